Context: an optimization exercise on an open-source flow, tuned for small area, a short achievable clock period and few clock cycles. The choices shown serve that exercise and are no tape-out recipe. In this exercise RTL edits were held to simulation tests only and were not proved equivalent to the original. Runs are listed by start time; runs that overlapped did not see each other's results, and the first one shown may already differ from the original design. The series may have gaps, and a smaller design here may also do less where the tests do not look. Power and IR drop assume default switching activity.

## flow/design.v

```verilog
module ptvr_fadd (
    input  wire        clk,
    input  wire [31:0] a,
    input  wire [31:0] b,
    output reg  [31:0] y
);
    wire       a_nan = (a[30:23] == 8'hFF) && (a[22:0] != 0);
    wire       b_nan = (b[30:23] == 8'hFF) && (b[22:0] != 0);
    wire       a_inf = (a[30:23] == 8'hFF) && (a[22:0] == 0);
    wire       b_inf = (b[30:23] == 8'hFF) && (b[22:0] == 0);
    wire        swap = a[30:0] < b[30:0];
    wire [31:0] big  = swap ? b : a;
    wire [31:0] sml  = swap ? a : b;
    wire [7:0]  eb   = (big[30:23] == 0) ? 8'd1 : big[30:23];
    wire [7:0]  es   = (sml[30:23] == 0) ? 8'd1 : sml[30:23];
    wire [23:0] mb   = {big[30:23] != 0, big[22:0]};
    wire [23:0] ms   = {sml[30:23] != 0, sml[22:0]};
    wire [7:0]  d    = eb - es;
    reg  [26:0] x;
    reg         st;
    integer     k;
    always @(*) begin
        x  = {ms, 3'b000};
        st = 1'b0;
        for (k = 0; k < 5; k = k + 1) begin
            if (d[k]) begin
                st = st | |(x & ((27'd1 << (1 << k)) - 27'd1));
                x  = x >> (1 << k);
            end
        end
    end
    wire [26:0] ms_sh = (d[7:5] != 3'd0) ? {26'd0, |ms} : {x[26:1], x[0] | st};
    reg  [23:0] p_mb;
    reg  [26:0] p_ms;
    reg  [7:0]  p_eb;
    reg         p_sg, p_sub, p_sp, p_spn, p_sps;
    always @(posedge clk) begin
        p_mb  <= mb;
        p_ms  <= ms_sh;
        p_eb  <= eb;
        p_sg  <= big[31];
        p_sub <= big[31] ^ sml[31];
        p_sp  <= a_nan || b_nan || a_inf || b_inf;
        p_spn <= a_nan || b_nan || (a_inf && b_inf && (a[31] != b[31]));
        p_sps <= a_inf ? a[31] : b[31];
    end
    reg [27:0] sum;
    reg [26:0] m27;
    reg [9:0]  e;
    reg [4:0]  lz;
    reg [4:0]  sh;
    reg        inc;
    reg [24:0] m24;
    reg [9:0]  ef;
    integer    i;
    always @(*) begin
        sum = 28'd0;
        m27 = 27'd0;
        e   = 10'd0;
        lz  = 5'd0;
        sh  = 5'd0;
        if (!p_sub) begin
            sum = {1'b0, p_mb, 3'b000} + {1'b0, p_ms};
            if (sum[27]) begin
                m27 = {sum[27:2], sum[1] | sum[0]};
                e   = {2'b00, p_eb} + 10'd1;
            end else begin
                m27 = sum[26:0];
                e   = {2'b00, p_eb};
            end
        end else begin
            sum = {1'b0, p_mb, 3'b000} - {1'b0, p_ms};
            lz = 5'd27;
            for (i = 0; i < 27; i = i + 1)
                if (sum[i]) lz = 5'd26 - i[4:0];
            sh = ({3'b000, lz} > (p_eb - 8'd1)) ? (p_eb[4:0] - 5'd1) : lz;
            m27 = sum[26:0] << sh;
            e   = {2'b00, p_eb} - {5'd0, sh};
        end
        inc = m27[2] & (m27[1] | m27[0] | m27[3]);
        m24 = {1'b0, m27[26:3]} + {24'd0, inc};
        if (m24[24]) ef = e + 10'd1;
        else if (!m24[23]) ef = 10'd0;
        else ef = e;
        if (p_sp)
            y = p_spn ? 32'h7FC00000 : {p_sps, 8'hFF, 23'd0};
        else if (ef >= 10'd255)
            y = {p_sg, 8'hFF, 23'd0};
        else if (m24 == 25'd0)
            y = {(p_sub ? 1'b0 : p_sg), 31'd0};
        else
            y = {p_sg, ef[7:0], m24[24] ? m24[23:1] : m24[22:0]};
    end
endmodule
module ptvr_fdiv #(parameter DB = 2) (
    input  wire        clk,
    input  wire        rst,
    input  wire        ld_b,
    input  wire        ld_a,
    input  wire [31:0] v,
    output wire        rdy,
    output reg  [31:0] y
);
    localparam NIT = (26 + DB - 1) / DB;
    localparam QW  = NIT * DB;
    localparam [2:0] D_DONE = 3'd0, D_NORM = 3'd1, D_ALGN = 3'd2, D_ITER = 3'd3, D_DEN = 3'd4;
    wire v_nan  = (v[30:23] == 8'hFF) && (v[22:0] != 0);
    wire v_inf  = (v[30:23] == 8'hFF) && (v[22:0] == 0);
    wire v_zero = (v[30:0] == 0);
    reg  [2:0]  ds;
    reg  [24:0] rem;
    reg  [23:0] dvs;
    reg  [QW:0] q;           
    reg  [3:0]  cnt;
    reg  signed [10:0] qe;
    reg  [7:0]  be;
    reg         bs, b_nan, b_inf, b_zero;
    reg         qs;
    reg  [1:0]  spk;         
    assign rdy = (ds == D_DONE);
    reg  [24:0] r_n;
    reg  [QW-1:0] q_n;
    integer j;
    always @(*) begin
        r_n = rem;
        q_n = q[QW-1:0];
        for (j = 0; j < DB; j = j + 1) begin
            if (r_n >= {1'b0, dvs}) begin
                r_n = (r_n - {1'b0, dvs}) << 1;
                q_n = {q_n[QW-2:0], 1'b1};
            end else begin
                r_n = r_n << 1;
                q_n = {q_n[QW-2:0], 1'b0};
            end
        end
    end
    wire rem_lt = rem < {1'b0, dvs};
    localparam EX = QW - 26;
    wire [QW-1:0] q_top = q_n >> EX;
    wire [QW-1:0] q_exm = (({{(QW-1){1'b0}}, 1'b1}) << EX) - 1;
    wire [26:0]   m27_n = {q_top[25:0], (|(q_n & q_exm)) | (r_n != 25'd0)};
    wire [26:0] m27 = q[26:0];
    wire        inc = m27[2] & (m27[1] | m27[0] | m27[3]);
    wire [24:0] m24 = {1'b0, m27[26:3]} + {24'd0, inc};
    reg  signed [10:0] ef;
    always @(*) begin
        ef = qe;
        if (m24[24]) ef = qe + 11'sd1;
        else if (!m24[23]) ef = 11'sd0;
        case (spk)
        2'd1:    y = 32'h7FC00000;
        2'd2:    y = {qs, 8'hFF, 23'd0};
        2'd3:    y = {qs, 31'd0};
        default: begin
            if (ef >= 11'sd255) y = {qs, 8'hFF, 23'd0};
            else y = {qs, ef[7:0], m24[24] ? m24[23:1] : m24[22:0]};
        end
        endcase
    end
    always @(posedge clk) begin
        if (rst) begin
            ds <= D_DONE;
        end else begin
            if (ld_b) begin
                dvs    <= {v[30:23] != 0, v[22:0]};
                be     <= (v[30:23] == 0) ? 8'd1 : v[30:23];
                bs     <= v[31];
                b_nan  <= v_nan;
                b_inf  <= v_inf;
                b_zero <= v_zero;
            end
            if (ld_a) begin
                rem <= {1'b0, v[30:23] != 0, v[22:0]};
                qe  <= $signed({3'b000, (v[30:23] == 0) ? 8'd1 : v[30:23]}) - $signed({3'b000, be}) + 11'sd127;
                qs  <= v[31] ^ bs;
                q   <= {(QW+1){1'b0}};
                cnt <= 4'd0;
                ds  <= D_DONE;
                if (b_zero) begin
                    spk <= 2'd3;
                    qs  <= 1'b0;
                end else if (v_nan || b_nan || (v_inf && b_inf)) spk <= 2'd1;
                else if (v_inf) spk <= 2'd2;
                else if (v_zero || b_inf) spk <= 2'd3;
                else begin
                    spk <= 2'd0;
                    ds  <= D_NORM;
                end
            end else begin
                case (ds)
                D_NORM: begin
                    if (!rem[23]) begin
                        rem <= rem << 1;
                    end
                    if (!dvs[23]) begin
                        dvs <= dvs << 1;
                    end
                    qe <= qe - {10'd0, !rem[23]} + {10'd0, !dvs[23]};
                    if (rem[23] && dvs[23]) ds <= D_ALGN;
                end
                D_ALGN: begin
                    if (rem_lt) begin
                        rem <= rem << 1;
                        qe  <= qe - 11'sd1;
                    end
                    ds <= D_ITER;
                end
                D_ITER: begin
                    rem <= r_n;
                    cnt <= cnt + 4'd1;
                    if (cnt == NIT - 1) begin
                        q  <= m27_n;
                        ds <= D_DEN;
                    end else begin
                        q  <= {1'b0, q_n};
                    end
                end
                D_DEN: begin
                    if (qe < -11'sd30) begin
                        q  <= {{QW{1'b0}}, 1'b1};
                        qe <= 11'sd1;
                        ds <= D_DONE;
                    end else if (qe < 11'sd1) begin
                        q  <= (q >> 1) | {{QW{1'b0}}, q[0]};
                        qe <= qe + 11'sd1;
                    end else begin
                        ds <= D_DONE;
                    end
                end
                default: ;
                endcase
            end
        end
    end
endmodule
module ptvr_rast (
    input  wire        clk,
    input  wire        rst,
    input  wire        host_valid,
    input  wire        host_write,
    input  wire [3:0]  host_addr,
    input  wire [31:0] host_wdata,
    output wire        host_ready,
    output reg  [31:0] host_rdata,
    output reg         mem_valid,
    output reg         mem_write,
    output reg  [31:0] mem_addr,
    output reg  [31:0] mem_wdata,
    input  wire        mem_ready,
    input  wire [31:0] mem_rdata
);
    localparam VTX_MAX = 16;
    localparam A_CMD = 4'd0, A_STATUS = 4'd1, A_FB = 4'd2, A_COLOR = 4'd3,
               A_ARG0 = 4'd4, A_ARG1 = 4'd5, A_ARG2 = 4'd6, A_NVERT = 4'd7,
               A_GW = 4'd8, A_GH = 4'd9, A_GS = 4'd10, A_CAP = 4'd11;
    localparam [3:0] G_IDLE  = 4'd0,
                     G_FIND  = 4'd1,
                     G_INIT  = 4'd2,
                     G_N1    = 4'd3,
                     G_N2    = 4'd4,
                     G_N3    = 4'd5,
                     G_BAND  = 4'd6,
                     G_ROW1  = 4'd7,
                     G_ROW2  = 4'd8,
                     G_ADV   = 4'd9,
                     G_DSPAN = 4'd10,
                     G_DONE  = 4'd11;
    function is_nan(input [31:0] v);
        is_nan = (v[30:23] == 8'hFF) && (v[22:0] != 0);
    endfunction
    function [31:0] fkey(input [31:0] v);
        fkey = v[31] ? ~v : {1'b1, v[30:0]};
    endfunction
    function f_lt(input [31:0] p, input [31:0] q);
        if (is_nan(p) || is_nan(q)) f_lt = 1'b0;
        else if (p[30:0] == 0 && q[30:0] == 0) f_lt = 1'b0;
        else f_lt = fkey(p) < fkey(q);
    endfunction
    function f_le(input [31:0] p, input [31:0] q);
        if (is_nan(p) || is_nan(q)) f_le = 1'b0;
        else if (p[30:0] == 0 && q[30:0] == 0) f_le = 1'b1;
        else f_le = fkey(p) <= fkey(q);
    endfunction
    function [31:0] ceil_i32(input [31:0] v);
        reg [30:0] mag;
        reg        frac;
        reg [23:0] fm;
        begin
            mag = 31'd0;
            frac = 1'b0;
            fm = 24'd0;
            if (is_nan(v)) ceil_i32 = 32'd0;
            else if (v[30:23] >= 8'd158) ceil_i32 = v[31] ? 32'h80000000 : 32'h7FFFFFFF;
            else if (v[30:0] == 0) ceil_i32 = 32'd0;
            else if (v[30:23] < 8'd127) ceil_i32 = v[31] ? 32'd0 : 32'd1;
            else begin
                if (v[30:23] >= 8'd150) begin
                    mag = {7'd0, 1'b1, v[22:0]} << (v[30:23] - 8'd150);
                end else begin
                    mag = {7'd0, 1'b1, v[22:0]} >> (8'd150 - v[30:23]);
                    fm = (24'd1 << (8'd150 - v[30:23])) - 24'd1;
                    frac = |(v[22:0] & fm[22:0]);
                end
                if (v[31]) ceil_i32 = -{1'b0, mag};
                else ceil_i32 = {1'b0, mag} + {31'd0, frac};
            end
        end
    endfunction
    function [9:0] rnd_x(input [31:0] v);
        reg [9:0]  f2;        
        reg [10:0] h;
        begin
            f2 = 10'd0;
            h  = 11'd0;
            if (is_nan(v)) rnd_x = 10'd0;
            else if (v[31]) begin
                if (v[30:23] >= 8'd128 || (v[30:23] == 8'd127 && v[22])) rnd_x = 10'h3FF;
                else rnd_x = 10'd0;
            end else if (v[30:23] >= 8'd136) rnd_x = 10'd400;
            else begin
                if (v[30:23] >= 8'd126)
                    f2 = {1'b1, v[22:14]} >> (8'd135 - v[30:23]);
                h = {1'b0, f2} + 11'd1;
                rnd_x = (h[10:1] >= 10'd400) ? 10'd400 : h[10:1];
            end
        end
    endfunction
    function [9:0] clamp_x(input [31:0] v);
        if (v[31]) clamp_x = 10'h3FF;
        else if (v >= 32'd400) clamp_x = 10'd400;
        else clamp_x = {1'b0, v[8:0]};
    endfunction
    reg [31:0] fb_base;
    reg [31:0] color;
    reg [31:0] arg0, arg1, arg2;
    reg        pvalid;
    reg [4:0]  nvert;
    reg [31:0] vx [0:VTX_MAX-1];
    reg [31:0] vy [0:VTX_MAX-1];
    reg [3:0]  gs;
    reg        busy;
    reg [3:0]  idx;
    reg [3:0]  top, bot;
    reg [3:0]  cl, cln, cr, crn;
    reg [31:0] xl, xr, sl, sr;
    reg [31:0] nx;            
    reg [31:0] yln, yrn;      
    reg signed [31:0] yrow, yend;
    reg        side;          
    reg        last;          
    reg [1:0]  ini;           
    assign host_ready = !busy;
    always @(*) begin
        case (host_addr)
            A_STATUS: host_rdata = {31'd0, pvalid};
            A_FB:     host_rdata = fb_base;
            A_COLOR:  host_rdata = color;
            A_ARG0:   host_rdata = arg0;
            A_ARG1:   host_rdata = arg1;
            A_ARG2:   host_rdata = arg2;
            A_NVERT:  host_rdata = {27'd0, nvert};
            A_GW:     host_rdata = 32'd400;
            A_GH:     host_rdata = 32'd240;
            A_GS:     host_rdata = 32'd52;
            A_CAP:    host_rdata = VTX_MAX;
            default:  host_rdata = 32'd0;
        endcase
    end
    wire [3:0] nvm1   = nvert[3:0] - 4'd1;    
    wire [3:0] cln_nx = (cln == nvm1) ? 4'd0 : cln + 4'd1;
    wire [3:0] crn_nx = (crn == 4'd0) ? nvm1 : crn - 4'd1;
    wire [3:0] np     = side ? crn : cln;          
    wire [3:0] nq     = side ? crn_nx : cln_nx;    
    reg  [3:0] rd_idx;
    always @(*) begin
        case (gs)
            G_FIND:  rd_idx = idx;
            G_N1:    rd_idx = np;
            default: rd_idx = nq;
        endcase
    end
    wire [31:0] rvx = vx[rd_idx];
    wire [31:0] rvy = vy[rd_idx];
    localparam [1:0] T_NONE = 2'd0, T_XL = 2'd1, T_XR = 2'd2, T_DIV = 2'd3;
    reg  [31:0] add_a, add_b;
    reg  [1:0]  add_t;        
    reg  [1:0]  p_t;          
    reg         p_b;          
    wire [31:0] add_y;
    ptvr_fadd u_fadd (.clk(clk), .a(add_a), .b(add_b), .y(add_y));
    wire row_in  = (yrow < yend);
    wire row_vis = (yrow[31:8] == 24'd0) && (yrow[7:0] < 8'd240);
    always @(*) begin
        add_t = T_NONE;
        case (gs)
            G_N2:    begin add_a = rvy; add_b = (side ? yrn : yln) ^ 32'h80000000; add_t = T_DIV; end
            G_N3:    begin add_a = rvx; add_b = nx ^ 32'h80000000; add_t = T_DIV; end
            G_ROW1:  begin add_a = xl;  add_b = sl;
                           if (row_in && !(row_vis && q_v)) add_t = T_XL; end
            default: begin add_a = xr;  add_b = sr; if (gs == G_ROW2) add_t = T_XR; end
        endcase
    end
    always @(posedge clk) begin
        if (rst) begin
            p_t <= T_NONE;
            p_b <= 1'b0;
        end else begin
            p_t <= add_t;
            p_b <= (gs == G_N2);
        end
    end
    wire        div_rdy;
    wire [31:0] div_y;
    ptvr_fdiv #(.DB(2)) u_fdiv (.clk(clk), .rst(rst),
                                .ld_b(p_t == T_DIV && p_b), .ld_a(p_t == T_DIV && !p_b),
                                .v(add_y), .rdy(div_rdy), .y(div_y));
    reg         q_v;
    reg [7:0]   q_y;
    reg [3:0]   q_k;       
    reg [3:0]   q_n;       
    reg [4:0]   q_lo;      
    reg [4:0]   q_hm1;     
    wire        fillsp = (gs != G_DSPAN);
    wire [31:0] sp_y   = fillsp ? yrow : arg0;
    wire [9:0]  sp_c1  = fillsp ? rnd_x(xl) : clamp_x(arg1);
    wire [9:0]  sp_c2  = fillsp ? rnd_x(xr) : clamp_x(arg2);
    wire        sp_yok = (sp_y[31:8] == 24'd0) && (sp_y[7:0] < 8'd240);
    wire [8:0]  sp_x1  = sp_c1[9] ? 9'd0 : sp_c1[8:0];
    wire [8:0]  sp_x2  = sp_c2[8:0];
    wire        sp_go  = sp_yok && !sp_c2[9] && !(sp_c1 >= 10'd400 && !sp_c1[9]) && (sp_x1 < sp_x2);
    wire [8:0]  sp_x2m1 = sp_x2 - 9'd1;
    wire        push = (gs == G_ROW2) || (gs == G_DSPAN);
    reg  [3:0]  w_n;       
    reg  [4:0]  w_lo;
    reg  [4:0]  w_hm1;
    function [31:0] mk_mask(input [4:0] lo, input [4:0] hm1);
        reg [31:0] ml;
        begin
            ml = (32'hFFFFFFFF >> lo) & (32'hFFFFFFFF << (5'd31 - hm1));
            mk_mask = {ml[7:0], ml[15:8], ml[23:16], ml[31:24]};
        end
    endfunction
    wire [31:0] cur_mask = mk_mask(w_lo, (w_n == 4'd0) ? w_hm1 : 5'd31);
    wire        w_last   = (w_n == 4'd0);
    wire        w_end    = mem_valid && mem_write && mem_ready && w_last;
    wire        w_load   = q_v && (!mem_valid || w_end);
    wire        q_full0  = (q_lo == 5'd0) && (q_n != 4'd0 || q_hm1 == 5'd31);
    wire        n_full   = (w_n != 4'd1) || (w_hm1 == 5'd31);
    wire [13:0] q_r52    = {1'b0, q_y, 5'd0} + {2'b0, q_y, 4'd0} + {4'b0, q_y, 2'd0};
    wire [31:0] q_addr   = fb_base + {18'd0, q_r52} + {26'd0, q_k, 2'b00};
    always @(posedge clk) begin
        if (rst) begin
            mem_valid <= 1'b0;
            mem_write <= 1'b0;
        end else begin
            if (w_load) begin
                mem_valid <= 1'b1;
                mem_addr  <= q_addr;
                w_n       <= q_n;
                w_lo      <= q_lo;
                w_hm1     <= q_hm1;
                mem_write <= q_full0;
                mem_wdata <= color;
            end else if (mem_valid && mem_ready) begin
                if (!mem_write) begin
                    mem_write <= 1'b1;
                    mem_wdata <= (mem_rdata & ~cur_mask) | (color & cur_mask);
                end else if (w_last) begin
                    mem_valid <= 1'b0;
                    mem_write <= 1'b0;
                end else begin
                    mem_addr  <= mem_addr + 32'd4;
                    w_n       <= w_n - 4'd1;
                    w_lo      <= 5'd0;
                    mem_write <= n_full;
                    mem_wdata <= color;
                end
            end
        end
    end
    always @(posedge clk) begin
        if (rst) begin
            q_v <= 1'b0;
        end else begin
            if (push && sp_go) begin
                q_v   <= 1'b1;
                q_y   <= sp_y[7:0];
                q_k   <= sp_x1[8:5];
                q_n   <= sp_x2m1[8:5] - sp_x1[8:5];
                q_lo  <= sp_x1[4:0];
                q_hm1 <= sp_x2m1[4:0];
            end else if (w_load) begin
                q_v <= 1'b0;
            end
        end
    end
    wire        b_le    = f_le(yln, yrn);
    wire [31:0] ceil_in = (gs == G_INIT) ? yln : (b_le ? yln : yrn);
    wire [31:0] ceil_y  = ceil_i32(ceil_in);
    always @(posedge clk) begin
        if (p_t == T_XL) xl <= add_y;
        if (p_t == T_XR) xr <= add_y;
        if (rst) begin
            gs        <= G_IDLE;
            busy      <= 1'b0;
            fb_base   <= 32'd0;
            color     <= 32'hFFFFFFFF;
            arg0      <= 32'd0;
            arg1      <= 32'd0;
            arg2      <= 32'd0;
            pvalid    <= 1'b0;
            nvert     <= 5'd0;
        end else begin
            case (gs)
            G_IDLE: begin
                if (host_valid && host_write) begin
                    case (host_addr)
                    A_FB:    fb_base <= {host_wdata[31:2], 2'b00};
                    A_COLOR: color <= host_wdata;
                    A_ARG0:  arg0 <= host_wdata;
                    A_ARG1:  arg1 <= host_wdata;
                    A_ARG2:  arg2 <= host_wdata;
                    A_CMD: begin
                        case (host_wdata)
                        32'h01: if (!pvalid && arg0 != 0 && arg0 <= VTX_MAX) begin
                            pvalid <= 1'b1;
                            nvert  <= arg0[4:0];
                        end
                        32'h02: if (pvalid && arg0 < {27'd0, nvert}) begin
                            vx[arg0[3:0]] <= arg1;
                            vy[arg0[3:0]] <= arg2;
                        end
                        32'h03: begin
                            pvalid <= 1'b0;
                            nvert  <= 5'd0;
                        end
                        32'h10: begin
                            busy <= 1'b1;
                            gs   <= G_DSPAN;
                        end
                        32'h11: if (pvalid && nvert >= 5'd3) begin
                            idx   <= 4'd0;
                            busy  <= 1'b1;
                            gs    <= G_FIND;
                        end
                        default: ;
                        endcase
                    end
                    default: ;
                    endcase
                end
            end
            G_DSPAN: gs <= G_DONE;
            G_FIND: begin
                if (idx == 4'd0) begin
                    top <= 4'd0;
                    bot <= 4'd0;
                    yln <= rvy;
                    yrn <= rvy;
                end else begin
                    if (f_lt(rvy, yln)) begin
                        top <= idx;
                        yln <= rvy;
                    end
                    if (f_lt(yrn, rvy)) begin
                        bot <= idx;
                        yrn <= rvy;
                    end
                end
                idx <= idx + 4'd1;
                if (idx == nvm1) gs <= G_INIT;
            end
            G_INIT: begin
                cl   <= top;
                cr   <= top;
                cln  <= top;
                crn  <= top;
                yrn  <= yln;
                yrow <= ceil_y;
                side <= 1'b0;
                last <= 1'b0;
                ini  <= 2'd2;
                gs   <= (top == bot) ? G_DONE : G_N1;
            end
            G_N1: begin
                nx <= rvx;
                gs <= G_N2;
            end
            G_N2: gs <= G_N3;
            G_N3: gs <= (ini != 2'd0) ? G_ADV : G_ROW1;
            G_BAND: begin
                side <= !b_le;
                yend <= ceil_y;
                if ((b_le ? cln : crn) == bot) begin
                    last <= 1'b1;
                    gs   <= G_ROW1;
                end else begin
                    gs   <= G_N1;
                end
            end
            G_ROW1: begin
                if (!row_in) gs <= G_ADV;
                else if (!(row_vis && q_v)) gs <= G_ROW2;
            end
            G_ROW2: begin
                yrow <= yrow + 1;
                gs   <= G_ROW1;
            end
            G_ADV: begin
                if (last) begin
                    gs <= G_DONE;
                end else if (div_rdy && p_t != T_DIV) begin
                    if (side) begin
                        cr  <= crn;
                        crn <= crn_nx;
                        xr  <= nx;
                        sr  <= div_y;
                        yrn <= rvy;
                    end else begin
                        cl  <= cln;
                        cln <= cln_nx;
                        xl  <= nx;
                        sl  <= div_y;
                        yln <= rvy;
                    end
                    if (ini == 2'd2) begin
                        ini  <= 2'd1;
                        side <= 1'b1;
                        gs   <= G_N1;
                    end else begin
                        ini <= 2'd0;
                        gs  <= G_BAND;
                    end
                end
            end
            G_DONE: begin
                if (!q_v && (!mem_valid || w_end)) begin
                    busy <= 1'b0;
                    gs   <= G_IDLE;
                end
            end
            default: gs <= G_IDLE;
            endcase
        end
    end
endmodule
```

## flow/config.mk

```make
export PLATFORM = sky130hd
export DESIGN_NAME = ptvr_rast
export DESIGN_NICKNAME = ptvr_rast
export VERILOG_FILES = /design/flow/design.v
export SDC_FILE = /design/flow/constraint.sdc
export NUM_CORES = 4
export LEC_CHECK = 0
export CAP_MARGIN = 20
export CORE_MARGIN = 2
export CORE_UTILIZATION = 40
export SLEW_MARGIN = 20
```

## flow/run.sh

```bash
#!/bin/bash
# synth_recipe.tcl (not shown) runs the flow's synth.tcl, then flattens the netlist and writes it again
# the make line also repeats each setting of config.mk as NAME=value (left out here)
make -C /OpenROAD-flow-scripts/flow DESIGN_CONFIG=/design/flow/config.mk WORK_HOME=/design/flow/orfs CLKGATE_MAP_FILE= SYNTH_SCRIPT=/design/flow/synth_recipe.tcl finish
```

## flow/constraint.sdc

```tcl
create_clock -name core_clock -period 30.0 [get_ports {clk}]
set_input_delay 6.0000 -clock core_clock [delete_from_list [all_inputs] [get_ports {clk}]]
set_output_delay 6.0000 -clock core_clock [all_outputs]
set_load 0.01 [all_outputs]
```

==> results of run 1 <==
-- state kept, by name, summed over array words and instances (netlist names), 25 cells and up --
| name | cells |
|---|---|
| u_fdiv.rem | 25 |
| sl | 32 |
| mem_wdata | 32 |
| yln | 32 |
| arg0 | 32 |
| sr | 32 |
| vy | 512 |
| arg1 | 32 |
| nx | 32 |
| u_fadd.p_ms | 27 |
| yend | 32 |
| arg2 | 32 |
| yrn | 32 |
| mem_addr | 30 |
| yrow | 32 |
| u_fdiv.q | 27 |
| xl | 32 |
| color | 32 |
| fb_base | 30 |
| vx | 512 |
| xr | 32 |
-- routing by layer --
layer | GRT usage | up-vias
met5 | 0 | -
met4 | 0.121 | 18
met3 | 0.0513 | 897
met2 | 0.441 | 4482
met1 | 0.383 | 44400
li1 | - | 40300
-- worst register-to-register path: cells and delay by family (launching register included) --
kind	cells	cell delay, ps
DFF	1	690
xor gates and xnor gates	2	820
adders and majority gates	4	1350
and+or+nand+nor	9	1740
buffers and inverters	8	4090
muxes	7	2120
AOI/OAI and AO/OA	12	4070
-- cells in the final DEF (no fill, tap or decap), drive strengths merged, types with 47 or more instances in the layout --
cell type      Yosys  final
o21ai            514    514
xnor2            214    214
o22ai             53     53
nor2             691    691
edfxtp          1480   1480
o21a              47     47
and2             103    103
xor2             190    190
mux2             217    217
a22oi             97     97
nand2b            73     73
dfxtp            306    306
mux2i            662    662
nand3            476    476
clkdlybuf4s50      0    168
nor2b             61     61
a221oi            52     52
buf              151    243
or3               60     60
nand2           1606   1606
a31oi            133    133
nor4             123    123
a21o             122    122
and3             175    175
clkinv             2     72
a211oi           101    101
nand4            148    148
clkbuf           555    262
nor3             196    196
ha               398    398
a311oi            91     91
a21oi            662    662
o211ai            61     61
inv              444    454
-- how the worst max path moves through the flow --
stage	from	endpoint	slack (ps)	cells after the start
finish	host_addr[1]	host_rdata[6]	14620	7
global route	nvert[0]	u_fadd.p_ms[0]	13890	43
CTS	host_addr[1]	host_rdata[6]	14730	7
detailed placement	host_addr[1]	host_rdata[6]	14750	7
global placement	host_addr[1]	host_rdata[6]	14750	7
floorplan	host_addr[3]	host_rdata[14]	16470	8
-- logic make-up after synthesis --
kind of cell / after synthesis / synth area share
AND/OR/NAND/NOR: 3874 / 0.167
AO/OA/AOI/OAI: 2404 / 0.147
flip-flops: 1786 / 0.470
buffers and inverters: 1152 / 0.0411
multiplexers: 909 / 0.0906
adder cells (fa/ha/maj): 424 / 0.0511
XOR/XNOR: 405 / 0.0331
other: 1 / 0.0000348
-- through the flow --
stage	worst slack (ps)	hold WS [ps]	cell area [sq um]	std cells	utilization
final	14620	484	120000	14600	0.448
after global routing	13890	499	120000	14600	0.447
after CTS	14730	488	120000	14600	0.447
after detailed placement	14750	464	113000	14200	0.423
after global placement	14750	467	113000	14200	0.423
after floorplan	16470	426	108000	11000	-
-- layout make-up --
type	count	area (sq um)	area share
diodes	7	17.5	0.000146
clock inverters	99	1090	0.00910
multi-input cells	8018	53100	0.443
clock buffers	261	5380	0.0449
flip-flops and latches	1786	50600	0.422
well taps	3552	4440	0.0371
inverters	446	1680	0.0140
repair buffers	412	3600	0.0301
==> impl_results.md, run 1 <==
- Run status: complete, no violations
- Number of global-route vias before repair: between 80000 and 90000
- Category of cells accounting for the largest share of critical-path delay: buffers and inverters
- Wire length on met1: roughly 170000 microns
- Number of detailed-route iterations in the first pass: 6
- Number of buffers inserted by port buffering: ~170
- Crit path buf inv count: 3
- Endpoint arrival time on the critical path: roughly 9400 ps
- Number of instances in the synthesized netlist: approximately 11000
- Number of placement rows: 190
- Vias/cell: 6.18
- Setup Crit Path Kind: input port to output port
- Internal reg-to-reg setup slack: roughly 15000 ps
- Pin count of the biggest net entering global routing: approximately 160
- Clock-pin transition on the worst setup and hold timing paths: roughly 60 ps
- RSZ-0062 raised after global routing: no
- Share of Yosys cell area claimed by the top area cell type: 0.413
- Count of clock tree sinks: 1786
- Top-Level Pins: 172
- Detailed placement HPWL: between 200000 and 300000 microns
- Depth of the most critical reg-to-reg path: 42
- Final count of hold timing violations: 0
- DR WL/cell: between 20 and 30 microns
- # hold bufs at CTS: 0
- CTS Buffer Depth: 3
- Wire length of the first global-routing pass: a little under 600000 microns
- Number of flip-flops and latches in the synthesized netlist: 1786
- Number of violations reported at the end of detailed-routing iteration 0: around 11000
- Skew-Pair Late Insertion Delay: just under 900 ps
- Slew headroom: 0.154
- Weighted congestion at the end of routability-driven global placement: between 1 and 1.5
- CP endpoint kind: output port
- Share of the yosys chip area belonging to registers: 0.470
- Routed WL: 399000 microns
- Remaining antenna violation count after routing: 0
- Height of the die: around 520 microns
- Number of stages on the worst hold path: 0
- Layout net count: 11400
- Htree depth: 4
- Antenna violations before repair: 21
- R2r endpoint: u_fadd.p_ms[0]
- Hold WC Path Type: flip-flop to flip-flop
- Number of library cell types mapped by synthesis: approximately 130
- Total length of routed met2 wires: 179000 microns
- Number of gates resized after CTS: 0
- Total routing resource utilization after global routing: 0.282
- Post-CTS setup repair buffer count: 0
- Most used flip-flop cell after synthesis: edfxtp_1
- Post-synthesis instance area: 0.108 sq mm
- Average footprint of a synthesized cell: about 9.8 sq um
- Largest stage delay, worst path: about 740 ps
- Min Clock Period, post-route: roughly 15000 ps
- Placeable core region: 0.268 sq mm
- FFs w/ async S/R, synth: 0
- Length of routed met3 wiring: roughly 35000 microns
- Library cell with the largest summed area after synthesis: edfxtp_1
- Startpoint of the lowest-slack hold path: q_hm1[1]
- Worst EP required: ~24000 ps
- Worst setup skew after layout: approximately 84 ps
- Die X: between 500 and 600 microns
- Crit-path cells: clkdlybuf4s50_1 -> nor2_1 -> and2_1 -> buf_4 -> a222oi_1 -> a21oi_1 -> clkdlybuf4s50_1
- Total DRC errors in the routed layout: 0
- FMAX: 65.0 MHz
- Startpoint of the worst-slack reg-to-reg timing path: nvert[0]
- Final cycle utilization of the critical path: 0.513
- Worst hold endpoint: w_hm1[1]
- Worst slew pin tran: around 1300 ps
- Final count of pins violating max slew: 0
- Via count: around 90000
- Overflow left after global routing: 0
- Commonest cells in the netlist: nand2_1, edfxtp_1, nor2_1
- Top post-synthesis cells by area: edfxtp_1, mux2i_1, dfxtp_1
- TritonCTS Buffers: 192
- Slowest cell on crit path: clkdlybuf4s50_1
- Number of warnings reported in the yosys synthesis log: 3
- Most Frequent Cell on Critical Path: clkdlybuf4s50_1
- Crit Path Max Fanout: 15
- # setup viols final: 0
- Share of post-route cells with drive strength above 1: 0.0895
- Top Metal Used: met5
- Full die area: ~0.27 sq mm
- Number of max-cap violations: 0
- Starting Density: 0.402
- Total negative slack: 0 ps
- Layout filler cell count: roughly 25000
- Most used standard cell by instance count after synthesis: nand2_1
- Crit start category: input port
- Synthesis-to-finish area growth: 11.3%
- Cell chosen for the clock root: clkbuf_16
- Post-synth EDFFs: 1480
- TritonCTS clock tree: built
Testbench counts, summed over its fixed seeds: cycles 181,241.
Power of run 1 is not shown: the default activity estimate is doubtful for this run.
==> run 2, diff against run 1 <==
--- a/flow/design.v
+++ b/flow/design.v
@@ -5,30 +5,30 @@
     output reg  [31:0] y
 );
-    wire       a_nan = (a[30:23] == 8'hFF) && (a[22:0] != 0);
-    wire       b_nan = (b[30:23] == 8'hFF) && (b[22:0] != 0);
-    wire       a_inf = (a[30:23] == 8'hFF) && (a[22:0] == 0);
-    wire       b_inf = (b[30:23] == 8'hFF) && (b[22:0] == 0);
+    wire       a_e1  = (a[30:23] == 8'hFF);
+    wire       b_e1  = (b[30:23] == 8'hFF);
+    wire       a_nan = a_e1 && (a[22:0] != 0);
+    wire       b_nan = b_e1 && (b[22:0] != 0);
+    wire       a_inf = a_e1 && (a[22:0] == 0);
+    wire       b_inf = b_e1 && (b[22:0] == 0);
     wire        swap = a[30:0] < b[30:0];
     wire [31:0] big  = swap ? b : a;
     wire [31:0] sml  = swap ? a : b;
-    wire [7:0]  eb   = (big[30:23] == 0) ? 8'd1 : big[30:23];
-    wire [7:0]  es   = (sml[30:23] == 0) ? 8'd1 : sml[30:23];
-    wire [23:0] mb   = {big[30:23] != 0, big[22:0]};
-    wire [23:0] ms   = {sml[30:23] != 0, sml[22:0]};
-    wire [7:0]  d    = eb - es;
+    wire        bn   = (big[30:23] != 0);
+    wire        sn   = (sml[30:23] != 0);
+    wire [7:0]  eb   = {big[30:24], big[23] | !bn};
+    wire [7:0]  d    = eb - {sml[30:24], sml[23] | !sn};
+    wire [23:0] ms   = {sn, sml[22:0]};
     reg  [26:0] x;
     reg         st;
-    integer     k;
     always @(*) begin
         x  = {ms, 3'b000};
         st = 1'b0;
-        for (k = 0; k < 5; k = k + 1) begin
-            if (d[k]) begin
-                st = st | |(x & ((27'd1 << (1 << k)) - 27'd1));
-                x  = x >> (1 << k);
-            end
-        end
+        if (d[0]) begin st = st | x[0];      x = {1'b0,  x[26:1]}; end
+        if (d[1]) begin st = st | |x[1:0];   x = {2'b0,  x[26:2]}; end
+        if (d[2]) begin st = st | |x[3:0];   x = {4'b0,  x[26:4]}; end
+        if (d[3]) begin st = st | |x[7:0];   x = {8'b0,  x[26:8]}; end
+        if (d[4]) begin st = st | |x[15:0];  x = {16'b0, x[26:16]}; end
+        if (d[7:5] != 3'd0) begin st = |ms; x = 27'd0; end
     end
-    wire [26:0] ms_sh = (d[7:5] != 3'd0) ? {26'd0, |ms} : {x[26:1], x[0] | st};
     reg  [23:0] p_mb;
     reg  [26:0] p_ms;
@@ -36,56 +36,38 @@
     reg         p_sg, p_sub, p_sp, p_spn, p_sps;
     always @(posedge clk) begin
-        p_mb  <= mb;
-        p_ms  <= ms_sh;
+        p_mb  <= {bn, big[22:0]};
+        p_ms  <= {x[26:1], x[0] | st};
         p_eb  <= eb;
         p_sg  <= big[31];
         p_sub <= big[31] ^ sml[31];
-        p_sp  <= a_nan || b_nan || a_inf || b_inf;
+        p_sp  <= a_e1 || b_e1;
         p_spn <= a_nan || b_nan || (a_inf && b_inf && (a[31] != b[31]));
         p_sps <= a_inf ? a[31] : b[31];
     end
-    reg [27:0] sum;
-    reg [26:0] m27;
-    reg [9:0]  e;
-    reg [4:0]  lz;
-    reg [4:0]  sh;
-    reg        inc;
-    reg [24:0] m24;
-    reg [9:0]  ef;
-    integer    i;
+    wire [27:0] sum = {1'b0, p_mb, 3'b000} + ({1'b0, p_ms} ^ {28{p_sub}}) + {27'd0, p_sub};
+    wire [31:0] z0 = {sum[26:0], 5'b11111};
+    wire        l4 = (z0[31:16] == 16'd0);
+    wire [15:0] z1 = l4 ? z0[15:0] : z0[31:16];
+    wire        l3 = (z1[15:8] == 8'd0);
+    wire [7:0]  z2 = l3 ? z1[7:0] : z1[15:8];
+    wire        l2 = (z2[7:4] == 4'd0);
+    wire [3:0]  z3 = l2 ? z2[3:0] : z2[7:4];
+    wire        l1 = (z3[3:2] == 2'd0);
+    wire [1:0]  z4 = l1 ? z3[1:0] : z3[3:2];
+    wire        l0 = !z4[1];
+    wire [4:0]  lz = {l4, l3, l2, l1, l0};
+    wire [7:0]  ebm1 = p_eb - 8'd1;
+    wire [4:0]  sh = ({3'b000, lz} > ebm1) ? ebm1[4:0] : lz;
+    wire [26:0] m27 = sum[27] ? {sum[27:2], sum[1] | sum[0]} : (sum[26:0] << sh);
+    wire [8:0]  e   = sum[27] ? {1'b0, p_eb} + 9'd1 : {1'b0, p_eb} - {4'd0, sh};
+    wire        inc = m27[2] & (m27[1] | m27[0] | m27[3]);
+    wire [24:0] m24 = {1'b0, m27[26:3]} + {24'd0, inc};
+    wire [8:0]  ef  = m24[24] ? e + 9'd1 : (m24[23] ? e : 9'd0);
     always @(*) begin
-        sum = 28'd0;
-        m27 = 27'd0;
-        e   = 10'd0;
-        lz  = 5'd0;
-        sh  = 5'd0;
-        if (!p_sub) begin
-            sum = {1'b0, p_mb, 3'b000} + {1'b0, p_ms};
-            if (sum[27]) begin
-                m27 = {sum[27:2], sum[1] | sum[0]};
-                e   = {2'b00, p_eb} + 10'd1;
-            end else begin
-                m27 = sum[26:0];
-                e   = {2'b00, p_eb};
-            end
-        end else begin
-            sum = {1'b0, p_mb, 3'b000} - {1'b0, p_ms};
-            lz = 5'd27;
-            for (i = 0; i < 27; i = i + 1)
-                if (sum[i]) lz = 5'd26 - i[4:0];
-            sh = ({3'b000, lz} > (p_eb - 8'd1)) ? (p_eb[4:0] - 5'd1) : lz;
-            m27 = sum[26:0] << sh;
-            e   = {2'b00, p_eb} - {5'd0, sh};
-        end
-        inc = m27[2] & (m27[1] | m27[0] | m27[3]);
-        m24 = {1'b0, m27[26:3]} + {24'd0, inc};
-        if (m24[24]) ef = e + 10'd1;
-        else if (!m24[23]) ef = 10'd0;
-        else ef = e;
         if (p_sp)
             y = p_spn ? 32'h7FC00000 : {p_sps, 8'hFF, 23'd0};
-        else if (ef >= 10'd255)
+        else if (ef >= 9'd255)
             y = {p_sg, 8'hFF, 23'd0};
-        else if (m24 == 25'd0)
+        else if (sum == 28'd0)
             y = {(p_sub ? 1'b0 : p_sg), 31'd0};
         else
@@ -105,7 +87,9 @@
     localparam QW  = NIT * DB;
     localparam [2:0] D_DONE = 3'd0, D_NORM = 3'd1, D_ALGN = 3'd2, D_ITER = 3'd3, D_DEN = 3'd4;
-    wire v_nan  = (v[30:23] == 8'hFF) && (v[22:0] != 0);
-    wire v_inf  = (v[30:23] == 8'hFF) && (v[22:0] == 0);
+    wire v_e1   = (v[30:23] == 8'hFF);
+    wire v_nan  = v_e1 && (v[22:0] != 0);
+    wire v_inf  = v_e1 && (v[22:0] == 0);
     wire v_zero = (v[30:0] == 0);
+    wire v_n    = (v[30:23] != 0);
     reg  [2:0]  ds;
     reg  [24:0] rem;
@@ -114,6 +98,5 @@
     reg  [3:0]  cnt;
     reg  signed [10:0] qe;
-    reg  [7:0]  be;
-    reg         bs, b_nan, b_inf, b_zero;
+    reg         a_nan, a_inf, a_zero;
     reg         qs;
     reg  [1:0]  spk;         
@@ -121,19 +104,19 @@
     reg  [24:0] r_n;
     reg  [QW-1:0] q_n;
+    reg  [25:0] df;
+    reg         lt0;
     integer j;
     always @(*) begin
         r_n = rem;
         q_n = q[QW-1:0];
+        lt0 = 1'b0;
         for (j = 0; j < DB; j = j + 1) begin
-            if (r_n >= {1'b0, dvs}) begin
-                r_n = (r_n - {1'b0, dvs}) << 1;
-                q_n = {q_n[QW-2:0], 1'b1};
-            end else begin
-                r_n = r_n << 1;
-                q_n = {q_n[QW-2:0], 1'b0};
-            end
+            df = {1'b0, r_n} - {2'b00, dvs};
+            if (j == 0) lt0 = df[25];
+            if (!df[25]) r_n = df[24:0];
+            r_n = r_n << 1;
+            q_n = {q_n[QW-2:0], !df[25]};
         end
     end
-    wire rem_lt = rem < {1'b0, dvs};
     localparam EX = QW - 26;
     wire [QW-1:0] q_top = q_n >> EX;
@@ -143,9 +126,7 @@
     wire        inc = m27[2] & (m27[1] | m27[0] | m27[3]);
     wire [24:0] m24 = {1'b0, m27[26:3]} + {24'd0, inc};
-    reg  signed [10:0] ef;
+    wire [7:0]  ef  = m24[24] ? qe[7:0] + 8'd1 : (m24[23] ? qe[7:0] : 8'd0);
+    wire        ovf = (qe >= 11'sd255) || (m24[24] && qe == 11'sd254);
     always @(*) begin
-        ef = qe;
-        if (m24[24]) ef = qe + 11'sd1;
-        else if (!m24[23]) ef = 11'sd0;
         case (spk)
         2'd1:    y = 32'h7FC00000;
@@ -153,55 +134,58 @@
         2'd3:    y = {qs, 31'd0};
         default: begin
-            if (ef >= 11'sd255) y = {qs, 8'hFF, 23'd0};
-            else y = {qs, ef[7:0], m24[24] ? m24[23:1] : m24[22:0]};
+            if (ovf) y = {qs, 8'hFF, 23'd0};
+            else y = {qs, ef, m24[24] ? m24[23:1] : m24[22:0]};
         end
         endcase
     end
+    reg signed [10:0] qd;
+    always @(*) begin
+        case (ds)
+        D_NORM:  qd = (!dvs[23] && rem[23]) ? 11'sd1 : ((dvs[23] && !rem[23]) ? -11'sd1 : 11'sd0);
+        D_ALGN:  qd = lt0 ? -11'sd1 : 11'sd0;
+        default: qd = 11'sd1;
+        endcase
+    end
+    wire signed [10:0] qe_s = qe + qd;
     always @(posedge clk) begin
         if (rst) begin
             ds <= D_DONE;
         end else begin
-            if (ld_b) begin
-                dvs    <= {v[30:23] != 0, v[22:0]};
-                be     <= (v[30:23] == 0) ? 8'd1 : v[30:23];
-                bs     <= v[31];
-                b_nan  <= v_nan;
-                b_inf  <= v_inf;
-                b_zero <= v_zero;
-            end
             if (ld_a) begin
-                rem <= {1'b0, v[30:23] != 0, v[22:0]};
-                qe  <= $signed({3'b000, (v[30:23] == 0) ? 8'd1 : v[30:23]}) - $signed({3'b000, be}) + 11'sd127;
-                qs  <= v[31] ^ bs;
+                rem    <= {1'b0, v_n, v[22:0]};
+                qe     <= $signed({3'b000, v[30:24], v[23] | !v_n});
+                qs     <= v[31];
+                a_nan  <= v_nan;
+                a_inf  <= v_inf;
+                a_zero <= v_zero;
+            end
+            if (ld_b) begin
+                dvs <= {v_n, v[22:0]};
+                qe  <= qe - $signed({3'b000, v[30:24], v[23] | !v_n}) + 11'sd127;
+                qs  <= qs ^ v[31];
                 q   <= {(QW+1){1'b0}};
                 cnt <= 4'd0;
                 ds  <= D_DONE;
-                if (b_zero) begin
+                if (v_zero) begin
                     spk <= 2'd3;
                     qs  <= 1'b0;
-                end else if (v_nan || b_nan || (v_inf && b_inf)) spk <= 2'd1;
-                else if (v_inf) spk <= 2'd2;
-                else if (v_zero || b_inf) spk <= 2'd3;
+                end else if (a_nan || v_nan || (a_inf && v_inf)) spk <= 2'd1;
+                else if (a_inf) spk <= 2'd2;
+                else if (a_zero || v_inf) spk <= 2'd3;
                 else begin
                     spk <= 2'd0;
                     ds  <= D_NORM;
                 end
-            end else begin
+            end else if (!ld_a) begin
                 case (ds)
                 D_NORM: begin
-                    if (!rem[23]) begin
-                        rem <= rem << 1;
-                    end
-                    if (!dvs[23]) begin
-                        dvs <= dvs << 1;
-                    end
-                    qe <= qe - {10'd0, !rem[23]} + {10'd0, !dvs[23]};
+                    if (!rem[23]) rem <= rem << 1;
+                    if (!dvs[23]) dvs <= dvs << 1;
+                    qe <= qe_s;
                     if (rem[23] && dvs[23]) ds <= D_ALGN;
                 end
                 D_ALGN: begin
-                    if (rem_lt) begin
-                        rem <= rem << 1;
-                        qe  <= qe - 11'sd1;
-                    end
+                    if (lt0) rem <= rem << 1;
+                    qe <= qe_s;
                     ds <= D_ITER;
                 end
@@ -223,5 +207,5 @@
                     end else if (qe < 11'sd1) begin
                         q  <= (q >> 1) | {{QW{1'b0}}, q[0]};
-                        qe <= qe + 11'sd1;
+                        qe <= qe_s;
                     end else begin
                         ds <= D_DONE;
@@ -257,13 +241,11 @@
                      G_FIND  = 4'd1,
                      G_INIT  = 4'd2,
-                     G_N1    = 4'd3,
-                     G_N2    = 4'd4,
-                     G_N3    = 4'd5,
-                     G_BAND  = 4'd6,
-                     G_ROW1  = 4'd7,
-                     G_ROW2  = 4'd8,
-                     G_ADV   = 4'd9,
-                     G_DSPAN = 4'd10,
-                     G_DONE  = 4'd11;
+                     G_VW    = 4'd3,
+                     G_BAND  = 4'd7,
+                     G_ROW1  = 4'd8,
+                     G_ROW2  = 4'd9,
+                     G_ADV   = 4'd10,
+                     G_DSPAN = 4'd11,
+                     G_DONE  = 4'd12;
     function is_nan(input [31:0] v);
         is_nan = (v[30:23] == 8'hFF) && (v[22:0] != 0);
@@ -282,4 +264,7 @@
         else f_le = fkey(p) <= fkey(q);
     endfunction
+    function f_eq(input [31:0] p, input [31:0] q);
+        f_eq = (p == q) || (p[30:0] == 0 && q[30:0] == 0);
+    endfunction
     function [31:0] ceil_i32(input [31:0] v);
         reg [30:0] mag;
@@ -336,13 +321,32 @@
     reg        pvalid;
     reg [4:0]  nvert;
-    reg [31:0] vx [0:VTX_MAX-1];
-    reg [31:0] vy [0:VTX_MAX-1];
+    reg [31:0] rx [0:VTX_MAX-1];
+    reg [31:0] ry [0:VTX_MAX-1];
+    reg [3:0]  rot;
+    wire       vinj;          
+    wire [31:0] tx = rx[0];
+    wire [31:0] ty = ry[0];
+    integer s;
+    always @(posedge clk) begin
+        for (s = 0; s < VTX_MAX - 1; s = s + 1) begin
+            rx[s] <= rx[s + 1];
+            ry[s] <= ry[s + 1];
+        end
+        rx[VTX_MAX-1] <= vinj ? arg1 : rx[0];
+        ry[VTX_MAX-1] <= vinj ? arg2 : ry[0];
+    end
+    function [3:0] place(input [3:0] i);
+        place = {i[1:0], 2'b00} + i;
+    endfunction
+    function [3:0] vat(input [3:0] p);
+        vat = {p[0], 3'b000} + {p[1:0], 2'b00} + p;
+    endfunction
     reg [3:0]  gs;
     reg        busy;
-    reg [3:0]  idx;
     reg [3:0]  top, bot;
-    reg [3:0]  cl, cln, cr, crn;
+    reg [3:0]  cln, crn;
     reg [31:0] xl, xr, sl, sr;
     reg [31:0] nx;            
+    reg [31:0] qy;            
     reg [31:0] yln, yrn;      
     reg signed [31:0] yrow, yend;
@@ -350,4 +354,8 @@
     reg        last;          
     reg [1:0]  ini;           
+    reg [3:0]  fcnt;          
+    reg        tv, bv;        
+    reg        v0nan;         
+    reg        qf;            
     assign host_ready = !busy;
     always @(*) begin
@@ -372,15 +380,6 @@
     wire [3:0] np     = side ? crn : cln;          
     wire [3:0] nq     = side ? crn_nx : cln_nx;    
-    reg  [3:0] rd_idx;
-    always @(*) begin
-        case (gs)
-            G_FIND:  rd_idx = idx;
-            G_N1:    rd_idx = np;
-            default: rd_idx = nq;
-        endcase
-    end
-    wire [31:0] rvx = vx[rd_idx];
-    wire [31:0] rvy = vy[rd_idx];
     localparam [1:0] T_NONE = 2'd0, T_XL = 2'd1, T_XR = 2'd2, T_DIV = 2'd3;
+    wire        row_in, row_vis;
     reg  [31:0] add_a, add_b;
     reg  [1:0]  add_t;        
@@ -389,15 +388,24 @@
     wire [31:0] add_y;
     ptvr_fadd u_fadd (.clk(clk), .a(add_a), .b(add_b), .y(add_y));
-    wire row_in  = (yrow < yend);
-    wire row_vis = (yrow[31:8] == 24'd0) && (yrow[7:0] < 8'd240);
+    assign row_in  = (yrow < yend);
+    assign row_vis = (yrow[31:8] == 24'd0) && (yrow[7:0] < 8'd240);
+    localparam [1:0] F_IDLE = 2'd0, F_1 = 2'd1, F_2 = 2'd2, F_3 = 2'd3;
+    reg  [1:0]  fs;
+    wire [3:0]  pp = place(np);
+    wire [3:0]  pq = place(nq);
+    wire        f_dx = (fs == F_2) && (rot == (qf ? pp : pq)) && (gs != G_ROW2);
+    wire        f_dy = (fs == F_3) && (gs != G_ROW2);
+    wire        row_go = (gs == G_ROW1) && row_in && !(row_vis && q_v) && !f_dx && !f_dy;
     always @(*) begin
         add_t = T_NONE;
-        case (gs)
-            G_N2:    begin add_a = rvy; add_b = (side ? yrn : yln) ^ 32'h80000000; add_t = T_DIV; end
-            G_N3:    begin add_a = rvx; add_b = nx ^ 32'h80000000; add_t = T_DIV; end
-            G_ROW1:  begin add_a = xl;  add_b = sl;
-                           if (row_in && !(row_vis && q_v)) add_t = T_XL; end
-            default: begin add_a = xr;  add_b = sr; if (gs == G_ROW2) add_t = T_XR; end
-        endcase
+        if (f_dx) begin
+            add_a = qf ? nx : tx; add_b = (qf ? tx : nx) ^ 32'h80000000; add_t = T_DIV;
+        end else if (f_dy) begin
+            add_a = qy; add_b = (side ? yrn : yln) ^ 32'h80000000; add_t = T_DIV;
+        end else if (gs == G_ROW1) begin
+            add_a = xl; add_b = sl; if (row_go) add_t = T_XL;
+        end else begin
+            add_a = xr; add_b = sr; if (gs == G_ROW2) add_t = T_XR;
+        end
     end
     always @(posedge clk) begin
@@ -407,5 +415,5 @@
         end else begin
             p_t <= add_t;
-            p_b <= (gs == G_N2);
+            p_b <= f_dy;
         end
     end
@@ -413,5 +421,5 @@
     wire [31:0] div_y;
     ptvr_fdiv #(.DB(2)) u_fdiv (.clk(clk), .rst(rst),
-                                .ld_b(p_t == T_DIV && p_b), .ld_a(p_t == T_DIV && !p_b),
+                                .ld_a(p_t == T_DIV && !p_b), .ld_b(p_t == T_DIV && p_b),
                                 .v(add_y), .rdy(div_rdy), .y(div_y));
     reg         q_v;
@@ -498,8 +506,14 @@
     wire [31:0] ceil_in = (gs == G_INIT) ? yln : (b_le ? yln : yrn);
     wire [31:0] ceil_y  = ceil_i32(ceil_in);
+    assign      vinj    = (gs == G_VW) && (rot == place(arg0[3:0]));
+    wire [3:0]  fi      = vat(rot);               
+    wire        fin_n   = ({1'b0, fi} < nvert);
+    wire        ty_nan  = is_nan(ty);
     always @(posedge clk) begin
         if (p_t == T_XL) xl <= add_y;
         if (p_t == T_XR) xr <= add_y;
         if (rst) begin
+            rot       <= 4'd0;
+            fs        <= F_IDLE;
             gs        <= G_IDLE;
             busy      <= 1'b0;
@@ -512,4 +526,24 @@
             nvert     <= 5'd0;
         end else begin
+            rot <= rot + 4'd1;
+            case (fs)
+            F_1: begin
+                if (rot == pp || rot == pq) begin
+                    nx <= tx;
+                    qf <= (rot == pq);
+                    if (rot == pq) qy <= ty;
+                    fs <= F_2;
+                end
+            end
+            F_2: begin
+                if (f_dx) begin
+                    if (qf) nx <= tx;
+                    else qy <= ty;
+                    fs <= F_3;
+                end
+            end
+            F_3: if (f_dy) fs <= F_IDLE;
+            default: ;
+            endcase
             case (gs)
             G_IDLE: begin
@@ -528,6 +562,6 @@
                         end
                         32'h02: if (pvalid && arg0 < {27'd0, nvert}) begin
-                            vx[arg0[3:0]] <= arg1;
-                            vy[arg0[3:0]] <= arg2;
+                            busy <= 1'b1;
+                            gs   <= G_VW;
                         end
                         32'h03: begin
@@ -540,5 +574,8 @@
                         end
                         32'h11: if (pvalid && nvert >= 5'd3) begin
-                            idx   <= 4'd0;
+                            fcnt  <= 4'd0;
+                            tv    <= 1'b0;
+                            bv    <= 1'b0;
+                            v0nan <= 1'b0;
                             busy  <= 1'b1;
                             gs    <= G_FIND;
@@ -552,26 +589,30 @@
             end
             G_DSPAN: gs <= G_DONE;
+            G_VW: begin
+                if (vinj) begin
+                    busy <= 1'b0;
+                    gs   <= G_IDLE;
+                end
+            end
             G_FIND: begin
-                if (idx == 4'd0) begin
-                    top <= 4'd0;
-                    bot <= 4'd0;
-                    yln <= rvy;
-                    yrn <= rvy;
-                end else begin
-                    if (f_lt(rvy, yln)) begin
-                        top <= idx;
-                        yln <= rvy;
-                    end
-                    if (f_lt(yrn, rvy)) begin
-                        bot <= idx;
-                        yrn <= rvy;
+                if (fin_n) begin
+                    if (fi == 4'd0) v0nan <= ty_nan;
+                    if (!ty_nan) begin
+                        if (!tv || f_lt(ty, yln) || (f_eq(ty, yln) && fi < top)) begin
+                            top <= fi;
+                            yln <= ty;
+                            tv  <= 1'b1;
+                        end
+                        if (!bv || f_lt(yrn, ty) || (f_eq(ty, yrn) && fi < bot)) begin
+                            bot <= fi;
+                            yrn <= ty;
+                            bv  <= 1'b1;
+                        end
                     end
                 end
-                idx <= idx + 4'd1;
-                if (idx == nvm1) gs <= G_INIT;
+                fcnt <= fcnt + 4'd1;
+                if (fcnt == 4'd15) gs <= G_INIT;
             end
             G_INIT: begin
-                cl   <= top;
-                cr   <= top;
                 cln  <= top;
                 crn  <= top;
@@ -581,25 +622,20 @@
                 last <= 1'b0;
                 ini  <= 2'd2;
-                gs   <= (top == bot) ? G_DONE : G_N1;
-            end
-            G_N1: begin
-                nx <= rvx;
-                gs <= G_N2;
+                if (v0nan || top == bot) gs <= G_DONE;
+                else begin
+                    fs <= F_1;
+                    gs <= G_ADV;
+                end
             end
-            G_N2: gs <= G_N3;
-            G_N3: gs <= (ini != 2'd0) ? G_ADV : G_ROW1;
             G_BAND: begin
                 side <= !b_le;
                 yend <= ceil_y;
-                if ((b_le ? cln : crn) == bot) begin
-                    last <= 1'b1;
-                    gs   <= G_ROW1;
-                end else begin
-                    gs   <= G_N1;
-                end
+                if ((b_le ? cln : crn) == bot) last <= 1'b1;
+                else fs <= F_1;
+                gs <= G_ROW1;
             end
             G_ROW1: begin
                 if (!row_in) gs <= G_ADV;
-                else if (!(row_vis && q_v)) gs <= G_ROW2;
+                else if (row_go) gs <= G_ROW2;
             end
             G_ROW2: begin
@@ -610,22 +646,20 @@
                 if (last) begin
                     gs <= G_DONE;
-                end else if (div_rdy && p_t != T_DIV) begin
+                end else if (fs == F_IDLE && div_rdy && p_t != T_DIV) begin
                     if (side) begin
-                        cr  <= crn;
                         crn <= crn_nx;
                         xr  <= nx;
                         sr  <= div_y;
-                        yrn <= rvy;
+                        yrn <= qy;
                     end else begin
-                        cl  <= cln;
                         cln <= cln_nx;
                         xl  <= nx;
                         sl  <= div_y;
-                        yln <= rvy;
+                        yln <= qy;
                     end
                     if (ini == 2'd2) begin
                         ini  <= 2'd1;
                         side <= 1'b1;
-                        gs   <= G_N1;
+                        fs   <= F_1;
                     end else begin
                         ini <= 2'd0;
@@ -635,4 +669,5 @@
             end
             G_DONE: begin
+                fs <= F_IDLE;
                 if (!q_v && (!mem_valid || w_end)) begin
                     busy <= 1'b0;
==> impl_results.md, run 2 <==
- Run status: complete, no violations
- Number of violations reported at the end of detailed-routing iteration 0: 9102 (-14%)
- Final Instance Area: 0.101 sq mm (-16%)
- Overflow left after global routing: 0 (unchanged)
- Hold WC Path Type: flip-flop to flip-flop
- Number of global-route vias before repair: 71200 (-16%)
- Detailed placement HPWL: 245000 microns (-12%)
- TritonCTS clock tree: built
- Routed WL: 329000 microns (-18%)
- DR WL/cell: 26.0 microns (-5.0%)
- Most Frequent Cell on Critical Path: o21ai_0
- Worst vdd rail ir drop: 0.0655 mV
- Number of placement rows: 173 (-8.9%)
- FMAX: 64.6 MHz (-0.58%)
- Wire length of the first global-routing pass: 480000 microns (-17%)
- # setup viols final: 0 (unchanged)
- RSZ-0062 raised after global routing: no
- Die X: 477 microns (-8.8%)
- # hold bufs at CTS: 0 (unchanged)
- Library cell with the largest summed area after synthesis: dfxtp_1
- Largest stage delay, worst path: 1030 ps (+290 ps)
- Highest-count cells in the layout ignoring fill and taps: dfxtp_1, nand2_1, a21oi_1
- Number of detailed-route iterations in the first pass: 8 (+2)
- Worst EP required: 30580 ps (+6580 ps)
- Worst setup skew after layout: 83.2 ps (-1.26 ps)
- Number of library cell types mapped by synthesis: 137 (+9.6%)
- Remaining antenna violation count after routing: 0 (unchanged)
- Htree depth: 4 (unchanged)
- Height of the die: 477 microns (-8.8%)
- Number of flip-flops and latches in the synthesized netlist: 1819 (+1.8%)
- Antenna violations before repair: 27 (+29%)
- Pin count of the biggest net entering global routing: 80 (-51%)
- CP endpoint kind: flip-flop
- Skew-Pair Late Insertion Delay: 860 ps (-20 ps)
- Total DRC errors in the routed layout: 0 (unchanged)
- Final count of pins violating max slew: 0 (unchanged)
- Placed inst area: 0.0942 sq mm (-17%)
- Starting Density: 0.402 (about the same)
- Commonest cells in the netlist: dfxtp_1, nand2_1, a21oi_1
- Static leakage: roughly 40 nW
- Top post-synthesis cells by area: dfxtp_1, edfxtp_1, ha_1
- Endpoint arrival time on the critical path: 16050 ps (+6670 ps)
- Weighted congestion at the end of routability-driven global placement: 0.981 (-2.3%)
- Clock-pin transition on the worst setup and hold timing paths: 60 ps (about the same)
- Min Clock Period, post-route: 15470 ps (+90.1 ps)
- Total routing resource utilization after global routing: 0.278 (-0.00363)
- Slew headroom: 0.165 (+0.0114)
- Number of max-cap violations: 0 (unchanged)
- Placeable core region: 0.222 sq mm (-17%)
- Count of clock tree sinks: 1819 (+1.8%)
- Layout filler cell count: 21100 (-16%)
- Number of buffers inserted by port buffering: 169 (unchanged)
- Layout net count: 9993 (-12%)
- Full die area: 0.227 sq mm (-17%)
- Most used standard cell by instance count after synthesis: dfxtp_1
- Cell chosen for the clock root: clkbuf_16
- Average footprint of a synthesized cell: 9.34 sq um (-5.0%)
- Post-synthesis instance area: 0.0894 sq mm (-17%)
- Top-Level Pins: 172 (unchanged)
- FFs w/ async S/R, synth: 0 (unchanged)
- Via count: 75600 (-16%)
- Share of the yosys chip area belonging to registers: 0.461 (-0.00805)
- Sequential cell area: 0.0413 sq mm (-18%)
- Category of cells accounting for the largest share of critical-path delay: simple AND/OR/NAND/NOR gates
- Number of warnings reported in the yosys synthesis log: 5 (+2)
- Worst slew pin tran: 1220 ps (-40.2 ps)
- TritonCTS Buffers: 179 (-6.8%)
- Crit path buf inv count: 4 (+1)
- Power per unit of standard cell area: slightly above 60 mW/mm^2
- Crit Path Max Fanout: 35 (+20)
- Crit start category: flip-flop
- Synthesis-to-finish area growth: 12.5%
- Final cell count without fillers: 12700 (-13%)
- Number of gates resized after CTS: 0 (unchanged)
- CTS Buffer Depth: 3 (unchanged)
- Final count of hold timing violations: 0 (unchanged)
- Cells after DPL: 12300 (-13%)
- Vias/cell: 5.97 (-3.5%)
- Most common library cell in the layout ignoring fill and taps: dfxtp_1
- Post-synth EDFFs: 483 (-67%)
- Area of combinational cells with multiple inputs: 0.0447 sq mm (-16%)
- Setup Crit Path Kind: flip-flop to flip-flop
- Number of instances in the synthesized netlist: 9575 (-13%)
- Final cycle utilization of the critical path: 0.516 (+0.00300)
- Power, Total: between 0.006 and 0.007 W
- Share of post-route cells with drive strength above 1: 0.0918 (+0.00239)
- Most used flip-flop cell after synthesis: dfxtp_1
- Slowest cell on crit path: dfxtp_2
- Total negative slack: 0 ps (unchanged)
- Share of Yosys cell area claimed by the top area cell type: 0.299 (-0.113)
- Post-CTS setup repair buffer count: 0 (unchanged)
[run 2: changes by cell type in the layout (fill, tap and decap cells not counted), moves of 62 or more]
cell / delta
mux2i_1: -447
nand3_1: -208
edfxtp_1: -997
dfxtp_1: +1029
nor2_1: -87
nand2_1: -386
xnor2_1: +62
[run 2: kinds of logic (layout without fill, tap and decap cells)]
family | count (synthesis) | count (layout) | synth area share
compound gates | 2352 | 2352 | 0.171
xor+xnor | 532 | 532 | 0.0527
fa+ha+maj | 400 | 400 | 0.0580
buf+inv | 984 | 1087 | 0.0423
flops | 1819 | 1819 | 0.461
mux | 440 | 440 | 0.0547
other cells | 1 | 11 | 0.0000420
simple gates | 3047 | 3047 | 0.160
[run 2: layout make-up]
class                           count  share of cell area
Multi-Input combinational cell   6773               0.444
Tap cell                         2975              0.0370
Sequential cell                  1819               0.410
Inverter                          384              0.0143
Clock inverter                     98              0.0126
Timing Repair Buffer              363              0.0314
Clock buffer                      242              0.0502
Antenna cell                        9            0.000224
[run 2: path summary, 6_finish.rpt]
check,slack (ps),endpoint,from,depth (start not counted)
worst min register to register,280,ry[6][21],ry[7][21],0
worst min-delay path,280,ry[6][21],ry[7][21],0
worst max-delay path,14530,u_fdiv.qe[10],u_fadd.p_sub,51
worst max register to register,14530,u_fdiv.qe[10],u_fadd.p_sub,51
[run 2: stage by stage]
| step | util | setup WS (ps) | hold WS, ps |
|---|---|---|---|
| detailed placement | 0.424 | 14650 | 312 |
| global route | 0.452 | 13430 | 289 |
| floorplan | - | 16300 | 310 |
| finish | 0.452 | 14530 | 279 |
| global placement | 0.424 | 14610 | 309 |
| CTS | 0.452 | 14640 | 280 |
[run 2: routing by layer]
metal / share of wire / vias to the layer above / GRT usage
li1: - / 34300 / -
met3: 0.084 / 803 / 0.0487
met5: 0.00020 / - / 0
met1: 0.42 / 36600 / 0.377
met4: 0.054 / 10 / 0.136
met2: 0.44 / 3867 / 0.428
[run 2: power by group]
part / internal [W] / switching (W) / leakage [nW] / total [W]
clock network: 0.00133 / 0.00102 / 3.07 / 0.00235
registers: 0.00254 / 0.0000455 / 15.3 / 0.00258
logic: 0.000420 / 0.000840 / 20.7 / 0.00126
total: 0.00429 / 0.00191 / 39.1 / 0.00620
Testbench counts for the RTL of run 2, summed over its fixed seeds: cycles 189,003.
==> run 3, diff against run 2 <==
--- a/flow/design.v
+++ b/flow/design.v
@@ -86,5 +86,5 @@
     localparam NIT = (26 + DB - 1) / DB;
     localparam QW  = NIT * DB;
-    localparam [2:0] D_DONE = 3'd0, D_NORM = 3'd1, D_ALGN = 3'd2, D_ITER = 3'd3, D_DEN = 3'd4;
+    localparam [2:0] D_DONE = 3'd0, D_NORM = 3'd1, D_ITER = 3'd3, D_DEN = 3'd4;
     wire v_e1   = (v[30:23] == 8'hFF);
     wire v_nan  = v_e1 && (v[22:0] != 0);
@@ -142,6 +142,6 @@
     always @(*) begin
         case (ds)
-        D_NORM:  qd = (!dvs[23] && rem[23]) ? 11'sd1 : ((dvs[23] && !rem[23]) ? -11'sd1 : 11'sd0);
-        D_ALGN:  qd = lt0 ? -11'sd1 : 11'sd0;
+        D_NORM:  qd = (!dvs[23] && rem[23]) ? 11'sd1 : ((dvs[23] && !rem[23]) ? -11'sd1 :
+                      ((dvs[23] && rem[23] && lt0) ? -11'sd1 : 11'sd0));
         default: qd = 11'sd1;
         endcase
@@ -180,13 +180,8 @@
                 case (ds)
                 D_NORM: begin
-                    if (!rem[23]) rem <= rem << 1;
+                    if (!rem[23] || (dvs[23] && lt0)) rem <= rem << 1;
                     if (!dvs[23]) dvs <= dvs << 1;
                     qe <= qe_s;
-                    if (rem[23] && dvs[23]) ds <= D_ALGN;
-                end
-                D_ALGN: begin
-                    if (lt0) rem <= rem << 1;
-                    qe <= qe_s;
-                    ds <= D_ITER;
+                    if (rem[23] && dvs[23]) ds <= D_ITER;
                 end
                 D_ITER: begin
@@ -195,5 +190,5 @@
                     if (cnt == NIT - 1) begin
                         q  <= m27_n;
-                        ds <= D_DEN;
+                        ds <= (qe < 11'sd1) ? D_DEN : D_DONE;
                     end else begin
                         q  <= {1'b0, q_n};
@@ -268,26 +263,21 @@
     endfunction
     function [31:0] ceil_i32(input [31:0] v);
-        reg [30:0] mag;
-        reg        frac;
-        reg [23:0] fm;
+        reg [30:0] t;
+        reg        st;
+        reg [4:0]  r;
         begin
-            mag = 31'd0;
-            frac = 1'b0;
-            fm = 24'd0;
+            t  = {1'b1, v[22:0], 7'd0};
+            st = 1'b0;
+            r  = 5'd29 - v[27:23];           
+            if (r[0]) begin st = st | t[0];      t = {1'b0,  t[30:1]}; end
+            if (r[1]) begin st = st | |t[1:0];   t = {2'b0,  t[30:2]}; end
+            if (r[2]) begin st = st | |t[3:0];   t = {4'b0,  t[30:4]}; end
+            if (r[3]) begin st = st | |t[7:0];   t = {8'b0,  t[30:8]}; end
+            if (r[4]) begin st = st | |t[15:0];  t = {16'b0, t[30:16]}; end
             if (is_nan(v)) ceil_i32 = 32'd0;
             else if (v[30:23] >= 8'd158) ceil_i32 = v[31] ? 32'h80000000 : 32'h7FFFFFFF;
             else if (v[30:0] == 0) ceil_i32 = 32'd0;
             else if (v[30:23] < 8'd127) ceil_i32 = v[31] ? 32'd0 : 32'd1;
-            else begin
-                if (v[30:23] >= 8'd150) begin
-                    mag = {7'd0, 1'b1, v[22:0]} << (v[30:23] - 8'd150);
-                end else begin
-                    mag = {7'd0, 1'b1, v[22:0]} >> (8'd150 - v[30:23]);
-                    fm = (24'd1 << (8'd150 - v[30:23])) - 24'd1;
-                    frac = |(v[22:0] & fm[22:0]);
-                end
-                if (v[31]) ceil_i32 = -{1'b0, mag};
-                else ceil_i32 = {1'b0, mag} + {31'd0, frac};
-            end
+            else ceil_i32 = ({1'b0, t} ^ {32{v[31]}}) + {31'd0, v[31] | st};
         end
     endfunction
@@ -350,11 +340,11 @@
     reg [31:0] qy;            
     reg [31:0] yln, yrn;      
-    reg signed [31:0] yrow, yend;
+    reg signed [31:0] yrow;
     reg        side;          
     reg        last;          
     reg [1:0]  ini;           
-    reg [3:0]  fcnt;          
     reg        tv, bv;        
     reg        v0nan;         
+    reg        wbad;          
     reg        qf;            
     assign host_ready = !busy;
@@ -388,5 +378,5 @@
     wire [31:0] add_y;
     ptvr_fadd u_fadd (.clk(clk), .a(add_a), .b(add_b), .y(add_y));
-    assign row_in  = (yrow < yend);
+    assign row_in  = (yrow < $signed(ceil_y));
     assign row_vis = (yrow[31:8] == 24'd0) && (yrow[7:0] < 8'd240);
     localparam [1:0] F_IDLE = 2'd0, F_1 = 2'd1, F_2 = 2'd2, F_3 = 2'd3;
@@ -504,14 +494,35 @@
     end
     wire        b_le    = f_le(yln, yrn);
-    wire [31:0] ceil_in = (gs == G_INIT) ? yln : (b_le ? yln : yrn);
+    wire [31:0] ceil_in = (gs == G_INIT || !side) ? yln : yrn;
     wire [31:0] ceil_y  = ceil_i32(ceil_in);
     assign      vinj    = (gs == G_VW) && (rot == place(arg0[3:0]));
     wire [3:0]  fi      = vat(rot);               
     wire        fin_n   = ({1'b0, fi} < nvert);
-    wire        ty_nan  = is_nan(ty);
+    wire [31:0] sy      = vinj ? arg2 : ty;
+    wire        sy_nan  = is_nan(sy);
+    wire        scan_on = (gs == G_IDLE) || (gs == G_VW) || (gs == G_FIND) ||
+                          (gs == G_DSPAN) || (gs == G_DONE);
+    wire        st0     = (rot == 4'd0);
+    wire        s_ok    = fin_n && !sy_nan;
+    wire        nv_chg  = (gs == G_IDLE) && host_valid && host_write && (host_addr == A_CMD) &&
+                          (host_wdata == 32'h01 || host_wdata == 32'h03);
     always @(posedge clk) begin
         if (p_t == T_XL) xl <= add_y;
         if (p_t == T_XR) xr <= add_y;
+        if (scan_on) begin
+            if (st0) v0nan <= fin_n && sy_nan;
+            if (s_ok && (st0 || !tv || f_lt(sy, yln) || (f_eq(sy, yln) && fi < top))) begin
+                top <= fi;
+                yln <= sy;
+                tv  <= 1'b1;
+            end else if (st0) tv <= 1'b0;
+            if (s_ok && (st0 || !bv || f_lt(yrn, sy) || (f_eq(sy, yrn) && fi < bot))) begin
+                bot <= fi;
+                yrn <= sy;
+                bv  <= 1'b1;
+            end else if (st0) bv <= 1'b0;
+        end
         if (rst) begin
+            wbad      <= 1'b1;
             rot       <= 4'd0;
             fs        <= F_IDLE;
@@ -527,4 +538,6 @@
         end else begin
             rot <= rot + 4'd1;
+            if (!scan_on || nv_chg) wbad <= 1'b1;
+            else if (st0) wbad <= 1'b0;
             case (fs)
             F_1: begin
@@ -574,8 +587,4 @@
                         end
                         32'h11: if (pvalid && nvert >= 5'd3) begin
-                            fcnt  <= 4'd0;
-                            tv    <= 1'b0;
-                            bv    <= 1'b0;
-                            v0nan <= 1'b0;
                             busy  <= 1'b1;
                             gs    <= G_FIND;
@@ -595,23 +604,5 @@
                 end
             end
-            G_FIND: begin
-                if (fin_n) begin
-                    if (fi == 4'd0) v0nan <= ty_nan;
-                    if (!ty_nan) begin
-                        if (!tv || f_lt(ty, yln) || (f_eq(ty, yln) && fi < top)) begin
-                            top <= fi;
-                            yln <= ty;
-                            tv  <= 1'b1;
-                        end
-                        if (!bv || f_lt(yrn, ty) || (f_eq(ty, yrn) && fi < bot)) begin
-                            bot <= fi;
-                            yrn <= ty;
-                            bv  <= 1'b1;
-                        end
-                    end
-                end
-                fcnt <= fcnt + 4'd1;
-                if (fcnt == 4'd15) gs <= G_INIT;
-            end
+            G_FIND: if (rot == 4'd15 && !wbad) gs <= G_INIT;
             G_INIT: begin
                 cln  <= top;
@@ -630,5 +621,4 @@
             G_BAND: begin
                 side <= !b_le;
-                yend <= ceil_y;
                 if ((b_le ? cln : crn) == bot) last <= 1'b1;
                 else fs <= F_1;
--- a/flow/config.mk
+++ b/flow/config.mk
@@ -6,6 +6,7 @@
 export NUM_CORES = 4
 export LEC_CHECK = 0
+export ABC_AREA = 1
 export CAP_MARGIN = 20
 export CORE_MARGIN = 2
-export CORE_UTILIZATION = 40
+export CORE_UTILIZATION = 55
 export SLEW_MARGIN = 20
==> impl_results.md, run 3 <==
- Run status: complete, no violations
- Remaining antenna violation count after routing: 0 (unchanged)
- Share of the yosys chip area belonging to registers: 0.469 (+0.00780)
- Final count of pins violating max slew: 0 (unchanged)
- CTS Buffer Depth: 3 (unchanged)
- Total negative slack: 0 ps (unchanged)
- Crit Path Max Fanout: 23 (-34%)
- Layout net count: 10900 (+9.2%)
- Highest-count cells in the layout ignoring fill and taps: nand2_1, dfxtp_1, inv_1
- Post-synthesis instance area: 0.0843 sq mm (-5.7%)
- Setup Crit Path Kind: input port to output port
- Wire length of the first global-routing pass: 440000 microns (-8.4%)
- Number of detailed-route iterations in the first pass: 7 (-1)
- Routed WL: 297000 microns (-9.7%)
- FFs w/ async S/R, synth: 0 (unchanged)
- Number of gates resized after CTS: 0 (unchanged)
- Htree depth: 4 (unchanged)
- Post-CTS setup repair buffer count: 0 (unchanged)
- Full die area: 0.156 sq mm (-31%)
- TritonCTS clock tree: built
- Number of warnings reported in the yosys synthesis log: 5 (unchanged)
- Crit start category: input port
- CP endpoint kind: output port
- Most common library cell in the layout ignoring fill and taps: nand2_1
- Clock-pin transition on the worst setup and hold timing paths: 70 ps (about the same)
- Worst EP required: 24000 ps (-6580 ps)
- Top-Level Pins: 172 (unchanged)
- Number of flip-flops and latches in the synthesized netlist: 1784 (-1.9%)
- Height of the die: 395 microns (-17%)
- TritonCTS Buffers: 173 (-3.4%)
- Antenna violations before repair: 15 (-44%)
- # hold bufs at CTS: 0 (unchanged)
- Post-synth EDFFs: 383 (-21%)
- Number of instances in the synthesized netlist: 10400 (+8.8%)
- Total DRC errors in the routed layout: 0 (unchanged)
- Least setup slack across all paths after layout: 14970 ps (+440 ps)
- Skew-Pair Late Insertion Delay: 860 ps (about the same)
- Total routing resource utilization after global routing: 0.369 (+0.0906)
- Worst Hold Slack: 277 ps (-1.47 ps)
- Layout filler cell count: 13100 (-38%)
- Pin count of the biggest net entering global routing: 124 (+55%)
- Slew headroom: 0.139 (-0.0261)
- Most crowded layer after global routing: met2
- Placeable core region: 0.152 sq mm (-32%)
- FMAX: 66.5 MHz (+2.9%)
- Share of post-route cells with drive strength above 1: 0.0567 (-0.0351)
- Met3 Track Usage GR: 0.0747 (+0.0260)
- Cell chosen for the clock root: clkbuf_16
- Most used flip-flop cell after synthesis: dfxtp_1
- Crit-path cells: clkdlybuf4s50_1 -> inv_1 -> ha_1 -> inv_1 -> nor2_1 -> buf_4 -> inv_1 -> o21ai_0 -> a221oi_1 -> a41oi_1 -> clkdlybuf4s50_1
- # setup viols final: 0 (unchanged)
- Met2 layer usage reported by global route: 0.564 (+0.136)
- Synthesis-to-finish area growth: 11.8%
- Number of global-route vias before repair: 70100 (-1.6%)
- Number of placement rows: 143 (-17%)
- Worst setup skew after layout: 111 ps (+27.8 ps)
- Sequential cell area: 0.0396 sq mm (-4.1%)
- Top post-synthesis cells by area: dfxtp_1, edfxtp_1, nand2_1
- Average footprint of a synthesized cell: 8.09 sq um (-13%)
- Number of max-cap violations: 0 (unchanged)
- Post-Place Setup Slack: 15040 ps (+387 ps)
- Overflow left after global routing: 0 (unchanged)
- Final count of hold timing violations: 0 (unchanged)
- Number of buffers inserted by port buffering: 169 (unchanged)
- Library cell with the largest summed area after synthesis: dfxtp_1
- Most Frequent Cell on Critical Path: inv_1
- Min Clock Period, post-route: 15030 ps (-440 ps)
- Most used standard cell by instance count after synthesis: nand2_1
- Detailed placement HPWL: 220000 microns (-11%)
- Die X: 395 microns (-17%)
- GRT met1 Usage: 0.494 (+0.117)
- RSZ-0062 raised after global routing: no
- Number of violations reported at the end of detailed-routing iteration 0: 9125 (+0.25%)
- Commonest cells in the netlist: nand2_1, dfxtp_1, inv_1
- Slowest cell on crit path: inv_1
- Hold WC Path Type: flip-flop to flip-flop
- DR WL/cell: 23.5 microns (-9.5%)
- Count of clock tree sinks: 1784 (-1.9%)
- Internal reg-to-reg setup slack: 17280 ps (+2750 ps)
- Vias/cell: 5.91 (-0.89%)
- Endpoint arrival time on the critical path: 9030 ps (-7020 ps)
- Largest stage delay, worst path: 680 ps (-350 ps)
- Final cycle utilization of the critical path: 0.501 (-0.0147)
- Worst slew pin tran: 1280 ps (+57.2 ps)
- Via count: 74700 (-1.1%)
- Number of library cell types mapped by synthesis: 81 (-41%)
- Area of combinational cells with multiple inputs: 0.0385 sq mm (-14%)
- Weighted congestion at the end of routability-driven global placement: 1.03 (+4.6%)
- Starting Density: 0.554 (+0.152)
- Share of Yosys cell area claimed by the top area cell type: 0.333 (+0.0336)
-- run 3: changes by cell type after synthesis, moves of 87 or more --
cell / before / now
a21oi_1: 711 / 551
a22oi_1: 138 / 39
and3_1: 129 / 2
clkbuf_1: 478 / 359
edfxtp_1: 483 / 383
inv_1: 375 / 1229
mux2_2: 208 / 0
mux2i_1: 213 / 41
nand2_1: 1219 / 2276
nand3_1: 266 / 493
nor2b_1: 87 / 0
o21ai_0: 486 / 971
xnor2_1: 277 / 142
-- run 3: cell families after synthesis --
logic type	share of synthesized area
other cells	0.0000445
buf+inv	0.0770
compound gates	0.149
xor+xnor	0.0403
mux	0.00487
fa+ha+maj	0.0609
flops	0.469
simple gates	0.198
-- run 3: area by class of cell --
| type | instances | share of cell area |
|---|---|---|
| inverter | 1269 | 0.0506 |
| multi-input combinational | 6931 | 0.408 |
| clock inverter | 91 | 0.0144 |
| antenna | 6 | 0.000159 |
| clock buffer | 233 | 0.0523 |
| timing repair buffer | 288 | 0.0277 |
| tap | 2030 | 0.0270 |
| sequential | 1784 | 0.420 |
-- run 3: metrics by stage --
stage	utilization	cell area (sq um)	std cells
after floorplan	-	84300	10400
after global placement	0.578	87900	12300
after detailed placement	0.578	87900	12300
after CTS	0.619	94200	12600
after global routing	0.620	94200	12600
final	0.620	94200	12600
-- run 3: worst paths after layout --
| check | endpoint | start | cells after the start |
|---|---|---|---|
| worst min-delay path | rx[1][27] | rx[2][27] | 0 |
| worst max register to register | u_fdiv.qe[10] | u_fadd.p_sub | 72 |
| worst max-delay path | host_rdata[5] | host_addr[3] | 11 |
| worst min register to register | rx[1][27] | rx[2][27] | 0 |
-- run 3: metal layers --
metal | share of wire | wire length [microns]
met5 | 0.00021 | 62
met4 | 0.059 | 17600
met3 | 0.095 | 28100
met2 | 0.44 | 130000
met1 | 0.41 | 122000
-- run 3: critical path: cells and delay by family --
kind	cells	cell delay [ps]
compound gates	3	640
fa+ha+maj	1	170
buf+inv	6	2100
simple gates	1	90
Testbench counts for the RTL of run 3, summed over its fixed seeds: cycles 187,270.
Power of run 3 is not shown: the default activity estimate is doubtful for this run.
==> run 4, diff against run 3 <==
--- a/flow/design.v
+++ b/flow/design.v
@@ -85,6 +85,6 @@
 );
     localparam NIT = (26 + DB - 1) / DB;
-    localparam QW  = NIT * DB;
-    localparam [2:0] D_DONE = 3'd0, D_NORM = 3'd1, D_ITER = 3'd3, D_DEN = 3'd4;
+    localparam QW  = NIT * DB;              
+    localparam [2:0] D_DONE = 3'd0, D_NORM = 3'd1, D_PRE = 3'd2, D_ITER = 3'd3, D_DEN = 3'd4;
     wire v_e1   = (v[30:23] == 8'hFF);
     wire v_nan  = v_e1 && (v[22:0] != 0);
@@ -95,13 +95,15 @@
     reg  [24:0] rem;
     reg  [23:0] dvs;
-    reg  [QW:0] q;           
+    reg  [25:0] q;           
+    reg         stk;
     reg  [3:0]  cnt;
     reg  signed [10:0] qe;
     reg         a_nan, a_inf, a_zero;
+    reg  [7:0]  nbe;         
     reg         qs;
     reg  [1:0]  spk;         
     assign rdy = (ds == D_DONE);
     reg  [24:0] r_n;
-    reg  [QW-1:0] q_n;
+    reg  [25:0] q_n;
     reg  [25:0] df;
     reg         lt0;
@@ -109,5 +111,5 @@
     always @(*) begin
         r_n = rem;
-        q_n = q[QW-1:0];
+        q_n = q;
         lt0 = 1'b0;
         for (j = 0; j < DB; j = j + 1) begin
@@ -116,12 +118,8 @@
             if (!df[25]) r_n = df[24:0];
             r_n = r_n << 1;
-            q_n = {q_n[QW-2:0], !df[25]};
+            q_n = {q_n[24:0], !df[25]};
         end
     end
-    localparam EX = QW - 26;
-    wire [QW-1:0] q_top = q_n >> EX;
-    wire [QW-1:0] q_exm = (({{(QW-1){1'b0}}, 1'b1}) << EX) - 1;
-    wire [26:0]   m27_n = {q_top[25:0], (|(q_n & q_exm)) | (r_n != 25'd0)};
-    wire [26:0] m27 = q[26:0];
+    wire [26:0] m27 = {q, stk};
     wire        inc = m27[2] & (m27[1] | m27[0] | m27[3]);
     wire [24:0] m24 = {1'b0, m27[26:3]} + {24'd0, inc};
@@ -142,4 +140,5 @@
     always @(*) begin
         case (ds)
+        D_PRE:   qd = {{3{nbe[7]}}, nbe};
         D_NORM:  qd = (!dvs[23] && rem[23]) ? 11'sd1 : ((dvs[23] && !rem[23]) ? -11'sd1 :
                       ((dvs[23] && rem[23] && lt0) ? -11'sd1 : 11'sd0));
@@ -162,7 +161,6 @@
             if (ld_b) begin
                 dvs <= {v_n, v[22:0]};
-                qe  <= qe - $signed({3'b000, v[30:24], v[23] | !v_n}) + 11'sd127;
+                nbe <= {v[30], ~v[29:24], ~(v[23] | !v_n)};
                 qs  <= qs ^ v[31];
-                q   <= {(QW+1){1'b0}};
                 cnt <= 4'd0;
                 ds  <= D_DONE;
@@ -175,8 +173,12 @@
                 else begin
                     spk <= 2'd0;
-                    ds  <= D_NORM;
+                    ds  <= D_PRE;
                 end
             end else if (!ld_a) begin
                 case (ds)
+                D_PRE: begin
+                    qe <= qe_s;
+                    ds <= D_NORM;
+                end
                 D_NORM: begin
                     if (!rem[23] || (dvs[23] && lt0)) rem <= rem << 1;
@@ -188,19 +190,18 @@
                     rem <= r_n;
                     cnt <= cnt + 4'd1;
-                    if (cnt == NIT - 1) begin
-                        q  <= m27_n;
-                        ds <= (qe < 11'sd1) ? D_DEN : D_DONE;
-                    end else begin
-                        q  <= {1'b0, q_n};
-                    end
+                    q   <= q_n;
+                    stk <= (r_n != 25'd0);
+                    if (cnt == NIT - 1) ds <= (qe < 11'sd1) ? D_DEN : D_DONE;
                 end
                 D_DEN: begin
                     if (qe < -11'sd30) begin
-                        q  <= {{QW{1'b0}}, 1'b1};
-                        qe <= 11'sd1;
-                        ds <= D_DONE;
+                        q   <= 26'd0;
+                        stk <= 1'b1;
+                        qe  <= 11'sd1;
+                        ds  <= D_DONE;
                     end else if (qe < 11'sd1) begin
-                        q  <= (q >> 1) | {{QW{1'b0}}, q[0]};
-                        qe <= qe_s;
+                        q   <= {1'b0, q[25:1]};
+                        stk <= q[0] | stk;
+                        qe  <= qe_s;
                     end else begin
                         ds <= D_DONE;
--- a/flow/config.mk
+++ b/flow/config.mk
@@ -10,3 +10,4 @@
 export CORE_MARGIN = 2
 export CORE_UTILIZATION = 55
+export CTS_BUF_LIST = sky130_fd_sc_hd__clkbuf_8
 export SLEW_MARGIN = 20
==> impl_results.md, run 4 <==
- Post-Place Setup Slack: 14730 ps (-308 ps)
- Average footprint of a synthesized cell: 8.14 sq um (+0.58%)
- Clock-pin transition on the worst setup and hold timing paths: 70 ps (about the same)
- Commonest cells in the netlist: nand2_1, dfxtp_1, inv_1
- TritonCTS clock tree: built
- Number of library cell types mapped by synthesis: 86 (+6.2%)
- RSZ-0062 raised after global routing: no
- # hold bufs at CTS: 0 (unchanged)
- Most common library cell in the layout ignoring fill and taps: nand2_1
- Min Clock Period, post-route: 15340 ps (+309 ps)
- Cell chosen for the clock root: clkbuf_8
- Most used flip-flop cell after synthesis: dfxtp_1
- Number of global-route vias before repair: 69500 (-0.87%)
- Full die area: 0.156 sq mm (-0.21%)
- Weighted congestion at the end of routability-driven global placement: 1.01 (-1.3%)
- Final count of pins violating max slew: 0 (unchanged)
- Synthesis-to-finish area growth: 11.4%
- Crit-path cells: clkdlybuf4s50_1 -> inv_1 -> ha_1 -> nand2_1 -> inv_1 -> a221oi_1 -> a31oi_1 -> clkdlybuf4s50_1
- Total routing resource utilization after global routing: 0.358 (-0.0107)
- Via count: 73700 (-1.3%)
- Total negative slack: 0 ps (unchanged)
- Number of max-cap violations: 0 (unchanged)
- Count of clock tree sinks: 1792 (+0.45%)
- Worst vdd rail ir drop: ~0.078 mV
- Number of flip-flops and latches in the synthesized netlist: 1792 (+0.45%)
- Crit Path Max Fanout: 21 (-8.7%)
- Setup Crit Path Kind: input port to output port
- Detailed placement HPWL: 217000 microns (-1.1%)
- Post-CTS setup repair buffer count: 0 (unchanged)
- Slowest cell on crit path: nand2_1
- Layout net count: 10900 (+0.046%)
- Endpoint arrival time on the critical path: 9340 ps (+310 ps)
- Least setup slack across all paths after layout: 14660 ps (-309 ps)
- Number of placement rows: 143 (unchanged)
- DR WL/cell: 22.7 microns (-3.5%)
- Top-Level Pins: 172 (unchanged)
- Overflow left after global routing: 0 (unchanged)
- Library cell with the largest summed area after synthesis: dfxtp_1
- Share of Yosys cell area claimed by the top area cell type: 0.334 (+0.000723)
- Run status: complete, no violations
- Number of instances in the synthesized netlist: 10300 (-0.79%)
- Final cycle utilization of the critical path: 0.511 (+0.0103)
- Static leakage: approximately 42 nW
- Category of cells accounting for the largest share of critical-path delay: buffers and inverters
- Crit path buf inv count: 4 (-2)
- # setup viols final: 0 (unchanged)
- Number of gates resized after CTS: 0 (unchanged)
- Number of detailed-route iterations in the first pass: 7 (unchanged)
- Vias/cell: 5.79 (-2.0%)
- Slew headroom: 0.233 (+0.0941)
- Number of violations reported at the end of detailed-routing iteration 0: 7795 (-15%)
- Worst setup skew after layout: 120 ps (+9.11 ps)
- Placeable core region: 0.152 sq mm (-0.12%)
- Share of the yosys chip area belonging to registers: 0.473 (+0.00388)
- Share of post-route cells with drive strength above 1: 0.0694 (+0.0127)
- Number of warnings reported in the yosys synthesis log: 5 (unchanged)
- CTS Buffer Depth: 4 (+1)
- Highest-count cells in the layout ignoring fill and taps: nand2_1, dfxtp_1, inv_1
- Largest stage delay, worst path: 640 ps (-40 ps)
- Final count of hold timing violations: 0 (unchanged)
- TritonCTS Buffers: 300 (+73%)
- Remaining antenna violation count after routing: 0 (unchanged)
- Htree depth: 5 (+1)
- Top post-synthesis cells by area: dfxtp_1, edfxtp_1, nand2_1
- Post-synth EDFFs: 391 (+2.1%)
- Post-layout util: 0.617 (-0.00305)
- Crit start category: input port
- Worst slew pin tran: 1150 ps (-130 ps)
- Most used standard cell by instance count after synthesis: nand2_1
- FFs w/ async S/R, synth: 0 (unchanged)
- Hold WC Path Type: flip-flop to flip-flop
- Pin count of the biggest net entering global routing: 114 (-8.1%)
- Antenna violations before repair: 23 (+8)
- Total DRC errors in the routed layout: 0 (unchanged)
- Number of buffers inserted by port buffering: 169 (unchanged)
- Cells after DPL: 12200 (-0.80%)
- Worst EP required: 24000 ps (about the same)
- Power, Total: approximately 0.0075 W
- Wire length of the first global-routing pass: 426000 microns (-3.1%)
- Routed WL: 289000 microns (-2.8%)
- Final cell count without fillers: 12700 (+0.73%)
- CP endpoint kind: output port
- Post-synthesis instance area: 0.0841 sq mm (-0.22%)
- Power per unit of standard cell area: roughly 80 mW/mm^2
- FMAX: 65.2 MHz (-2.0%)
- Starting Density: 0.554 (about the same)
- Die X: 395 microns (-0.11%)
- Height of the die: 395 microns (-0.11%)
- Skew-Pair Late Insertion Delay: 1040 ps (+180 ps)
-- run 4: cell count changes in the layout (fill, tap and decap cells not counted), moves of 21 or more --
cell,change
clkbuf_1,-28
ha_1,-21
nand2_1,-132
clkbuf_8,+340
o22ai_1,+31
inv_1,+87
clkbuf_16,-178
buf_4,-33
o21ai_0,-56
nand3_1,+86
-- run 4: stage by stage --
stage,cell area [sq um],hold WS [ps]
after floorplan,84100,310
after CTS,93600,260
final,93700,285
after detailed placement,87600,312
after global routing,93700,284
after global placement,87600,310
-- run 4: cell families after synthesis --
logic type      count (synthesis)  synth area share
flops                        1792             0.473
buf+inv                      1708            0.0776
fa+ha+maj                     374            0.0577
mux                            42           0.00501
xor+xnor                      370            0.0387
compound gates               2129             0.146
simple gates                 3916             0.202
other cells                     1         0.0000446
-- run 4: cell type report --
type | count | area (sq um)
fill | 13200 | 58200
sequential | 1792 | 39800
multi-input combinational | 6833 | 38000
clock buffer | 366 | 5040
inverter | 1292 | 4860
tap | 2030 | 2540
timing repair buffer | 255 | 2360
clock inverter | 147 | 1010
antenna | 9 | 22.5
-- run 4: layer usage --
layer / wire length, microns / share of wire / track usage / up-vias
li1: - / - / - / 34900
met1: 116000 / 0.40 / 0.452 / 34500
met2: 129000 / 0.45 / 0.564 / 3464
met3: 24700 / 0.086 / 0.0754 / 805
met4: 18900 / 0.065 / 0.216 / 28
met5: 273 / 0.00095 / 0.00339 / -
-- run 4: path summary, 6_finish.rpt --
path | start | end | slack (ps) | depth (start not counted)
max | host_addr[3] | host_rdata[5] | 14660 | 8
min | ry[3][20] | ry[2][20] | 280 | 0
max reg2reg | u_fadd.p_sub | u_fdiv.spk[0] | 18900 | 59
min reg2reg | ry[3][20] | ry[2][20] | 280 | 0
-- run 4: where the power goes --
group	leakage [nW]	internal, W	switching (W)
combinational	23.6	0.000796	0.00188
sequential	15.1	0.00256	0.000101
clock	3.40	0.00121	0.000980
total	42.0	0.00456	0.00297
Testbench counts for the RTL of run 4, summed over its fixed seeds: cycles 187,993.
==> run 5, diff against run 4 <==
==> flow/flow/run.sh (new file) <==
#!/bin/bash
# The standard layout (standard.sh, unchanged synthesis and steps),
# with a faster cell for the port buffers that placement inserts on every
# input and output. The full output of the make run is kept in standard.log;
# each ORFS step also writes its own log under orfs/logs/.
set -euo pipefail
export BUFFER_PORTS_ARGS="-buffer_cell sky130_fd_sc_hd__buf_2"
bash standard.sh > standard.log 2>&1
==> flow/standard.sh (new file) <==
#!/bin/bash
# synth_recipe.tcl (not shown) runs the flow's synth.tcl, then flattens the netlist and writes it again
# the make line also repeats each setting of config.mk as NAME=value (left out here)
make -C /OpenROAD-flow-scripts/flow DESIGN_CONFIG=/design/flow/config.mk WORK_HOME=/design/flow/orfs CLKGATE_MAP_FILE= SYNTH_SCRIPT=/design/flow/synth_recipe.tcl "${@:-finish}"
removed: flow/run.sh
==> impl_results.md, run 5 <==
- Number of stages on the worst hold path: 0 (unchanged)
- Run status: complete, no violations
- Worst EP required: 24000 ps (about the same)
- Vias/cell: 5.79 (-0.14%)
- Cells after DPL: 12200 (+0.025%)
- Top-Level Pins: 172 (unchanged)
- Number of placement rows: 143 (unchanged)
- Switching power: 0.00294 W (-0.70%)
- Number of detailed-route iterations in the first pass: 9 (+2)
- Final count of pins violating max slew: 0 (unchanged)
- Total routing resource utilization after global routing: 0.356 (-0.00278)
- Placed inst area: 0.0868 sq mm (-0.94%)
- Setup Crit Path Kind: input port to output port
- Final cycle utilization of the critical path: 0.485 (-0.0267)
- Total DRC errors in the routed layout: 0 (unchanged)
- DR WL/cell: 22.4 microns (-1.4%)
- Relative contribution of combinational cells to total power: 0.357 (about the same)
- Library cell with the largest summed area after synthesis: dfxtp_1
- Number of warnings reported in the yosys synthesis log: 5 (unchanged)
- Worst setup skew after layout: 137 ps (+16.6 ps)
- Remaining antenna violation count after routing: 0 (unchanged)
- Net switching fraction of the power: 0.396 (+0.00193)
- Endpoint arrival time on the critical path: 8540 ps (-800 ps)
- Antenna violations before repair: 30 (+30%)
- R2r endpoint: u_fadd.p_ms[0]
- Number of buffers inserted by port buffering: 169 (unchanged)
- FMAX: 68.8 MHz (+5.5%)
- Top post-synthesis cells by area: dfxtp_1, edfxtp_1, nand2_1
- Layout net count: 10900 (unchanged)
- CTS Buffer Depth: 4 (unchanged)
- Highest-count cells in the layout ignoring fill and taps: nand2_1, dfxtp_1, inv_1
- Weighted congestion at the end of routability-driven global placement: 1.02 (+0.94%)
- Number of gates resized after CTS: 0 (unchanged)
- Crit start category: input port
- Reg power frac: 0.357 (+0.004)
- Post-synth EDFFs: 391 (unchanged)
- Post-CTS setup repair buffer count: 0 (unchanged)
- TritonCTS Buffers: 297 (-1.0%)
- Most used standard cell by instance count after synthesis: nand2_1
- Routed WL: 285000 microns (-1.4%)
- Final cell count without fillers: 12700 (+0.016%)
- Share of Yosys cell area claimed by the top area cell type: 0.334 (unchanged)
- Startpoint of the lowest-slack hold path: rx[4][14]
- Die X: 395 microns (unchanged)
- Worst vdd rail ir drop: 0.0946 mV (+22%)
- Min Clock Period, post-route: 14540 ps (-800 ps)
- Share of post-route cells with drive strength above 1: 0.0848 (+0.0153)
- Number of instances in the synthesized netlist: 10300 (unchanged)
- Worst slew pin tran: 1180 ps (+33.1 ps)
- FFs w/ async S/R, synth: 0 (unchanged)
- Power per unit of standard cell area: 80.3 mW/mm^2 (about the same)
- Final count of hold timing violations: 0 (unchanged)
- Synthesis-to-finish area growth: 10.2%
- Cell chosen for the clock root: clkbuf_8
- Number of library cell types mapped by synthesis: 86 (unchanged)
- Overflow left after global routing: 0 (unchanged)
- Hold WC Path Type: flip-flop to flip-flop
- Pin count of the biggest net entering global routing: 128 (+12%)
- Share of the yosys chip area belonging to registers: 0.473 (unchanged)
- Post-synthesis instance area: 0.0841 sq mm (unchanged)
- # hold bufs at CTS: 0 (unchanged)
- Worst hold endpoint: rx[3][14]
- Worst Hold Slack: 282 ps (-2.42 ps)
- Clock-pin transition on the worst setup and hold timing paths: 60 ps (about the same)
- Full die area: 0.156 sq mm (unchanged)
- Number of violations reported at the end of detailed-routing iteration 0: 7731 (-0.82%)
- Detailed placement HPWL: 213000 microns (-1.9%)
- Number of global-route vias before repair: 69000 (-0.75%)
- CP endpoint kind: output port
- RSZ-0062 raised after global routing: no
- Internal: 0.00450 W (-1.5%)
- Skew-Pair Late Insertion Delay: 1080 ps (+40 ps)
- Count of clock tree sinks: 1792 (unchanged)
- Total negative slack: 0 ps (unchanged)
- Average footprint of a synthesized cell: 8.14 sq um (unchanged)
- Number of max-cap violations: 0 (unchanged)
- Clock network fraction of total power: 0.286 (-0.005)
- Starting Density: 0.554 (unchanged)
- Layout filler cell count: 13500 (+2.5%)
- # setup viols final: 0 (unchanged)
- Static leakage: 42.1 nW (about the same)
- Startpoint of the worst-slack reg-to-reg timing path: nvert[0]
- Most used flip-flop cell after synthesis: dfxtp_1
- Least setup slack across all paths after layout: 15460 ps (+800 ps)
- TritonCTS clock tree: built
- Post-Place Setup Slack: 15560 ps (+828 ps)
- Depth of the most critical reg-to-reg path: 49 (-17%)
- Slew headroom: 0.213 (-0.0202)
- Commonest cells in the netlist: nand2_1, dfxtp_1, inv_1
- Final Instance Area: 0.0927 sq mm (-1.1%)
- Htree depth: 5 (unchanged)
- Number of flip-flops and latches in the synthesized netlist: 1792 (unchanged)
- Via count: 73600 (-0.12%)
- Placeable core region: 0.152 sq mm (unchanged)
- Crit Path Max Fanout: 21 (unchanged)
- Internal reg-to-reg setup slack: 18760 ps (-140 ps)
- Height of the die: 395 microns (unchanged)
- Most common library cell in the layout ignoring fill and taps: nand2_1
- Wire length of the first global-routing pass: 424000 microns (-0.57%)
-- run 5: layout make-up --
| class | count | area, sq um | area share |
|---|---|---|---|
| well taps | 2030 | 2540 | 0.0274 |
| inverters | 1292 | 4860 | 0.0525 |
| clock inverters | 153 | 910 | 0.00982 |
| multi-input cells | 6833 | 38000 | 0.411 |
| repair buffers | 258 | 1540 | 0.0166 |
| clock buffers | 359 | 4940 | 0.0533 |
| flip-flops and latches | 1792 | 39800 | 0.429 |
| diodes | 9 | 22.5 | 0.000243 |
-- run 5: worst max path at each step --
stage                 start            end  slack, ps  cells after the start
4_1_cts        host_addr[3]  host_rdata[5]      15560                      8
5_1_grt        host_addr[0]  host_rdata[1]      15300                      8
6_report       host_addr[3]  host_rdata[5]      15460                      8
3_5_place_dp   host_addr[3]  host_rdata[5]      15560                      8
3_3_place_gp   host_addr[3]  host_rdata[5]      15600                      8
2_1_floorplan  host_addr[3]  host_rdata[2]      16660                      8
-- run 5: worst max-delay path, cell delays in order --
cell,delay (ps)
buf_2,140
inv_1,80
ha_1,220
nand2_1,690
inv_1,570
a221oi_1,410
a31oi_1,230
buf_2,210
-- run 5: stage by stage --
| step | total power [W] | utilization |
|---|---|---|
| 6_report | 0.00744 | 0.610 |
| 5_1_grt | 0.00785 | 0.610 |
| 4_1_cts | 0.00742 | 0.610 |
| 3_5_place_dp | 0.00529 | 0.571 |
| 3_3_place_gp | 0.00526 | 0.571 |
| 2_1_floorplan | 0.00449 | - |
-- run 5: power groups by stage --
| stage | Sequential [W] | Combinational, W | Clock [W] |
|---|---|---|---|
| floorplan | 0.00265 | 0.00184 | 0 |
| global placement | 0.00270 | 0.00256 | 0 |
| detailed placement | 0.00270 | 0.00259 | 0 |
| CTS | 0.00265 | 0.00260 | 0.00217 |
| global route | 0.00266 | 0.00292 | 0.00227 |
| finish | 0.00265 | 0.00266 | 0.00213 |
-- run 5: cell families (layout without fill, tap and decap cells) --
group,after synthesis,after routing,share of synthesized area
AND/OR/NAND/NOR,3916,3916,0.202
AO/OA/AOI/OAI,2129,2129,0.146
flip-flops,1792,1792,0.473
buffers and inverters,1708,2062,0.0776
adder cells (fa/ha/maj),374,374,0.0577
XOR/XNOR,370,370,0.0387
multiplexers,42,42,0.00501
other,1,11,0.0000446
-- run 5: per-layer routing --
| metal | up-vias | GRT usage | wire length, microns |
|---|---|---|---|
| li1 | 34900 | - | - |
| met1 | 34400 | 0.452 | 114000 |
| met2 | 3451 | 0.556 | 126000 |
| met3 | 828 | 0.0744 | 24900 |
| met4 | 24 | 0.213 | 18900 |
| met5 | - | 0 | 155 |
==> run 6, diff against run 5 <==
--- a/flow/design.v
+++ b/flow/design.v
@@ -225,5 +225,5 @@
     output reg         mem_valid,
     output reg         mem_write,
-    output reg  [31:0] mem_addr,
+    output wire [31:0] mem_addr,
     output reg  [31:0] mem_wdata,
     input  wire        mem_ready,
@@ -430,4 +430,6 @@
     wire [8:0]  sp_x2m1 = sp_x2 - 9'd1;
     wire        push = (gs == G_ROW2) || (gs == G_DSPAN);
+    reg  [7:0]  w_y;       
+    reg  [3:0]  w_k;       
     reg  [3:0]  w_n;       
     reg  [4:0]  w_lo;
@@ -446,6 +448,6 @@
     wire        q_full0  = (q_lo == 5'd0) && (q_n != 4'd0 || q_hm1 == 5'd31);
     wire        n_full   = (w_n != 4'd1) || (w_hm1 == 5'd31);
-    wire [13:0] q_r52    = {1'b0, q_y, 5'd0} + {2'b0, q_y, 4'd0} + {4'b0, q_y, 2'd0};
-    wire [31:0] q_addr   = fb_base + {18'd0, q_r52} + {26'd0, q_k, 2'b00};
+    wire [13:0] w_r52    = {1'b0, w_y, 5'd0} + {2'b0, w_y, 4'd0} + {4'b0, w_y, 2'd0};
+    assign      mem_addr = fb_base + {18'd0, w_r52} + {26'd0, w_k, 2'b00};
     always @(posedge clk) begin
         if (rst) begin
@@ -455,5 +457,6 @@
             if (w_load) begin
                 mem_valid <= 1'b1;
-                mem_addr  <= q_addr;
+                w_y       <= q_y;
+                w_k       <= q_k;
                 w_n       <= q_n;
                 w_lo      <= q_lo;
@@ -469,5 +472,5 @@
                     mem_write <= 1'b0;
                 end else begin
-                    mem_addr  <= mem_addr + 32'd4;
+                    w_k       <= w_k + 4'd1;
                     w_n       <= w_n - 4'd1;
                     w_lo      <= 5'd0;
==> flow/run.sh (new file) <==
#!/bin/bash
# synth_recipe.tcl (not shown) runs the flow's synth.tcl, then flattens the netlist and writes it again
# the make line also repeats each setting of config.mk as NAME=value (left out here)
make -C /OpenROAD-flow-scripts/flow DESIGN_CONFIG=/design/flow/config.mk WORK_HOME=/design/flow/orfs CLKGATE_MAP_FILE= SYNTH_SCRIPT=/design/flow/synth_recipe.tcl finish
removed: flow/flow/run.sh
removed: flow/standard.sh
==> impl_results.md, run 6 <==
- Run status: complete, no violations
- Number of library cell types mapped by synthesis: 84 (-2.3%)
- Clock-pin transition on the worst setup and hold timing paths: 60 ps (about the same)
- Most used flip-flop cell after synthesis: dfxtp_1
- Final Instance Area: 0.0921 sq mm (-0.55%)
- Placeable core region: 0.149 sq mm (-1.6%)
- Number of max-cap violations: 0 (unchanged)
- Min Clock Period, post-route: 15280 ps (+740 ps)
- GRT met1 Usage: 0.474 (+0.0213)
- Reg power frac: 0.330 (-0.027)
- Most used standard cell by instance count after synthesis: nand2_1
- Number of global-route vias before repair: 67300 (-2.5%)
- Overflow left after global routing: 0 (unchanged)
- CP endpoint kind: output port
- Share of the yosys chip area belonging to registers: 0.475 (+0.00197)
- Full die area: 0.153 sq mm (-1.7%)
- Wire length of the first global-routing pass: 419000 microns (-1.1%)
- Worst Hold Slack: 272 ps (-10.4 ps)
- Number of placement rows: 142 (-0.70%)
- Final cycle utilization of the critical path: 0.509 (+0.0247)
- Largest stage delay, worst path: 650 ps (-40 ps)
- # hold bufs at CTS: 0 (unchanged)
- Top-Level Pins: 172 (unchanged)
- Met3 Track Usage GR: 0.0721 (-0.00229)
- Crit-path cells: clkdlybuf4s50_1 -> inv_1 -> ha_1 -> inv_1 -> nor3_2 -> buf_4 -> o2bb2ai_1 -> a221oi_1 -> a41oi_1 -> clkdlybuf4s50_1
- Relative contribution of combinational cells to total power: 0.411 (+0.054)
- Layout net count: 10700 (-2.0%)
- Cell chosen for the clock root: clkbuf_8
- Post-layout util: 0.617 (+0.00672)
- Number of gates resized after CTS: 0 (unchanged)
- Post-synth EDFFs: 373 (-4.6%)
- Detailed placement HPWL: 213000 microns (-0.13%)
- Pin count of the biggest net entering global routing: 104 (-19%)
- Worst EP required: 24000 ps (about the same)
- Final count of pins violating max slew: 0 (unchanged)
- Number of instances in the synthesized netlist: 10100 (-2.3%)
- Highest-count cells in the layout ignoring fill and taps: nand2_1, dfxtp_1, inv_1
- Internal reg-to-reg setup slack: 18620 ps (-140 ps)
- Cell count along the critical path: 10 (+2)
- Worst setup skew after layout: 87.7 ps (-49.0 ps)
- Worst vdd rail ir drop: 0.0910 mV (-3.8%)
- Category of cells accounting for the largest share of critical-path delay: buffers and inverters
- Average footprint of a synthesized cell: 8.19 sq um (+0.58%)
- Depth of the most critical reg-to-reg path: 45 (-8.2%)
- Placed inst area: 0.0861 sq mm (-0.76%)
- Number of warnings reported in the yosys synthesis log: 5 (unchanged)
- FMAX: 65.4 MHz (-4.8%)
- Library cell with the largest summed area after synthesis: dfxtp_1
- Slew headroom: 0.198 (-0.0152)
- Most crowded layer after global routing: met2
- Crit start category: input port
- Htree depth: 5 (unchanged)
- Total DRC errors in the routed layout: 0 (unchanged)
- Endpoint arrival time on the critical path: 9280 ps (+740 ps)
- Die X: 392 microns (-0.88%)
- Post-CTS setup repair buffer count: 0 (unchanged)
- Internal: 0.00474 W (+5.4%)
- Total negative slack: 0 ps (unchanged)
- Number of stages on the worst hold path: 0 (unchanged)
- Routed WL: 284000 microns (-0.36%)
- Clock network fraction of total power: 0.260 (-0.026)
- Hold WC Path Type: flip-flop to flip-flop
- Final count of hold timing violations: 0 (unchanged)
- Height of the die: 392 microns (-0.88%)
- Top post-synthesis cells by area: dfxtp_1, edfxtp_1, nand2_1
- Share of post-route cells with drive strength above 1: 0.0721 (-0.0127)
- FFs w/ async S/R, synth: 0 (unchanged)
- TritonCTS Buffers: 296 (-0.34%)
- RSZ-0062 raised after global routing: no
- Power per unit of standard cell area: 89.0 mW/mm^2 (+11%)
- Met2 layer usage reported by global route: 0.554 (-0.00288)
- Vias/cell: 5.81 (+0.43%)
- Weighted congestion at the end of routability-driven global placement: 1.03 (+1.0%)
- Number of flip-flops and latches in the synthesized netlist: 1774 (-1.0%)
- Slowest cell on crit path: clkdlybuf4s50_1
- Worst slew pin tran: 1190 ps (+10.2 ps)
- CTS Buffer Depth: 4 (unchanged)
- Setup Crit Path Kind: input port to output port
- DR WL/cell: 22.7 microns (+1.4%)
- Share of Yosys cell area claimed by the top area cell type: 0.340 (+0.00600)
- Skew-Pair Late Insertion Delay: 1040 ps (-40 ps)
- Post-synthesis instance area: 0.0826 sq mm (-1.8%)
- # setup viols final: 0 (unchanged)
- Remaining antenna violation count after routing: 0 (unchanged)
- Total routing resource utilization after global routing: 0.363 (+0.00721)
- Crit Path Max Fanout: 25 (+19%)
- Count of clock tree sinks: 1774 (-1.0%)
- Synthesis-to-finish area growth: 11.5%
- Most common library cell in the layout ignoring fill and taps: nand2_1
- Antenna violations before repair: 24 (-20%)
- Crit path buf inv count: 5 (+1)
- Starting Density: 0.553 (-0.000746)
- Switching power: 0.00346 W (+18%)
- Number of detailed-route iterations in the first pass: 8 (-1)
- Static leakage: 40.6 nW (-3.5%)
- Commonest cells in the netlist: nand2_1, dfxtp_1, inv_1
- Via count: 72600 (-1.3%)
- Net switching fraction of the power: 0.422 (+0.0264)
- TritonCTS clock tree: built
- Number of violations reported at the end of detailed-routing iteration 0: 8374 (+8.3%)
- Number of buffers inserted by port buffering: 169 (unchanged)
run 6: cell type report:
type | count | area (sq um)
Fill cell | 13100 | 57300
Sequential cell | 1774 | 39300
Multi-Input combinational cell | 6684 | 37300
Clock buffer | 358 | 4930
Inverter | 1215 | 4570
Timing Repair Buffer | 283 | 2600
Tap cell | 2016 | 2520
Clock inverter | 158 | 966
Antenna cell | 13 | 32.5
run 6: cell families (layout without fill, tap and decap cells):
family,count (synthesis),count (layout),synth area share
compound gates,2082,2082,0.144
xor+xnor,375,375,0.0399
fa+ha+maj,374,374,0.0587
buf+inv,1634,2014,0.0763
flops,1774,1774,0.475
mux,55,55,0.00672
other cells,1,15,0.0000454
simple gates,3796,3796,0.199
run 6: worst paths after layout:
path	start	endpoint
hold / removal	ry[9][7]	ry[8][7]
setup / recovery	host_addr[3]	host_rdata[2]
setup reg to reg	nvert[0]	u_fadd.p_ms[0]
hold reg to reg	ry[9][7]	ry[8][7]
run 6: power by group through the flow:
stage	Sequential, W	Combinational (W)	Clock (W)
5_1_grt	0.00271	0.00371	0.00227
6_report	0.00270	0.00337	0.00213
2_1_floorplan	0.00268	0.00235	0
4_1_cts	0.00269	0.00330	0.00217
3_5_place_dp	0.00274	0.00328	0
3_3_place_gp	0.00274	0.00323	0
run 6: per-layer routing:
metal | vias to the layer above | wire length, microns
met5 | - | 133
met4 | 14 | 19800
met3 | 803 | 25000
met2 | 3604 | 124000
met1 | 34000 | 115000
li1 | 34200 | -
run 6: stage by stage:
stage / total power [W] / std cells / worst slack, ps
2_1_floorplan: 0.00503 / 10100 / 16560
3_3_place_gp: 0.00597 / 12000 / 14790
3_5_place_dp: 0.00602 / 12000 / 14770
4_1_cts: 0.00816 / 12500 / 14750
5_1_grt: 0.00868 / 12500 / 14590
6_report: 0.00820 / 12500 / 14720
Testbench counts for the RTL of run 6, summed over its fixed seeds: cycles 187,993.
==> run 7, diff against run 6 <==
==> flow/flow/run.sh (new file) <==
#!/bin/bash
# The standard layout (standard.sh: unchanged synthesis, steps and
# constraints), with two changes to how it is optimised:
#  - the buffers that placement puts on every input and output port are
#    sky130_fd_sc_hd__buf_2 cells instead of the slow delay buffer that
#    buffer_ports picks by default;
#  - repair_timing aims for 16.5 ns of setup slack at the design's 30 ns
#    clock, so that it sizes up the few gates on the paths that set the
#    period the design achieves.
# The full output of the make run is kept in standard.log; each ORFS step
# also writes its own log under orfs/logs/.
set -euo pipefail
export BUFFER_PORTS_ARGS="-buffer_cell sky130_fd_sc_hd__buf_2"
export SETUP_SLACK_MARGIN=16.5
bash standard.sh > standard.log 2>&1
==> flow/standard.sh (new file) <==
#!/bin/bash
# synth_recipe.tcl (not shown) runs the flow's synth.tcl, then flattens the netlist and writes it again
# the make line also repeats each setting of config.mk as NAME=value (left out here)
make -C /OpenROAD-flow-scripts/flow DESIGN_CONFIG=/design/flow/config.mk WORK_HOME=/design/flow/orfs CLKGATE_MAP_FILE= SYNTH_SCRIPT=/design/flow/synth_recipe.tcl "${@:-finish}"
removed: flow/run.sh
==> impl_results.md, run 7 <==
- Run status: complete, no violations
- Pin count of the biggest net entering global routing: 114 (+9.6%)
- R2r endpoint: u_fadd.p_ms[0]
- Via count: 72700 (+0.047%)
- Most used standard cell by instance count after synthesis: nand2_1
- TritonCTS Buffers: 297 (+0.34%)
- Worst slew pin tran: 1240 ps (+45.7 ps)
- Number of violations reported at the end of detailed-routing iteration 0: 8511 (+1.6%)
- Post-synth EDFFs: 373 (unchanged)
- Power per unit of standard cell area: 89.8 mW/mm^2 (+0.88%)
- CP endpoint kind: output port
- Number of placement rows: 142 (unchanged)
- Remaining antenna violation count after routing: 0 (unchanged)
- CP startpoint: host_addr[2]
- Total DRC errors in the routed layout: 0 (unchanged)
- Cell chosen for the clock root: clkbuf_8
- Crit start category: input port
- Wire length of the first global-routing pass: 418000 microns (-0.17%)
- Number of library cell types mapped by synthesis: 84 (unchanged)
- Skew-Pair Late Insertion Delay: 1010 ps (-30 ps)
- Layout filler cell count: 13100 (+0.33%)
- Share of Yosys cell area claimed by the top area cell type: 0.340 (unchanged)
- Number of detailed-route iterations in the first pass: 9 (+1)
- Number of instances in the synthesized netlist: 10100 (unchanged)
- Vias/cell: 5.81 (about the same)
- Slowest cell on crit path: nor3_4
- FMAX: 74.0 MHz (+13%)
- Worst Hold Slack: 271 ps (-1.11 ps)
- Crit Path Max Fanout: 8 (-68%)
- CTS Buffer Depth: 4 (unchanged)
- Most used flip-flop cell after synthesis: dfxtp_1
- Final count of pins violating max slew: 0 (unchanged)
- Library cell with the largest summed area after synthesis: dfxtp_1
- Worst EP required: 24000 ps (about the same)
- DR WL/cell: 22.7 microns (about the same)
- # hold bufs at CTS: 0 (unchanged)
- Synthesis-to-finish area growth: 11.6% (about the same)
- Total routing resource utilization after global routing: 0.362 (-0.00107)
- Least setup slack across all paths after layout: 16490 ps (+1770 ps)
- Detailed placement HPWL: 212000 microns (-0.42%)
- Number of stages on the worst hold path: 0 (unchanged)
- Commonest cells in the netlist: nand2_1, dfxtp_1, inv_1
- Average footprint of a synthesized cell: 8.19 sq um (unchanged)
- Post-layout util: 0.617 (about the same)
- Post-synthesis instance area: 0.0826 sq mm (unchanged)
- Height of the die: 392 microns (unchanged)
- Final cycle utilization of the critical path: 0.450 (-0.0591)
- Highest-count cells in the layout ignoring fill and taps: nand2_1, dfxtp_1, inv_1
- Layout net count: 10700 (+0.18%)
- Die X: 392 microns (unchanged)
- Endpoint arrival time on the critical path: 7510 ps (-1770 ps)
- Overflow left after global routing: 0 (unchanged)
- Min Clock Period, post-route: 13510 ps (-1770 ps)
- TritonCTS clock tree: built
- Worst vdd rail ir drop: 0.0814 mV (-11%)
- Setup Crit Path Kind: input port to output port
- Final count of hold timing violations: 0 (unchanged)
- Share of post-route cells with drive strength above 1: 0.0968 (+0.0247)
- Top-Level Pins: 172 (unchanged)
- Worst setup skew after layout: 112 ps (+24.4 ps)
- Startpoint of the worst-slack reg-to-reg timing path: gs[3]
- Hold WC Path Type: flip-flop to flip-flop
- Number of global-route vias before repair: 67000 (-0.41%)
- Count of clock tree sinks: 1774 (unchanged)
- Antenna violations before repair: 27 (+13%)
- Share of the yosys chip area belonging to registers: 0.475 (unchanged)
- Number of max-cap violations: 0 (unchanged)
- Number of flip-flops and latches in the synthesized netlist: 1774 (unchanged)
- Weighted congestion at the end of routability-driven global placement: 1.04 (+0.38%)
- Most Frequent Cell on Critical Path: inv_4
- Largest stage delay, worst path: 290 ps (-360 ps)
- Depth of the most critical reg-to-reg path: 38 (-16%)
- Final Instance Area: 0.0922 sq mm (about the same)
- Routed WL: 284000 microns (about the same)
- Htree depth: 5 (unchanged)
- Clock-pin transition on the worst setup and hold timing paths: 60 ps (about the same)
- Placed inst area: 0.0852 sq mm (-1.0%)
- Internal reg-to-reg setup slack: 18890 ps (+270 ps)
- Most common library cell in the layout ignoring fill and taps: nand2_1
- Total negative slack: 0 ps (unchanged)
- CP Capture Point: host_rdata[1]
- Static leakage: 40.9 nW (+0.78%)
- Post-Place Setup Slack: 16030 ps (+1260 ps)
- Full die area: 0.153 sq mm (unchanged)
- Crit-path cells: buf_6 -> inv_4 -> ha_4 -> inv_4 -> nor3_4 -> buf_4 -> buf_16 -> nand2_1 -> a41oi_2 -> buf_2
- Number of warnings reported in the yosys synthesis log: 5 (unchanged)
- Slew headroom: 0.167 (-0.0308)
- Number of buffers inserted by port buffering: 169 (unchanged)
- Starting Density: 0.553 (unchanged)
- FFs w/ async S/R, synth: 0 (unchanged)
- RSZ-0062 raised after global routing: yes
- # setup viols final: 0 (unchanged)
- Placeable core region: 0.149 sq mm (unchanged)
- Top post-synthesis cells by area: dfxtp_1, edfxtp_1, nand2_1
[run 7: layer usage]
metal / up-vias / share of wire / GRT usage
met1: 33900 / 0.41 / 0.473
met5: - / 0.00064 / 0
met4: 20 / 0.071 / 0.224
met3: 868 / 0.088 / 0.0713
met2: 3614 / 0.43 / 0.551
li1: 34300 / - / -
[run 7: kinds of logic after synthesis]
kind of cell | count (synthesis) | synth area share
compound gates | 2082 | 0.144
xor+xnor | 375 | 0.0399
fa+ha+maj | 374 | 0.0587
buf+inv | 1634 | 0.0763
flops | 1774 | 0.475
mux | 55 | 0.00672
other cells | 1 | 0.0000454
simple gates | 3796 | 0.199
[run 7: per-stage QoR]
step	total power, W	cells
6_report	0.00827	12500
3_5_place_dp	0.00602	12000
4_1_cts	0.00823	12500
2_1_floorplan	0.00503	10100
5_1_grt	0.00875	12500
3_3_place_gp	0.00598	12000
[run 7: worst min path at each step]
stage	slack, ps	startpoint	to
after floorplan	310	rx[1][0]	rx[0][0]
after global placement	310	rx[8][16]	rx[7][16]
after detailed placement	310	rx[1][3]	rx[0][3]
after CTS	270	rx[3][20]	rx[2][20]
after global routing	270	rx[6][15]	rx[5][15]
final	270	rx[6][15]	rx[5][15]
[run 7: critical path, delay by kind of cell]
kind | cells | cell delay [ps]
and+or+nand+nor | 2 | 350
adders and majority gates | 1 | 140
AOI/OAI and AO/OA | 1 | 280
buffers and inverters | 6 | 740
[run 7: final cells by class]
class                   count  area, sq um  share of cell area
diodes                     10         25.0            0.000272
inverters                1215         4580              0.0497
well taps                2016         2520              0.0274
flip-flops and latches   1774        39300               0.426
clock buffers             370         5090              0.0553
repair buffers            300         2070              0.0225
multi-input cells        6685        37600               0.408
clock inverters           138         1020              0.0111
[run 7: repair_timing]
item / CTS / global route
gates cloned: 5 / 0
resized for setup: 56 / 40
pin swaps: 13 / 15
endpoints found under the setup margin: 32 / 31
endpoints found under the hold margin: 0 / 0
setup buffers: 12 / 7
[run 7: power breakdown]
group	total [W]	internal [W]	switching, W
sequential	0.00270	0.00256	0.000136
clock	0.00220	0.00124	0.000958
combinational	0.00337	0.00100	0.00237
==> run 8, diff against run 7 <==
--- a/flow/design.v
+++ b/flow/design.v
@@ -497,5 +497,6 @@
         end
     end
-    wire        b_le    = f_le(yln, yrn);
+    wire        cmp_gt  = f_lt(yrn, scan_on ? sy : yln);
+    wire        b_le    = !is_nan(yln) && !is_nan(yrn) && !cmp_gt;
     wire [31:0] ceil_in = (gs == G_INIT || !side) ? yln : yrn;
     wire [31:0] ceil_y  = ceil_i32(ceil_in);
@@ -521,5 +522,5 @@
                 tv  <= 1'b1;
             end else if (st0) tv <= 1'b0;
-            if (s_ok && (st0 || !bv || f_lt(yrn, sy) || (f_eq(sy, yrn) && fi < bot))) begin
+            if (s_ok && (st0 || !bv || cmp_gt || (f_eq(sy, yrn) && fi < bot))) begin
                 bot <= fi;
                 yrn <= sy;
--- a/flow/flow/run.sh
+++ b/flow/flow/run.sh
@@ -5,5 +5,5 @@
 #    sky130_fd_sc_hd__buf_2 cells instead of the slow delay buffer that
 #    buffer_ports picks by default;
-#  - repair_timing aims for 16.5 ns of setup slack at the design's 30 ns
+#  - repair_timing aims for 17 ns of setup slack at the design's 30 ns
 #    clock, so that it sizes up the few gates on the paths that set the
 #    period the design achieves.
@@ -12,4 +12,4 @@
 set -euo pipefail
 export BUFFER_PORTS_ARGS="-buffer_cell sky130_fd_sc_hd__buf_2"
-export SETUP_SLACK_MARGIN=16.5
+export SETUP_SLACK_MARGIN=17
 bash standard.sh > standard.log 2>&1
--- a/flow/config.mk
+++ b/flow/config.mk
@@ -10,4 +10,3 @@
 export CORE_MARGIN = 2
 export CORE_UTILIZATION = 55
-export CTS_BUF_LIST = sky130_fd_sc_hd__clkbuf_8
 export SLEW_MARGIN = 20
==> impl_results.md, run 8 <==
- Overflow left after global routing: 0 (unchanged)
- Height of the die: 390 microns (-0.29%)
- CTS Buffer Depth: 3 (-1)
- Final cycle utilization of the critical path: 0.449 (-0.00158)
- Share of post-route cells with drive strength above 1: 0.0917 (-0.00512)
- Commonest cells in the netlist: nand2_1, dfxtp_1, inv_1
- Number of max-cap violations: 0 (unchanged)
- Library cell with the largest summed area after synthesis: dfxtp_1
- Top-Level Pins: 172 (unchanged)
- Wire length of the first global-routing pass: 427000 microns (+2.1%)
- Starting Density: 0.555 (+0.00204)
- Final count of pins violating max slew: 0 (unchanged)
- Startpoint of the worst-slack reg-to-reg timing path: nvert[0]
- Detailed placement HPWL: 212000 microns (about the same)
- Placeable core region: 0.148 sq mm (-0.94%)
- Share of the yosys chip area belonging to registers: 0.478 (+0.00275)
- Number of stages on the worst hold path: 0 (unchanged)
- Number of placement rows: 141 (-0.70%)
- Power per unit of standard cell area: 87.3 mW/mm^2 (-2.8%)
- Min Clock Period, post-route: 13460 ps (-47.3 ps)
- Most common library cell in the layout ignoring fill and taps: nand2_1
- Routed WL: 290000 microns (+2.0%)
- Slew headroom: 0.191 (+0.0233)
- Skew-Pair Late Insertion Delay: 890 ps (-120 ps)
- DR WL/cell: 23.7 microns (+4.5%)
- Most used flip-flop cell after synthesis: dfxtp_1
- Via count: 72300 (-0.52%)
- Total DRC errors in the routed layout: 0 (unchanged)
- TritonCTS clock tree: built
- Synthesis-to-finish area growth: 12.6%
- FMAX: 74.3 MHz (+0.35%)
- Number of flip-flops and latches in the synthesized netlist: 1774 (unchanged)
- Worst vdd rail ir drop: 0.0771 mV (-5.3%)
- Post-synthesis instance area: 0.0821 sq mm (-0.58%)
- Total negative slack: 0 ps (unchanged)
- Number of library cell types mapped by synthesis: 82 (-2.4%)
- Weighted congestion at the end of routability-driven global placement: 1.03 (-0.73%)
- Post-layout util: 0.625 (+0.00821)
- Endpoint arrival time on the critical path: 7460 ps (-50 ps)
- RSZ-0062 raised after global routing: yes
- Count of clock tree sinks: 1774 (unchanged)
- FFs w/ async S/R, synth: 0 (unchanged)
- Post-synth EDFFs: 373 (unchanged)
- Htree depth: 4 (-1)
- Total length of routed met2 wires: 127000 microns (+3.0%)
- R2r endpoint: u_fadd.p_ms[0]
- CP endpoint kind: output port
- Most used standard cell by instance count after synthesis: nand2_1
- Remaining antenna violation count after routing: 0 (unchanged)
- Number of global-route vias before repair: 68200 (+1.8%)
- Number of violations reported at the end of detailed-routing iteration 0: 8626 (+1.4%)
- Static leakage: 40.0 nW (-2.1%)
- TritonCTS Buffers: 171 (-42%)
- Layout net count: 10600 (-1.6%)
- Worst setup skew after layout: 112 ps (+0.0300 ps)
- Worst hold endpoint: ry[6][23]
- Worst Hold Slack: 292 ps (+21.0 ps)
- Total routing resource utilization after global routing: 0.371 (+0.00925)
- Worst EP required: 24000 ps (about the same)
- Vias/cell: 5.92 (+1.8%)
- Worst slew pin tran: 1200 ps (-34.6 ps)
- Number of instances in the synthesized netlist: 10100 (-0.27%)
- Startpoint of the lowest-slack hold path: ry[7][23]
- Average footprint of a synthesized cell: 8.16 sq um (-0.31%)
- Internal reg-to-reg setup slack: 18510 ps (-380 ps)
- Length of routed met3 wiring: 28700 microns (+15%)
- # setup viols final: 0 (unchanged)
- Hold WC Path Type: flip-flop to flip-flop
- Crit start category: input port
- Die X: 390 microns (-0.29%)
- Share of Yosys cell area claimed by the top area cell type: 0.341 (+0.00197)
- Setup Crit Path Kind: input port to output port
- Crit Path Max Fanout: 6 (-2)
- Top Metal Used: met5
- Wire length on met1: 115000 microns (-0.18%)
- Number of warnings reported in the yosys synthesis log: 5 (unchanged)
- Top post-synthesis cells by area: dfxtp_1, edfxtp_1, nand2_1
- Clock-pin transition on the worst setup and hold timing paths: 70 ps (about the same)
- Number of buffers inserted by port buffering: 169 (unchanged)
- Final count of hold timing violations: 0 (unchanged)
- Depth of the most critical reg-to-reg path: 51 (+34%)
- Full die area: 0.152 sq mm (-0.57%)
- Antenna violations before repair: 20 (-26%)
- Pin count of the biggest net entering global routing: 121 (+6.1%)
- Cell chosen for the clock root: clkbuf_16
- Highest-count cells in the layout ignoring fill and taps: nand2_1, dfxtp_1, inv_1
- Run status: complete, no violations
- Number of detailed-route iterations in the first pass: 9 (unchanged)
run 8: repair_timing:
item | 4_1_cts | 5_1_grt
resized for setup | 115 | 39
setup endpoints to repair | 32 | 32
pin swaps | 36 | 23
hold buffers | 0 | 0
gates cloned | 10 | 0
setup buffers | 35 | 5
run 8: logic make-up after synthesis:
kind of cell	count (synthesis)	synth area share
buf+inv	1555	0.0725
fa+ha+maj	341	0.0541
flops	1774	0.478
mux	58	0.00739
simple gates	3813	0.199
compound gates	2108	0.145
other cells	1	0.0000457
xor+xnor	414	0.0441
run 8: how the worst max path moves through the flow:
stage	startpoint	slack [ps]	end
after global routing	host_addr[3]	16490	host_rdata[2]
after floorplan	host_addr[3]	17000	host_rdata[20]
final	host_addr[3]	16540	host_rdata[5]
after CTS	host_addr[0]	16570	host_rdata[17]
after detailed placement	host_addr[3]	15830	host_rdata[17]
after global placement	host_addr[3]	15800	host_rdata[17]
run 8: stage by stage:
step	std cells	worst slack (ps)	total power (W)	area, sq um
6_report	12200	16540	0.00807	92500
5_1_grt	12200	16490	0.00849	92500
4_1_cts	12200	16570	0.00802	92200
3_5_place_dp	11800	15830	0.00570	85000
3_3_place_gp	11800	15800	0.00566	85000
2_1_floorplan	10100	17000	0.00478	82500
run 8: worst max-delay path: stages:
cell	delay, ps
buf_8	100
inv_6	60
ha_4	190
inv_8	50
nor2_4	150
buf_12	160
clkinvlp_4	140
o211ai_1	220
a221oi_2	70
a31oi_2	150
buf_2	160
run 8: power breakdown:
part | internal (W) | leakage (nW) | switching, W
Combinational | 0.000917 | 22.3 | 0.00216
Clock | 0.00131 | 2.98 | 0.00102
Sequential | 0.00256 | 14.8 | 0.000109
run 8: final cells by class:
| type | count | area, sq um |
|---|---|---|
| fillers | 12600 | 55500 |
| flip-flops and latches | 1774 | 39200 |
| multi-input cells | 6738 | 37900 |
| clock buffers | 232 | 4940 |
| inverters | 1109 | 4200 |
| repair buffers | 342 | 2540 |
| well taps | 1930 | 2410 |
| clock inverters | 85 | 1220 |
| repair inverters | 2 | 15.0 |
| diodes | 6 | 15.0 |
run 8: layer usage:
metal	vias up	GRT usage
met5	-	0
met4	6	0.215
met2	3703	0.568
met3	737	0.0853
li1	33900	-
met1	34000	0.481
Testbench counts for the RTL of run 8, summed over its fixed seeds: cycles 187,993.
==> run 9, diff against run 8 <==
--- a/flow/config.mk
+++ b/flow/config.mk
@@ -10,3 +10,5 @@
 export CORE_MARGIN = 2
 export CORE_UTILIZATION = 55
+export CTS_CLUSTER_DIAMETER = 100
+export CTS_CLUSTER_SIZE = 22
 export SLEW_MARGIN = 20
==> impl_results.md, run 9 <==
- TritonCTS Buffers: 95 (-44%)
- FFs w/ async S/R, synth: 0 (unchanged)
- Number of placement rows: 141 (unchanged)
- Skew-Pair Late Insertion Delay: 790 ps (-100 ps)
- Worst Hold Slack: 304 ps (+12.0 ps)
- Antenna violations before repair: 25 (+25%)
- Worst setup skew after layout: 88.7 ps (-23.5 ps)
- Crit start category: input port
- Routed WL: 282000 microns (-2.6%)
- Category of cells accounting for the largest share of critical-path delay: buffers and inverters
- Number of detailed-route iterations in the first pass: 9 (unchanged)
- Worst slew pin tran: 1190 ps (-12.2 ps)
- Layout filler cell count: 13100 (+3.9%)
- Total routing resource utilization after global routing: 0.359 (-0.0114)
- Share of post-route cells with drive strength above 1: 0.0757 (-0.0160)
- Htree depth: 3 (-1)
- Die X: 390 microns (unchanged)
- Pin count of the biggest net entering global routing: 121 (unchanged)
- Worst EP required: 24000 ps (about the same)
- Count of clock tree sinks: 1774 (unchanged)
- Total DRC errors in the routed layout: 0 (unchanged)
- Endpoint arrival time on the critical path: 7410 ps (-50 ps)
- Crit-path cells: buf_8 -> inv_8 -> ha_4 -> inv_8 -> nor2_4 -> buf_4 -> bufbuf_16 -> a221oi_2 -> a31oi_2 -> buf_2
- Share of Yosys cell area claimed by the top area cell type: 0.341 (unchanged)
- Clock-pin transition on the worst setup and hold timing paths: 90 ps (+20 ps)
- Crit path buf inv count: 6 (unchanged)
- Top post-synthesis cells by area: dfxtp_1, edfxtp_1, nand2_1
- Most used flip-flop cell after synthesis: dfxtp_1
- Most common library cell in the layout ignoring fill and taps: nand2_1
- Number of flip-flops and latches in the synthesized netlist: 1774 (unchanged)
- Min Clock Period, post-route: 13410 ps (-49.0 ps)
- Placeable core region: 0.148 sq mm (unchanged)
- Final count of hold timing violations: 0 (unchanged)
- Number of library cell types mapped by synthesis: 82 (unchanged)
- Slowest cell on crit path: bufbuf_16
- Crit Path Max Fanout: 7 (+1)
- Share of the yosys chip area belonging to registers: 0.478 (unchanged)
- Run status: complete, no violations
- Height of the die: 390 microns (unchanged)
- RSZ-0062 raised after global routing: yes
- Via count: 71400 (-1.3%)
- TritonCTS clock tree: built
- Number of violations reported at the end of detailed-routing iteration 0: 8147 (-5.6%)
- Vias/cell: 5.92 (about the same)
- Layout net count: 10500 (-0.71%)
- Top-Level Pins: 172 (unchanged)
- Post-layout util: 0.602 (-0.0229)
- Hold WC Path Type: flip-flop to flip-flop
- FMAX: 74.6 MHz (+0.37%)
- Wire length of the first global-routing pass: 415000 microns (-2.7%)
- Most used standard cell by instance count after synthesis: nand2_1
- CP endpoint kind: output port
- Post-synth EDFFs: 373 (unchanged)
- Placed inst area: 0.0850 sq mm (unchanged)
- Worst vdd rail ir drop: 0.0766 mV (-0.61%)
- Total negative slack: 0 ps (unchanged)
- Final cycle utilization of the critical path: 0.447 (-0.00163)
- Final Instance Area: 0.0891 sq mm (-3.7%)
- Number of global-route vias before repair: 66400 (-2.6%)
- Weighted congestion at the end of routability-driven global placement: 1.03 (unchanged)
- Setup Crit Path Kind: input port to output port
- Sequential cell area: 0.0392 sq mm (unchanged)
- Largest stage delay, worst path: 290 ps (+70 ps)
- Detailed placement HPWL: 212000 microns (unchanged)
- Commonest cells in the netlist: nand2_1, dfxtp_1, inv_1
- Most Frequent Cell on Critical Path: inv_8
- Power per unit of standard cell area: 80.4 mW/mm^2 (-7.9%)
- Cell chosen for the clock root: clkbuf_16
- Final count of pins violating max slew: 0 (unchanged)
- Synthesis-to-finish area growth: 8.50%
- Highest-count cells in the layout ignoring fill and taps: nand2_1, dfxtp_1, inv_1
- Static leakage: 38.4 nW (-4.2%)
- Full die area: 0.152 sq mm (unchanged)
- CTS Buffer Depth: 3 (unchanged)
- DR WL/cell: 23.4 microns (-1.2%)
- Number of warnings reported in the yosys synthesis log: 5 (unchanged)
- Area of combinational cells with multiple inputs: 0.0378 sq mm (-0.37%)
- Library cell with the largest summed area after synthesis: dfxtp_1
- Post-synthesis instance area: 0.0821 sq mm (unchanged)
- # setup viols final: 0 (unchanged)
- Overflow left after global routing: 0 (unchanged)
- Number of max-cap violations: 0 (unchanged)
- Starting Density: 0.555 (unchanged)
- Slew headroom: 0.199 (+0.00820)
- Number of instances in the synthesized netlist: 10100 (unchanged)
- Number of buffers inserted by port buffering: 169 (unchanged)
- Remaining antenna violation count after routing: 0 (unchanged)
- Average footprint of a synthesized cell: 8.16 sq um (unchanged)
[run 9: report_power, final]
group | leakage (nW) | switching, W | internal (W)
Sequential | 14.8 | 0.000109 | 0.00256
Combinational | 22.2 | 0.00216 | 0.000917
Clock | 1.37 | 0.000813 | 0.000611
Total | 38.4 | 0.00308 | 0.00408
[run 9: cell type report]
class	instances	share of cell area
well taps	1930	0.0271
multi-input cells	6738	0.424
inverters	1109	0.0472
repair buffers	343	0.0288
clock inverters	19	0.00383
diodes	10	0.000281
flip-flops and latches	1774	0.440
clock buffers	124	0.0284
repair inverters	2	0.000168
[run 9: logic make-up after synthesis]
| group | after synthesis | synth area share |
|---|---|---|
| other | 1 | 0.0000457 |
| and+or+nand+nor | 3813 | 0.199 |
| muxes | 58 | 0.00739 |
| buffers and inverters | 1555 | 0.0725 |
| adders and majority gates | 341 | 0.0541 |
| AOI/OAI and AO/OA | 2108 | 0.145 |
| xor gates and xnor gates | 414 | 0.0441 |
| DFF | 1774 | 0.478 |
[run 9: final timing paths]
kind	slack [ps]	end	start	cells after the start
setup / recovery	16590	host_rdata[24]	host_addr[3]	10
hold / removal	300	rx[1][30]	rx[2][30]	0
setup reg to reg	18560	u_fadd.p_ms[0]	nvert[0]	53
hold reg to reg	300	rx[1][30]	rx[2][30]	0
[run 9: worst register-to-register path: cells and delay by family (launching register included)]
kind                       cells  cell delay (ps)
AOI/OAI and AO/OA             13             2390
adders and majority gates      5             1390
buffers and inverters         11             3390
DFF                            1              500
and+or+nand+nor               24             3650
[run 9: metal layers]
layer,GRT usage,share of wire
met1,0.475,0.40
met2,0.556,0.44
met3,0.0708,0.096
met4,0.193,0.062
met5,0,0.00024
[run 9: timing repair]
action                     CTS  global route
resized for setup          104            19
pin swaps                   36            14
setup endpoints to repair   32            32
cloned                       9             3
setup buffers               29            10
hold buffers                 0             0
[run 9: stage by stage]
stage	worst slack (ps)	power, W	std cells
after floorplan	17000	0.00478	10100
after global placement	15800	0.00566	11800
after detailed placement	15830	0.00570	11800
after CTS	16560	0.00711	12000
after global routing	16560	0.00758	12000
final	16590	0.00716	12000

==> afterwards: timing with drivers on the ports <==
No port has a modelled driver above. Below, the same layouts with a new extraction and two added sets of constraints. Step 1 (the two cells are an assumption about what drives the block):
set clk [get_ports {clk}]
set_driving_cell -lib_cell sky130_fd_sc_hd__clkbuf_16 $clk
set_driving_cell -lib_cell sky130_fd_sc_hd__buf_2 [delete_from_list [all_inputs] $clk]
Step 2 moves the port delays by t, midway between the first and last clock arrival at a register: inputs arrive t later, outputs are due t later. That takes back most of the time a late clock gives input paths. a / b / c = ideal / step 1 / step 2; a / b = the first two.
run	t (ns)	setup WS [ns]	worst setup path at the end	latest minus earliest clock arrival (ns)	cell pins on the clock port's net
run 1	0.942	14.618 / 14.554 / 14.554	input to output	0.087 / 0.088	1
run 2	0.911	14.528 / 14.528 / 14.528	register to register	0.086 / 0.086	1
run 3	0.898	14.968 / 14.920 / 14.920	input to output	0.116 / 0.116	1
run 4	1.061	14.659 / 14.614 / 14.614	input to output	0.130 / 0.130	1
run 5	1.089	15.459 / 15.396 / 15.396	input to output	0.137 / 0.137	1
run 6	1.075	14.719 / 14.685 / 14.685	input to output	0.097 / 0.096	1
run 7	1.032	16.491 / 16.451 / 16.451	input to output	0.112 / 0.112	1
run 8	0.925	16.538 / 16.490 / 16.490	input to output	0.116 / 0.117	1
run 9	0.835	16.587 / 16.534 / 16.534	input to output	0.089 / 0.089	1
After both steps setup and hold are still met in every run listed. For run 1, which loses most, drivers alone change the setup slack by -0.064 ns; drivers and shift together by -0.064 ns.
